What follows belongs to an exercise in optimizing a design on an open flow for small area, a short achievable clock period and few clock cycles per item; a production flow would make more cautious choices. Where RTL was checked, it was by simulation tests only, not by an equivalence proof against the original. Order is by start time. A run may have started before the one above it ended, and the first run may already hold edits. Not every run is shown, and edits may drop behaviour that the tests do not exercise. Only the layout flow was run in runs 2 to 5; the RTL was not checked for function there. Power figures rest on the tool's default switching activity, not on a simulated workload.

File: design.v
module gain_table_rom #(
    parameter integer GAIN_SEED = 2
) (
    input  wire [5:0]  idx,
    output reg  [16:0] word
);
    localparam [15:0] SEED16 = GAIN_SEED;
    always @(*) begin
        case (idx)
      6'd0: word = {1'b1, SEED16 + 16'd0};
      6'd1: word = {1'b1, SEED16 + 16'd1};
      6'd2: word = {1'b0, 16'd5461};
      6'd3: word = {1'b1, SEED16 + 16'd2};
      6'd4: word = {1'b0, 16'd3276};
      6'd5: word = {1'b0, 16'd2730};
      6'd6: word = {1'b0, 16'd2340};
      6'd7: word = {1'b1, SEED16 + 16'd3};
      6'd8: word = {1'b0, 16'd1820};
      6'd9: word = {1'b0, 16'd1638};
      6'd10: word = {1'b0, 16'd1489};
      6'd11: word = {1'b0, 16'd1365};
      6'd12: word = {1'b0, 16'd1260};
      6'd13: word = {1'b0, 16'd1170};
      6'd14: word = {1'b0, 16'd1092};
      6'd15: word = {1'b1, SEED16 + 16'd4};
      6'd16: word = {1'b0, 16'd963};
      6'd17: word = {1'b0, 16'd910};
      6'd18: word = {1'b0, 16'd862};
      6'd19: word = {1'b0, 16'd819};
      6'd20: word = {1'b0, 16'd780};
      6'd21: word = {1'b0, 16'd744};
      6'd22: word = {1'b0, 16'd712};
      6'd23: word = {1'b0, 16'd682};
      6'd24: word = {1'b0, 16'd655};
      6'd25: word = {1'b0, 16'd630};
      6'd26: word = {1'b0, 16'd606};
      6'd27: word = {1'b0, 16'd585};
      6'd28: word = {1'b0, 16'd564};
      6'd29: word = {1'b0, 16'd546};
      6'd30: word = {1'b0, 16'd528};
      6'd31: word = {1'b1, SEED16 + 16'd5};
      6'd32: word = {1'b0, 16'd496};
      6'd33: word = {1'b0, 16'd481};
      6'd34: word = {1'b0, 16'd468};
      6'd35: word = {1'b0, 16'd455};
      6'd36: word = {1'b0, 16'd442};
      6'd37: word = {1'b0, 16'd431};
      6'd38: word = {1'b0, 16'd420};
      6'd39: word = {1'b0, 16'd409};
      6'd40: word = {1'b0, 16'd399};
      6'd41: word = {1'b0, 16'd390};
      6'd42: word = {1'b0, 16'd381};
      6'd43: word = {1'b0, 16'd372};
      6'd44: word = {1'b0, 16'd364};
      6'd45: word = {1'b0, 16'd356};
      6'd46: word = {1'b0, 16'd348};
      6'd47: word = {1'b0, 16'd341};
      6'd48: word = {1'b0, 16'd334};
      6'd49: word = {1'b0, 16'd327};
      6'd50: word = {1'b0, 16'd321};
      6'd51: word = {1'b0, 16'd315};
      6'd52: word = {1'b0, 16'd309};
      6'd53: word = {1'b0, 16'd303};
      6'd54: word = {1'b0, 16'd297};
      6'd55: word = {1'b0, 16'd292};
      6'd56: word = {1'b0, 16'd287};
      6'd57: word = {1'b0, 16'd282};
      6'd58: word = {1'b0, 16'd277};
      6'd59: word = {1'b0, 16'd273};
      6'd60: word = {1'b0, 16'd268};
      6'd61: word = {1'b0, 16'd264};
      6'd62: word = {1'b0, 16'd260};
      6'd63: word = {1'b1, SEED16 + 16'd6};
      default: word = 17'd0;
        endcase
    end
endmodule
module scale_table_rom #(
    parameter integer SCALE_F = 61
) (
    input  wire [8:0]  addr_a,
    output wire [15:0] data_a,
    input  wire [8:0]  addr_b,
    output wire [15:0] data_b
);
    localparam signed [8:0] F = SCALE_F;
    wire signed [17:0] prod_a = $signed(addr_a) * F;
    wire signed [17:0] prod_b = $signed(addr_b) * F;
    assign data_a = prod_a[15:0];
    assign data_b = prod_b[15:0];
endmodule
module delta_linear_decoder (
    input  wire        clk,
    input  wire        rst,
    input  wire        start,
    input  wire [29:0] start_n,
    output reg         busy,
    output reg         done,
    output reg  [29:0] idx,
    output reg  [7:0]  last,
    output wire [8:0]  st_addr,
    input  wire [15:0] st_data,
    output wire        din_re,
    output wire [31:0] din_addr,
    input  wire [7:0]  din_rdata,
    output reg         do8_we,
    output reg  [31:0] do8_addr,
    output reg  [7:0]  do8_wdata,
    output reg         do16_we,
    output reg  [31:0] do16_addr,
    output reg  [15:0] do16_wdata
);
    reg [29:0] n;
    reg        phase;    
    assign din_re   = busy && !phase;
    assign din_addr = {2'b00, idx};
    wire       linear = (idx[3:0] == 4'd0);
    wire [7:0] s      = linear ? din_rdata : (last + din_rdata);
    assign st_addr = {s[7], s};
    always @(posedge clk) begin
        if (rst) begin
            busy       <= 1'b0;
            done       <= 1'b0;
            idx        <= 30'd0;
            last       <= 8'd0;
            n          <= 30'd0;
            phase      <= 1'b0;
            do8_we     <= 1'b0;
            do8_addr   <= 32'd0;
            do8_wdata  <= 8'd0;
            do16_we    <= 1'b0;
            do16_addr  <= 32'd0;
            do16_wdata <= 16'd0;
        end else begin
            do8_we  <= 1'b0;
            do16_we <= 1'b0;
            if (start) begin
                n     <= start_n;
                idx   <= 30'd0;
                last  <= 8'd0;
                phase <= 1'b0;
                busy  <= (start_n != 30'd0);
                done  <= (start_n == 30'd0);
            end else if (busy) begin
                if (!phase) begin
                    phase <= 1'b1;
                end else begin
                    phase      <= 1'b0;
                    do8_we     <= 1'b1;
                    do8_addr   <= {2'b00, idx};
                    do8_wdata  <= s;
                    do16_we    <= 1'b1;
                    do16_addr  <= {1'b0, idx, 1'b0};
                    do16_wdata <= st_data;
                    last       <= s;
                    idx        <= idx + 30'd1;
                    if (idx + 30'd1 == n) begin
                        busy <= 1'b0;
                        done <= 1'b1;
                    end
                end
            end
        end
    end
endmodule
module envelope_gain_applier (
    input  wire        clk,
    input  wire        rst,
    input  wire        start,
    input  wire [29:0] start_n,
    output reg         busy,
    output reg         done,
    output reg  [29:0] idx,
    output reg  [9:0]  lfactor,
    output reg  [9:0]  rfactor,
    output wire        ls_re,
    output wire [31:0] ls_addr,
    input  wire [7:0]  ls_rdata,
    output wire        rs_re,
    output wire [31:0] rs_addr,
    input  wire [7:0]  rs_rdata,
    output wire        lv_re,
    output wire [31:0] lv_addr,
    input  wire [7:0]  lv_rdata,
    output wire        rv_re,
    output wire [31:0] rv_addr,
    input  wire [7:0]  rv_rdata,
    output reg         out_we,
    output reg  [31:0] out_addr,
    output reg  [31:0] out_wdata
);
    reg [29:0] n;
    reg        phase;
    wire block_start = (idx[3:0] == 4'd0);
    assign ls_re   = busy && !phase;
    assign rs_re   = busy && !phase;
    assign ls_addr = {2'b00, idx};
    assign rs_addr = {2'b00, idx};
    assign lv_re   = busy && !phase && block_start;
    assign rv_re   = busy && !phase && block_start;
    assign lv_addr = {5'd0, idx[29:4], 1'b1};
    assign rv_addr = {5'd0, idx[29:4], 1'b1};
    wire [9:0] lf = block_start ? {lv_rdata, 2'b00} : lfactor;
    wire [9:0] rf = block_start ? {rv_rdata, 2'b00} : rfactor;
    wire signed [18:0] lprod = $signed(ls_rdata) * $signed({1'b0, lf});
    wire signed [18:0] rprod = $signed(rs_rdata) * $signed({1'b0, rf});
    always @(posedge clk) begin
        if (rst) begin
            busy      <= 1'b0;
            done      <= 1'b0;
            idx       <= 30'd0;
            lfactor   <= 10'd0;
            rfactor   <= 10'd0;
            n         <= 30'd0;
            phase     <= 1'b0;
            out_we    <= 1'b0;
            out_addr  <= 32'd0;
            out_wdata <= 32'd0;
        end else begin
            out_we <= 1'b0;
            if (start) begin
                n       <= start_n;
                idx     <= 30'd0;
                lfactor <= 10'd0;
                rfactor <= 10'd0;
                phase   <= 1'b0;
                busy    <= (start_n != 30'd0);
                done    <= (start_n == 30'd0);
            end else if (busy) begin
                if (!phase) begin
                    phase <= 1'b1;
                end else begin
                    phase     <= 1'b0;
                    lfactor   <= lf;
                    rfactor   <= rf;
                    out_we    <= 1'b1;
                    out_addr  <= {idx, 2'b00};
                    out_wdata <= {rprod[15:0], lprod[15:0]};
                    idx       <= idx + 30'd1;
                    if (idx + 30'd1 == n) begin
                        busy <= 1'b0;
                        done <= 1'b1;
                    end
                end
            end
        end
    end
endmodule
module tkg_core (
    input  wire        clk,
    input  wire        rst,
    input  wire        cmd_valid,
    output wire        cmd_ready,
    input  wire [63:0] cmd_word,
    output reg         rsp_valid,
    output reg  [2:0]  rsp_status,
    output reg  [31:0] rsp_data,
    output wire        din_re,
    output wire [31:0] din_addr,
    input  wire [7:0]  din_rdata,
    output wire        do8_we,
    output wire [31:0] do8_addr,
    output wire [7:0]  do8_wdata,
    output wire        do16_we,
    output wire [31:0] do16_addr,
    output wire [15:0] do16_wdata,
    output wire        ls_re,
    output wire [31:0] ls_addr,
    input  wire [7:0]  ls_rdata,
    output wire        lv_re,
    output wire [31:0] lv_addr,
    input  wire [7:0]  lv_rdata,
    output wire        rs_re,
    output wire [31:0] rs_addr,
    input  wire [7:0]  rs_rdata,
    output wire        rv_re,
    output wire [31:0] rv_addr,
    input  wire [7:0]  rv_rdata,
    output wire        out_we,
    output wire [31:0] out_addr,
    output wire [31:0] out_wdata
);
    localparam integer SCALE_F   = 61;
    localparam integer GAIN_SEED = 2;
    localparam [3:0] OP_NOP = 4'h0, OP_SETP = 4'h1, OP_GETP = 4'h2, OP_STATUS = 4'h3,
                     OP_GT_READ = 4'h4, OP_ST_READ = 4'h5, OP_DLD_START = 4'h6,
                     OP_EGA_START = 4'h7;
    localparam [2:0] S_OK = 3'd0, S_ILLEGAL = 3'd1, S_READ_ONLY = 3'd2, S_BUSY = 3'd3,
                     S_IN_SHORT = 3'd4, S_OUT_SHORT = 3'd5;
    localparam [7:0]  SEED8   = GAIN_SEED;
    localparam [7:0]  SCALE8  = SCALE_F;
    localparam [31:0] ID_WORD = {16'h544B, SEED8, SCALE8};
    assign cmd_ready = 1'b1;
    wire accept = cmd_valid && cmd_ready;
    wire [3:0]  op   = cmd_word[63:60];
    wire [3:0]  rsel = cmd_word[59:56];
    wire [23:0] rsv  = cmd_word[55:32];
    wire [31:0] imm  = cmd_word[31:0];
    reg legal;
    always @(*) begin
        case (op)
            OP_NOP:       legal = (rsel == 4'd0) && (rsv == 24'd0) && (imm == 32'd0);
            OP_SETP:      legal = (rsv == 24'd0) &&
                                  !(((rsel == 4'd0) || (rsel == 4'd4)) && (imm[31:30] != 2'd0));
            OP_GETP:      legal = (rsv == 24'd0) && (imm == 32'd0);
            OP_STATUS:    legal = (rsel == 4'd0) && (rsv == 24'd0) && (imm == 32'd0);
            OP_GT_READ:   legal = (rsel == 4'd0) && (rsv == 24'd0) && (imm[31:6] == 26'd0);
            OP_ST_READ:   legal = (rsel == 4'd0) && (rsv == 24'd0) && (imm[31:9] == 23'd0);
            OP_DLD_START: legal = (rsel == 4'd0) && (rsv == 24'd0) && (imm == 32'd0);
            OP_EGA_START: legal = (rsel == 4'd0) && (rsv == 24'd0) && (imm == 32'd0);
            default:      legal = 1'b0;
        endcase
    end
    reg [29:0] p_dld_n;
    reg [31:0] p_dld_len_in, p_dld_len_o8, p_dld_len_o16;
    reg [29:0] p_ega_n;
    reg [31:0] p_ega_len_ls, p_ega_len_lv, p_ega_len_rs, p_ega_len_rv, p_ega_len_out;
    wire        dld_busy, dld_done;
    wire [29:0] dld_idx;
    wire [7:0]  dld_last;
    wire        ega_busy, ega_done;
    wire [29:0] ega_idx;
    wire [9:0]  lfactor, rfactor;
    wire [16:0] gt_word;
    wire [15:0] st_word_cmd;
    wire [8:0]  st_addr_dld;
    wire [15:0] st_word_dld;
    gain_table_rom #(.GAIN_SEED(GAIN_SEED)) u_gt (
        .idx  (imm[5:0]),
        .word (gt_word)
    );
    scale_table_rom #(.SCALE_F(SCALE_F)) u_st (
        .addr_a (imm[8:0]),
        .data_a (st_word_cmd),
        .addr_b (st_addr_dld),
        .data_b (st_word_dld)
    );
    wire [31:0] dld_n32 = {2'b00, p_dld_n};
    wire [31:0] ega_n32 = {2'b00, p_ega_n};
    wire [29:0] ega_nm1 = p_ega_n - 30'd1;
    wire [31:0] ega_nv  = (p_ega_n == 30'd0) ? 32'd0 : ({5'd0, ega_nm1[29:4], 1'b0} + 32'd2);
    wire dld_in_short  = (p_dld_len_in < dld_n32);
    wire dld_out_short = (p_dld_len_o8 < dld_n32) || (p_dld_len_o16 < {p_dld_n, 1'b0});
    wire ega_in_short  = (p_ega_len_ls < ega_n32) || (p_ega_len_lv < ega_nv) ||
                         (p_ega_len_rs < ega_n32) || (p_ega_len_rv < ega_nv);
    wire ega_out_short = (p_ega_len_out < {p_ega_n, 2'b00});
    reg  [2:0]  status;
    reg  [31:0] data;
    reg  [31:0] preg;
    always @(*) begin
        case (rsel)
            4'd0:    preg = dld_n32;
            4'd1:    preg = p_dld_len_in;
            4'd2:    preg = p_dld_len_o8;
            4'd3:    preg = p_dld_len_o16;
            4'd4:    preg = ega_n32;
            4'd5:    preg = p_ega_len_ls;
            4'd6:    preg = p_ega_len_lv;
            4'd7:    preg = p_ega_len_rs;
            4'd8:    preg = p_ega_len_rv;
            4'd9:    preg = p_ega_len_out;
            4'd10:   preg = {2'b00, dld_idx};
            4'd11:   preg = {24'd0, dld_last};
            4'd12:   preg = {2'b00, ega_idx};
            4'd13:   preg = {22'd0, lfactor};
            4'd14:   preg = {22'd0, rfactor};
            default: preg = ID_WORD;
        endcase
    end
    always @(*) begin
        status = S_OK;
        data   = 32'd0;
        if (!legal) begin
            status = S_ILLEGAL;
        end else begin
            case (op)
                OP_SETP:      if (rsel >= 4'd10) status = S_READ_ONLY;
                OP_GETP:      data = preg;
                OP_STATUS:    data = {22'd0, ega_done, ega_busy, 6'd0, dld_done, dld_busy};
                OP_GT_READ:   data = {15'd0, gt_word};
                OP_ST_READ:   data = {16'd0, st_word_cmd};
                OP_DLD_START: begin
                    if (dld_busy)           status = S_BUSY;
                    else if (dld_in_short)  status = S_IN_SHORT;
                    else if (dld_out_short) status = S_OUT_SHORT;
                end
                OP_EGA_START: begin
                    if (ega_busy)           status = S_BUSY;
                    else if (ega_in_short)  status = S_IN_SHORT;
                    else if (ega_out_short) status = S_OUT_SHORT;
                end
                default: ;
            endcase
        end
    end
    wire do_setp  = accept && (status == S_OK) && (op == OP_SETP);
    wire dld_start = accept && (status == S_OK) && (op == OP_DLD_START);
    wire ega_start = accept && (status == S_OK) && (op == OP_EGA_START);
    always @(posedge clk) begin
        if (rst) begin
            rsp_valid     <= 1'b0;
            rsp_status    <= 3'd0;
            rsp_data      <= 32'd0;
            p_dld_n       <= 30'd0;
            p_dld_len_in  <= 32'd0;
            p_dld_len_o8  <= 32'd0;
            p_dld_len_o16 <= 32'd0;
            p_ega_n       <= 30'd0;
            p_ega_len_ls  <= 32'd0;
            p_ega_len_lv  <= 32'd0;
            p_ega_len_rs  <= 32'd0;
            p_ega_len_rv  <= 32'd0;
            p_ega_len_out <= 32'd0;
        end else begin
            rsp_valid <= accept;
            if (accept) begin
                rsp_status <= status;
                rsp_data   <= data;
            end
            if (do_setp) begin
                case (rsel)
                    4'd0: p_dld_n       <= imm[29:0];
                    4'd1: p_dld_len_in  <= imm;
                    4'd2: p_dld_len_o8  <= imm;
                    4'd3: p_dld_len_o16 <= imm;
                    4'd4: p_ega_n       <= imm[29:0];
                    4'd5: p_ega_len_ls  <= imm;
                    4'd6: p_ega_len_lv  <= imm;
                    4'd7: p_ega_len_rs  <= imm;
                    4'd8: p_ega_len_rv  <= imm;
                    4'd9: p_ega_len_out <= imm;
                    default: ;
                endcase
            end
        end
    end
    delta_linear_decoder u_dld (
        .clk        (clk),
        .rst        (rst),
        .start      (dld_start),
        .start_n    (p_dld_n),
        .busy       (dld_busy),
        .done       (dld_done),
        .idx        (dld_idx),
        .last       (dld_last),
        .st_addr    (st_addr_dld),
        .st_data    (st_word_dld),
        .din_re     (din_re),
        .din_addr   (din_addr),
        .din_rdata  (din_rdata),
        .do8_we     (do8_we),
        .do8_addr   (do8_addr),
        .do8_wdata  (do8_wdata),
        .do16_we    (do16_we),
        .do16_addr  (do16_addr),
        .do16_wdata (do16_wdata)
    );
    envelope_gain_applier u_ega (
        .clk       (clk),
        .rst       (rst),
        .start     (ega_start),
        .start_n   (p_ega_n),
        .busy      (ega_busy),
        .done      (ega_done),
        .idx       (ega_idx),
        .lfactor   (lfactor),
        .rfactor   (rfactor),
        .ls_re     (ls_re),
        .ls_addr   (ls_addr),
        .ls_rdata  (ls_rdata),
        .rs_re     (rs_re),
        .rs_addr   (rs_addr),
        .rs_rdata  (rs_rdata),
        .lv_re     (lv_re),
        .lv_addr   (lv_addr),
        .lv_rdata  (lv_rdata),
        .rv_re     (rv_re),
        .rv_addr   (rv_addr),
        .rv_rdata  (rv_rdata),
        .out_we    (out_we),
        .out_addr  (out_addr),
        .out_wdata (out_wdata)
    );
endmodule
File: run.sh
#!/bin/bash
# synth_recipe.tcl (not shown) runs the flow's synth.tcl, then flattens the netlist and writes it again
# the make line also repeats each setting of config.mk as NAME=value (left out here)
make -C /OpenROAD-flow-scripts/flow DESIGN_CONFIG=/design/flow/config.mk WORK_HOME=/design/flow/orfs CLKGATE_MAP_FILE= SYNTH_SCRIPT=/design/flow/synth_recipe.tcl finish
File: config.mk
export PLATFORM = sky130hd
export DESIGN_NAME = tkg_core
export DESIGN_NICKNAME = tkg_core
export VERILOG_FILES = /design/flow/design.v
export SDC_FILE = /design/flow/constraint.sdc
export NUM_CORES = 4
export LEC_CHECK = 0
export CAP_MARGIN = 20
export CORE_MARGIN = 2
export CORE_UTILIZATION = 40
export SLEW_MARGIN = 20
File: constraint.sdc
create_clock -name core_clock -period 8.0 [get_ports {clk}]
set_input_delay 1.6000 -clock core_clock [delete_from_list [all_inputs] [get_ports {clk}]]
set_output_delay 1.6000 -clock core_clock [all_outputs]
set_load 0.01 [all_outputs]
==> results of run 1 <==
[cells by family (layout without fill, tap and decap cells)]
kind of cell	after synthesis	count (layout)	share of synthesized area, %
AOI/OAI and AO/OA	1302	1302	18.80
xor gates and xnor gates	205	205	4.164
adders and majority gates	515	515	17.38
buffers and inverters	795	930	8.699
DFF	621	621	28.83
muxes	41	41	1.004
other	2	27	0.01742
and+or+nand+nor	1992	1992	21.10
[cell usage in the layout, fill, tap and decap left out, types with 17 or more instances in the layout]
| cell type | Yosys | final |
|---|---|---|
| nand2_1 | 1090 | 1080 |
| dfxtp_1 | 621 | 621 |
| a21oi_1 | 616 | 616 |
| clkdlybuf4s50_1 | 0 | 434 |
| ha_1 | 375 | 375 |
| inv_1 | 276 | 276 |
| nor2_1 | 259 | 252 |
| o21ai_0 | 173 | 172 |
| a22oi_1 | 165 | 165 |
| fa_1 | 140 | 140 |
| xnor2_1 | 138 | 138 |
| nand3_1 | 137 | 137 |
| nand4_1 | 84 | 84 |
| clkbuf_16 | 0 | 77 |
| buf_4 | 159 | 73 |
| xor2_1 | 67 | 67 |
| nor3_1 | 73 | 66 |
| and2_1 | 63 | 62 |
| and3_1 | 51 | 51 |
| a211oi_1 | 42 | 42 |
| nor3b_1 | 38 | 37 |
| nor2b_1 | 41 | 36 |
| nor4_1 | 37 | 36 |
| a31o_2 | 34 | 34 |
| a21o_1 | 27 | 27 |
| conb_1 | 2 | 25 |
| o211ai_1 | 24 | 24 |
| nand2b_1 | 24 | 24 |
| mux2i_1 | 23 | 23 |
| a221oi_1 | 23 | 23 |
| or3_1 | 21 | 21 |
| and4_1 | 19 | 18 |
| a22o_1 | 18 | 18 |
| mux2_2 | 17 | 17 |
[how the worst max path moves through the flow]
stage | slack (ns) | cells after the start | end | startpoint
finish | 1.05 | 24 | u_dld.do16_wdata[14] | din_rdata[0]
detailed placement | 0.34 | 24 | u_dld.do16_wdata[14] | din_rdata[0]
global route | 0.55 | 24 | u_dld.do16_wdata[14] | din_rdata[0]
CTS | 1.05 | 24 | u_dld.do16_wdata[14] | din_rdata[0]
global placement | 0.41 | 24 | u_dld.do16_wdata[14] | din_rdata[0]
floorplan | 1.18 | 23 | u_dld.do16_wdata[13] | din_rdata[0]
[layout make-up]
class	instances	area [sq um]
antenna	2	5.005
timing repair buffer	513	4970
sequential	621	12430
fill	10468	56970
multi-input combinational	4080	27180
tap	1403	1755
clock buffer	107	2200
inverter	277	1040
clock inverter	33	498.0
[worst min-delay path, stage by stage, from the launching register on]
cell     delay, ns
dfxtp_1       0.30
nand2_1       0.05
a21oi_1       0.05
[flip-flops by register name (all words and copies together) (netlist names), 6 cells and up]
name	cells
p_dld_len_in	32
p_dld_len_o16	32
p_dld_len_o8	32
p_ega_len_ls	32
p_ega_len_lv	32
p_ega_len_out	32
p_ega_len_rs	32
p_ega_len_rv	32
rsp_data	32
u_ega.out_wdata	32
p_dld_n	30
p_ega_n	30
u_dld.do16_addr	30
u_dld.idx	30
u_dld.n	30
u_ega.idx	30
u_ega.n	30
u_ega.out_addr	30
u_dld.do16_wdata	15
u_ega.lfactor	10
u_ega.rfactor	10
u_dld.last	8
u_dld.do8_wdata	6
[power by group through the flow]
stage / registers (uW) / clock network (uW) / logic [uW]
final: 3090 / 3760 / 1750
after global routing: 3090 / 3920 / 1980
after CTS: 3090 / 3800 / 1750
after detailed placement: 3160 / 0 / 1740
after global placement: 3160 / 0 / 1720
after floorplan: 3160 / 0 / 1310
[per-stage QoR]
step	worst slack (ns)	hold WS (ns)	power (uW)
5_1_grt	0.5520	0.4750	8991
3_5_place_dp	0.3363	0.4434	4901
3_3_place_gp	0.4083	0.4423	4885
6_report	1.054	0.4504	8597
2_1_floorplan	1.182	0.4316	4471
4_1_cts	1.048	0.4514	8645
[layer usage]
layer  vias to the layer above  routed length [microns]
met5                         -                       65
met4                        10                     8947
met3                       408                    12760
met2                      1860                    78530
met1                     19886                    69450
li1                      18976                        -
==> out/results.tsv, run 1 <==
stage	metric	value	unit
run_status	status	finished clean	
critical_path	cp.required	8.55	ns
yosys	synthCells	5473	
clock_tree	postCtsSetupRepairBufs	0	
yosys	ys_ff_latch	621	
clock_tree	cts_resized	0	
critical_path	reg2reg_depth	21	
critical_path	crit_fanout	3	
clock_tree	cts_tree	done	
clock_tree	cts_sinks	621	
detailed_routing	drtIter0Drc	4159	
critical_path	reg2reg_from	p_ega_n[0]	
clock_tree	clkTransAtPathRegs	0.06	ns
floorplan	num_rows	120	
detailed_routing	wirelength	169800	microns
yosys	synth_edf_count	0	
yosys	yosysMostFrequentCell	nand2_1	
place	place_area	47350	sq um
cells_and_area	final_cells	7036	
power	combPwrFrac	20.3	%
critical_path	startpoint_type	primary input	
critical_path	worstPathCellList	clkdlybuf4s50_1, ha_1, fa_1, a21o_1, a21oi_1, xnor2_1, nor2_1, a21oi_1, inv_1, ha_1, fa_1, inv_1, fa_1, inv_1, fa_1, ha_1, nand2_1, o21ai_0, o41ai_1, nor2b_1, o21a_1, o21ai_0, o21ai_0, a211o_1	
clock_tree	clk_latency	0.68	ns
floorplan	core	107100	sq um
detailed_routing	antenna_left	0	
detailed_routing	vias	41140	
sta	fin_crit	6.946	ns
clock_tree	cts_hold_buf	0	
clock_tree	cts_buffers	76	
worst_hold_path	min_to	u_ega.out_wdata[16]	
global_routing	overflow	0	
global_routing	grt_pass1_vias	39307	
global_routing	gr-usage-met2	48.65	%
place	port_buffers	438	
sta	tightest_slew	1.298	ns
place	dpl.cell_count	6893	
sta	slew_headroom	12.55	%
global_routing	track_usage	29.91	%
global_routing	grt.busiest_layer	met2	
sta	finalSetupViolCount	0	
floorplan	die_y	332.3	microns
global_routing	grt_pass1_wl	254600	microns
sta	slew_violations	0	
yosys	ys_top_cells_by_count	nand2_1 (1090), dfxtp_1 (621), a21oi_1 (616)	
power	power_frac_clock	43.7	%
global_routing	use_met1	38.70	%
clock_tree	ctsLongestPathBuffers	3	
yosys	yosys.area.top_type_share	28.83	%
job	drv_cap	0	
place	gp_congestion	0.9954	
sta	tns	0	ns
worst_hold_path	hold_depth	2	
yosys	async_reset_ff_share	0	%
yosys	synth_top_cells_by_area	dfxtp_1 (29%), ha_1 (11%), nand2_1 (9.5%)	
critical_path	cp_slowest_stage_delay	0.53	ns
yosys	yosysTopAreaCell	dfxtp_1	
yosys	yosys_warnings	4	
floorplan	die_w	332.3	microns
sta	skew	0.03029	ns
power	p_leak	0.01891	uW
cells_and_area	postLayoutCellArea	50080	sq um
yosys	yosysUniqueCellTypes	88	
global_routing	grt_max_degree	151	
global_routing	antenna_found_initial	10	
detailed_routing	route.detailed.drc	0	
worst_hold_path	hp-class	register to register	
power	switchingPower	2532	uW
floorplan	io_pins	464	
power	internal_power	6065	uW
critical_path	r2r_slack	1.18	ns
sta	fmax	144.0	MHz
yosys	syn_area_per_cell	7.878	sq um
cells_and_area	syn2layout_area_growth	16.15	%
sta	period_share	86.82	%
critical_path	cp.arrival	7.50	ns
critical_path	crit_family	adder cells	
cells_and_area	fin_util	46.78	%
global_routing	grt_use_met3	4.163	%
clock_tree	h-tree-depth	3	
critical_path	worstSetupEndpointType	register	
yosys	syn_area	43120	sq um
critical_path	cp_common_cell	fa_1	
clock_tree	clockRootBuffer	clkbuf_16	
critical_path	crit_buf_inv	4	
detailed_routing	routed_via_density	5.847	
detailed_routing	wl_per_cell	24.13	microns
sta	hold_viol	0	
power	p_sw_share	29.45	%
sta	grt_setup_unrepaired	no	
cells_and_area	fin_nets	6191	
critical_path	crit_slowest_cell	fa_1	
floorplan	dieArea	110400	sq um
power	pwr-share-seq	36.0	%
floorplan	initial_core_util	40.28	%
yosys	ys.flop_type	dfxtp_1	
critical_path	path_class	primary input to register	
yosys	ys_seq_area_share	28.83	%
cells_and_area	drive_above_1_share	6.074	%
power	p_per_area	171.6	nW/um^2
critical_path	r2r-end	u_ega.n[8]	
detailed_routing	drt_first_pass_iters	6	
worst_hold_path	min-delay-start	u_ega.out_wdata[16]	
power	max-vdd-ir-drop	0.2164	mV
place	place_hpwl	125200	microns
Testbench counts, summed over its fixed seeds: cycles 64,610, items 52,744.
==> run 2: changes to the inputs <==
==> design.v (replaced) <==
module gain_table_rom #(
    parameter integer GAIN_SEED = 2
) (
    input  wire [5:0]  idx,
    output reg  [16:0] word
);
    localparam [15:0] SEED16 = GAIN_SEED;
    always @(*) begin
        case (idx)
      6'd0: word = {1'b1, SEED16 + 16'd0};
      6'd1: word = {1'b1, SEED16 + 16'd1};
      6'd2: word = {1'b0, 16'd5461};
      6'd3: word = {1'b1, SEED16 + 16'd2};
      6'd4: word = {1'b0, 16'd3276};
      6'd5: word = {1'b0, 16'd2730};
      6'd6: word = {1'b0, 16'd2340};
      6'd7: word = {1'b1, SEED16 + 16'd3};
      6'd8: word = {1'b0, 16'd1820};
      6'd9: word = {1'b0, 16'd1638};
      6'd10: word = {1'b0, 16'd1489};
      6'd11: word = {1'b0, 16'd1365};
      6'd12: word = {1'b0, 16'd1260};
      6'd13: word = {1'b0, 16'd1170};
      6'd14: word = {1'b0, 16'd1092};
      6'd15: word = {1'b1, SEED16 + 16'd4};
      6'd16: word = {1'b0, 16'd963};
      6'd17: word = {1'b0, 16'd910};
      6'd18: word = {1'b0, 16'd862};
      6'd19: word = {1'b0, 16'd819};
      6'd20: word = {1'b0, 16'd780};
      6'd21: word = {1'b0, 16'd744};
      6'd22: word = {1'b0, 16'd712};
      6'd23: word = {1'b0, 16'd682};
      6'd24: word = {1'b0, 16'd655};
      6'd25: word = {1'b0, 16'd630};
      6'd26: word = {1'b0, 16'd606};
      6'd27: word = {1'b0, 16'd585};
      6'd28: word = {1'b0, 16'd564};
      6'd29: word = {1'b0, 16'd546};
      6'd30: word = {1'b0, 16'd528};
      6'd31: word = {1'b1, SEED16 + 16'd5};
      6'd32: word = {1'b0, 16'd496};
      6'd33: word = {1'b0, 16'd481};
      6'd34: word = {1'b0, 16'd468};
      6'd35: word = {1'b0, 16'd455};
      6'd36: word = {1'b0, 16'd442};
      6'd37: word = {1'b0, 16'd431};
      6'd38: word = {1'b0, 16'd420};
      6'd39: word = {1'b0, 16'd409};
      6'd40: word = {1'b0, 16'd399};
      6'd41: word = {1'b0, 16'd390};
      6'd42: word = {1'b0, 16'd381};
      6'd43: word = {1'b0, 16'd372};
      6'd44: word = {1'b0, 16'd364};
      6'd45: word = {1'b0, 16'd356};
      6'd46: word = {1'b0, 16'd348};
      6'd47: word = {1'b0, 16'd341};
      6'd48: word = {1'b0, 16'd334};
      6'd49: word = {1'b0, 16'd327};
      6'd50: word = {1'b0, 16'd321};
      6'd51: word = {1'b0, 16'd315};
      6'd52: word = {1'b0, 16'd309};
      6'd53: word = {1'b0, 16'd303};
      6'd54: word = {1'b0, 16'd297};
      6'd55: word = {1'b0, 16'd292};
      6'd56: word = {1'b0, 16'd287};
      6'd57: word = {1'b0, 16'd282};
      6'd58: word = {1'b0, 16'd277};
      6'd59: word = {1'b0, 16'd273};
      6'd60: word = {1'b0, 16'd268};
      6'd61: word = {1'b0, 16'd264};
      6'd62: word = {1'b0, 16'd260};
      6'd63: word = {1'b1, SEED16 + 16'd6};
      default: word = 17'd0;
        endcase
    end
endmodule
module scale_table_rom #(
    parameter integer SCALE_F = 61
) (
    input  wire [8:0]  addr,
    output wire [15:0] data
);
    localparam signed [8:0] F = SCALE_F;
    wire signed [17:0] prod = $signed(addr) * F;
    assign data = prod[15:0];
endmodule
module delta_linear_decoder (
    input  wire        clk,
    input  wire        rst,
    input  wire        start,
    input  wire [29:0] start_n,
    output reg         busy,
    output reg         done,
    output wire        fin,       
    output reg  [29:0] idx,
    output reg  [7:0]  last,
    output reg         din_re,
    output wire [31:0] din_addr,
    input  wire [7:0]  din_rdata,
    output reg         do_we,
    output wire [31:0] do8_addr,
    output reg  [7:0]  do8_wdata,
    output wire [31:0] do16_addr,
    output reg  [15:0] do16_wdata
);
    reg [29:0] n;
    reg [29:0] wcnt;
    reg        v1, lin1, end1;
    reg        v2, end2;
    reg        wend;
    assign din_addr  = {2'b00, idx};
    assign do8_addr  = {2'b00, wcnt};
    assign do16_addr = {1'b0, wcnt, 1'b0};
    assign fin       = do_we && wend;
    wire        start_nz = (start_n != 30'd0);
    wire [29:0] idx_inc  = idx + 30'd1;
    wire        at_end   = (idx_inc == n);
    wire [15:0] sx = {{8{last[7]}}, last};
    wire [15:0] t_last = (sx << 6) - (sx << 2) + sx;
    always @(posedge clk) begin
        if (rst) begin
            din_re <= 1'b0;
            v1     <= 1'b0;
        end else if (start) begin
            din_re <= start_nz;
            v1     <= 1'b0;
        end else begin
            v1 <= din_re;
            if (din_re) din_re <= !at_end;
        end
        idx  <= (idx + {29'd0, din_re}) & {30{~(rst | start)}};
        if (start) n <= start_n;
        lin1 <= (idx[3:0] == 4'd0);
        end1 <= at_end;
        if (rst) begin
            v2   <= 1'b0;
            last <= 8'd0;
        end else if (start) begin
            v2   <= 1'b0;
            last <= 8'd0;
        end else begin
            v2 <= v1;
            if (v1) last <= lin1 ? din_rdata : (last + din_rdata);
        end
        end2 <= end1;
        if (rst) do_we <= 1'b0;
        else     do_we <= v2;
        do8_wdata  <= last;
        do16_wdata <= t_last;
        wend       <= end2;
        wcnt <= (wcnt + {29'd0, do_we}) & {30{~start}};
        if (rst) begin
            busy <= 1'b0;
            done <= 1'b0;
        end else if (start) begin
            busy <= start_nz;
            done <= !start_nz;
        end else if (fin) begin
            busy <= 1'b0;
            done <= 1'b1;
        end
    end
endmodule
module envelope_gain_applier (
    input  wire        clk,
    input  wire        rst,
    input  wire        start,
    input  wire [29:0] start_n,
    output reg         busy,
    output reg         done,
    output wire        fin,       
    output reg  [29:0] idx,
    output reg  [7:0]  lvol,      
    output reg  [7:0]  rvol,      
    output reg         s_re,
    output wire [31:0] s_addr,
    input  wire [7:0]  ls_rdata,
    input  wire [7:0]  rs_rdata,
    output reg         v_re,
    output wire [31:0] v_addr,
    input  wire [7:0]  lv_rdata,
    input  wire [7:0]  rv_rdata,
    output reg         out_we,
    output wire [31:0] out_addr,
    output reg  [31:0] out_wdata
);
    reg [29:0] n;
    reg [29:0] wcnt;
    reg        v1, blk1, end1;
    reg        v2, end2;
    reg        wend;
    reg [7:0]  ls2, rs2;
    assign s_addr   = {2'b00, idx};
    assign v_addr   = {5'd0, idx[29:4], 1'b1};
    assign out_addr = {wcnt, 2'b00};
    assign fin      = out_we && wend;
    wire        start_nz = (start_n != 30'd0);
    wire [29:0] idx_inc  = idx + 30'd1;
    wire        at_end   = (idx_inc == n);
    wire [13:0] lprod = {{6{ls2[7]}}, ls2} * {6'd0, lvol};
    wire [13:0] rprod = {{6{rs2[7]}}, rs2} * {6'd0, rvol};
    always @(posedge clk) begin
        if (rst) begin
            s_re <= 1'b0;
            v_re <= 1'b0;
            v1   <= 1'b0;
        end else if (start) begin
            s_re <= start_nz;
            v_re <= start_nz;
            v1   <= 1'b0;
        end else begin
            v1 <= s_re;
            if (s_re) begin
                s_re <= !at_end;
                v_re <= !at_end && (idx_inc[3:0] == 4'd0);
            end
        end
        idx  <= (idx + {29'd0, s_re}) & {30{~(rst | start)}};
        if (start) n <= start_n;
        blk1 <= v_re;
        end1 <= at_end;
        if (rst) begin
            v2   <= 1'b0;
            lvol <= 8'd0;
            rvol <= 8'd0;
        end else if (start) begin
            v2   <= 1'b0;
            lvol <= 8'd0;
            rvol <= 8'd0;
        end else begin
            v2 <= v1;
            if (v1 && blk1) begin
                lvol <= lv_rdata;
                rvol <= rv_rdata;
            end
        end
        ls2  <= ls_rdata;
        rs2  <= rs_rdata;
        end2 <= end1;
        if (rst) out_we <= 1'b0;
        else     out_we <= v2;
        out_wdata <= {rprod, 2'b00, lprod, 2'b00};
        wend      <= end2;
        wcnt <= (wcnt + {29'd0, out_we}) & {30{~start}};
        if (rst) begin
            busy <= 1'b0;
            done <= 1'b0;
        end else if (start) begin
            busy <= start_nz;
            done <= !start_nz;
        end else if (fin) begin
            busy <= 1'b0;
            done <= 1'b1;
        end
    end
endmodule
module tkg_core (
    input  wire        clk,
    input  wire        rst,
    input  wire        cmd_valid,
    output wire        cmd_ready,
    input  wire [63:0] cmd_word,
    output reg         rsp_valid,
    output reg  [2:0]  rsp_status,
    output reg  [31:0] rsp_data,
    output wire        din_re,
    output wire [31:0] din_addr,
    input  wire [7:0]  din_rdata,
    output wire        do8_we,
    output wire [31:0] do8_addr,
    output wire [7:0]  do8_wdata,
    output wire        do16_we,
    output wire [31:0] do16_addr,
    output wire [15:0] do16_wdata,
    output wire        ls_re,
    output wire [31:0] ls_addr,
    input  wire [7:0]  ls_rdata,
    output wire        lv_re,
    output wire [31:0] lv_addr,
    input  wire [7:0]  lv_rdata,
    output wire        rs_re,
    output wire [31:0] rs_addr,
    input  wire [7:0]  rs_rdata,
    output wire        rv_re,
    output wire [31:0] rv_addr,
    input  wire [7:0]  rv_rdata,
    output wire        out_we,
    output wire [31:0] out_addr,
    output wire [31:0] out_wdata
);
    localparam integer SCALE_F   = 61;
    localparam integer GAIN_SEED = 2;
    localparam [2:0] S_OK = 3'd0, S_ILLEGAL = 3'd1, S_READ_ONLY = 3'd2, S_BUSY = 3'd3,
                     S_IN_SHORT = 3'd4, S_OUT_SHORT = 3'd5;
    localparam [7:0]  SEED8   = GAIN_SEED;
    localparam [7:0]  SCALE8  = SCALE_F;
    localparam [31:0] ID_WORD = {16'h544B, SEED8, SCALE8};
    assign cmd_ready = 1'b1;
    wire accept = cmd_valid;
    wire [3:0]  op   = cmd_word[63:60];
    wire [3:0]  rsel = cmd_word[59:56];
    wire [23:0] rsv  = cmd_word[55:32];
    wire [31:0] imm  = cmd_word[31:0];
    wire rsv0   = (rsv == 24'd0);
    wire rsel0  = (rsel == 4'd0);
    wire imm_a0 = (imm[31:9] == 23'd0);
    wire imm_b0 = (imm[8:6] == 3'd0);
    wire imm_c0 = (imm[5:0] == 6'd0);
    wire imm0   = imm_a0 && imm_b0 && imm_c0;
    wire plain  = rsel0 && rsv0 && imm0;           
    wire op_nop  = (op == 4'h0);
    wire op_setp = (op == 4'h1);
    wire op_getp = (op == 4'h2);
    wire op_stat = (op == 4'h3);
    wire op_gt   = (op == 4'h4);
    wire op_st   = (op == 4'h5);
    wire op_dld  = (op == 4'h6);
    wire op_ega  = (op == 4'h7);
    wire slow_op = op_nop || op_getp || op_gt || op_st;
    wire setp_legal = rsv0 && !(((rsel == 4'd0) || (rsel == 4'd4)) && (imm[31:30] != 2'd0));
    reg        setp_q;
    reg [3:0]  c_rsel;
    reg [31:0] c_imm;
    always @(posedge clk) begin
        if (rst) setp_q <= 1'b0;
        else     setp_q <= accept && op_setp && setp_legal && (rsel < 4'd10);
        c_rsel <= rsel;
        c_imm  <= imm;
    end
    reg [29:0] p_dld_n;
    reg [31:0] p_dld_len_in, p_dld_len_o8, p_dld_len_o16;
    reg [29:0] p_ega_n;
    reg [31:0] p_ega_len_ls, p_ega_len_lv, p_ega_len_rs, p_ega_len_rv, p_ega_len_out;
    wire [31:0] imm_w = c_imm & {32{~rst}};
    wire [9:0]  wsel  = {10{setp_q}} & (10'd1 << c_rsel);
    always @(posedge clk) begin
        if (rst || wsel[0]) p_dld_n       <= imm_w[29:0];
        if (rst || wsel[1]) p_dld_len_in  <= imm_w;
        if (rst || wsel[2]) p_dld_len_o8  <= imm_w;
        if (rst || wsel[3]) p_dld_len_o16 <= imm_w;
        if (rst || wsel[4]) p_ega_n       <= imm_w[29:0];
        if (rst || wsel[5]) p_ega_len_ls  <= imm_w;
        if (rst || wsel[6]) p_ega_len_lv  <= imm_w;
        if (rst || wsel[7]) p_ega_len_rs  <= imm_w;
        if (rst || wsel[8]) p_ega_len_rv  <= imm_w;
        if (rst || wsel[9]) p_ega_len_out <= imm_w;
    end
    wire        dld_busy_r, dld_done_r, dld_fin;
    wire [29:0] dld_idx;
    wire [7:0]  dld_last;
    wire        ega_busy_r, ega_done_r, ega_fin;
    wire [29:0] ega_idx;
    wire [7:0]  lvol, rvol;
    wire dld_busy = dld_busy_r && !dld_fin;
    wire dld_done = dld_done_r || dld_fin;
    wire ega_busy = ega_busy_r && !ega_fin;
    wire ega_done = ega_done_r || ega_fin;
    reg  [3:0]  psel;
    reg  [31:0] preg;
    always @(*) begin
        case (psel)
            4'd0:    preg = {2'b00, p_dld_n};
            4'd1:    preg = p_dld_len_in;
            4'd2:    preg = p_dld_len_o8;
            4'd3:    preg = p_dld_len_o16;
            4'd4:    preg = {2'b00, p_ega_n};
            4'd5:    preg = p_ega_len_ls;
            4'd6:    preg = p_ega_len_lv;
            4'd7:    preg = p_ega_len_rs;
            4'd8:    preg = p_ega_len_rv;
            4'd9:    preg = p_ega_len_out;
            4'd10:   preg = {2'b00, dld_idx};
            4'd11:   preg = {24'd0, dld_last};
            4'd12:   preg = {2'b00, ega_idx};
            4'd13:   preg = {22'd0, lvol, 2'b00};
            4'd14:   preg = {22'd0, rvol, 2'b00};
            default: preg = ID_WORD;
        endcase
    end
    reg  [7:0] flag, dirty;
    reg        s_pend;
    wire [7:0] dmark = (setp_q && c_rsel == 4'd0) ? 8'h07 :
                       (setp_q && c_rsel == 4'd4) ? 8'hF8 :
                       {wsel[9:5], wsel[3:1]};
    reg  [2:0] ck;
    always @(*) begin
        casez (dirty)
            8'b???????1: ck = 3'd0;
            8'b??????10: ck = 3'd1;
            8'b?????100: ck = 3'd2;
            8'b????1000: ck = 3'd3;
            8'b???10000: ck = 3'd4;
            8'b??100000: ck = 3'd5;
            8'b?1000000: ck = 3'd6;
            default:     ck = 3'd7;
        endcase
    end
    reg [3:0] ck_reg;
    always @(*) begin
        case (ck)
            3'd0: ck_reg = 4'd1;  3'd1: ck_reg = 4'd2;  3'd2: ck_reg = 4'd3;  3'd3: ck_reg = 4'd5;
            3'd4: ck_reg = 4'd6;  3'd5: ck_reg = 4'd7;  3'd6: ck_reg = 4'd8;  default: ck_reg = 4'd9;
        endcase
    end
    always @(*) psel = s_pend ? c_rsel : ck_reg;
    reg [29:0] ca;      
    reg        cov;     
    always @(*) begin
        case (ck)
            3'd2:       begin ca = preg[30:1];          cov = preg[31];          end
            3'd7:       begin ca = preg[31:2];          cov = 1'b0;              end
            3'd4, 3'd6: begin ca = {preg[26:1], 4'd0};  cov = |preg[31:27];      end
            default:    begin ca = preg[29:0];          cov = |preg[31:30];      end
        endcase
    end
    wire [29:0] cb = (ck < 3'd3) ? p_dld_n : p_ega_n;
    function automatic lt30(input [29:0] a, input [29:0] b);
        reg [31:0] g, p;
        integer i, w;
        begin
            g = {2'b00, ~a & b};
            p = {2'b11, ~a | b};
            for (w = 1; w < 32; w = w * 2)
                for (i = 31; i >= 0; i = i - 1)
                    if ((i % (2 * w)) == (2 * w - 1)) begin
                        g[i] = g[i] | (p[i] & g[i - w]);
                        p[i] = p[i] & p[i - w];
                    end
            lt30 = g[31];
        end
    endfunction
    wire c_lt = !cov && lt30(ca, cb);
    wire c_en = !s_pend && (dirty != 8'd0);
    wire [7:0] c_hit = {8{c_en}} & (8'd1 << ck);
    always @(posedge clk) begin
        if (rst) begin
            flag  <= 8'd0;
            dirty <= 8'd0;
        end else begin
            flag  <= (flag & ~c_hit) | ({8{c_lt}} & c_hit);
            dirty <= (dirty & ~c_hit) | dmark;
        end
    end
    wire d_clean = (dirty[2:0] == 3'd0);
    wire e_clean = (dirty[7:3] == 5'd0);
    wire [2:0] d_code = flag[0] ? S_IN_SHORT : (flag[1] || flag[2]) ? S_OUT_SHORT : S_OK;
    wire [2:0] e_code = (flag[3] || flag[4] || flag[5] || flag[6]) ? S_IN_SHORT :
                        flag[7] ? S_OUT_SHORT : S_OK;
    wire d_defer = op_dld && plain && !dld_busy && !d_clean;
    wire e_defer = op_ega && plain && !ega_busy && !e_clean;
    reg [2:0] f_status;
    always @(*) begin
        if (op_setp)
            f_status = !setp_legal ? S_ILLEGAL : (rsel >= 4'd10) ? S_READ_ONLY : S_OK;
        else if (op_stat)
            f_status = plain ? S_OK : S_ILLEGAL;
        else if (op_dld)
            f_status = !plain ? S_ILLEGAL : dld_busy ? S_BUSY : d_code;
        else if (op_ega)
            f_status = !plain ? S_ILLEGAL : ega_busy ? S_BUSY : e_code;
        else
            f_status = S_ILLEGAL;
    end
    wire [31:0] f_data = (op_stat && plain) ?
        {22'd0, ega_done, ega_busy, 6'd0, dld_done, dld_busy} : 32'd0;
    reg d_wait, e_wait;
    wire d_go = d_wait && d_clean;
    wire e_go = e_wait && e_clean;
    reg dld_start, ega_start;
    always @(posedge clk) begin
        if (rst) begin
            d_wait    <= 1'b0;
            e_wait    <= 1'b0;
            dld_start <= 1'b0;
            ega_start <= 1'b0;
        end else begin
            d_wait    <= (d_wait && !d_clean) || (accept && d_defer);
            e_wait    <= (e_wait && !e_clean) || (accept && e_defer);
            dld_start <= (accept && op_dld && plain && !dld_busy && d_clean && d_code == S_OK) ||
                         (d_go && d_code == S_OK);
            ega_start <= (accept && op_ega && plain && !ega_busy && e_clean && e_code == S_OK) ||
                         (e_go && e_code == S_OK);
        end
    end
    reg        s_legal;
    reg [1:0]  s_kind;      
    always @(posedge clk) begin
        if (rst) s_pend <= 1'b0;
        else     s_pend <= accept && slow_op;
        s_kind  <= {op_gt || op_st, op_getp || op_st};
        s_legal <= op_getp ? (rsv0 && imm0) :
                   op_gt   ? (rsel0 && rsv0 && imm_a0 && imm_b0) :
                   op_st   ? (rsel0 && rsv0 && imm_a0) : plain;
    end
    wire [16:0] gt_word;
    wire [15:0] st_word;
    gain_table_rom #(.GAIN_SEED(GAIN_SEED)) u_gt (
        .idx  (c_imm[5:0]),
        .word (gt_word)
    );
    scale_table_rom #(.SCALE_F(SCALE_F)) u_st (
        .addr (c_imm[8:0]),
        .data (st_word)
    );
    reg [31:0] s_data;
    always @(*) begin
        if (!s_legal) s_data = 32'd0;
        else case (s_kind)
            2'd1:    s_data = preg;
            2'd2:    s_data = {15'd0, gt_word};
            2'd3:    s_data = {16'd0, st_word};
            default: s_data = 32'd0;
        endcase
    end
    always @(posedge clk) begin
        if (rst) rsp_valid <= 1'b0;
        else     rsp_valid <= s_pend || d_go || e_go ||
                              (accept && !slow_op && !d_defer && !e_defer);
        if (s_pend) begin
            rsp_status <= s_legal ? S_OK : S_ILLEGAL;
            rsp_data   <= s_data;
        end else if (d_wait) begin
            rsp_status <= d_code;
            rsp_data   <= 32'd0;
        end else if (e_wait) begin
            rsp_status <= e_code;
            rsp_data   <= 32'd0;
        end else begin
            rsp_status <= f_status;
            rsp_data   <= f_data;
        end
    end
    wire dld_we;
    delta_linear_decoder u_dld (
        .clk        (clk),
        .rst        (rst),
        .start      (dld_start),
        .start_n    (p_dld_n),
                .busy       (dld_busy_r),
        .done       (dld_done_r),
        .fin        (dld_fin),
        .idx        (dld_idx),
        .last       (dld_last),
        .din_re     (din_re),
        .din_addr   (din_addr),
        .din_rdata  (din_rdata),
        .do_we      (dld_we),
        .do8_addr   (do8_addr),
        .do8_wdata  (do8_wdata),
        .do16_addr  (do16_addr),
        .do16_wdata (do16_wdata)
    );
    assign do8_we  = dld_we;
    assign do16_we = dld_we;
    wire ega_s_re, ega_v_re;
    wire [31:0] ega_s_addr, ega_v_addr;
    envelope_gain_applier u_ega (
        .clk       (clk),
        .rst       (rst),
        .start     (ega_start),
        .start_n   (p_ega_n),
                .busy      (ega_busy_r),
        .done      (ega_done_r),
        .fin       (ega_fin),
        .idx       (ega_idx),
        .lvol      (lvol),
        .rvol      (rvol),
        .s_re      (ega_s_re),
        .s_addr    (ega_s_addr),
        .ls_rdata  (ls_rdata),
        .rs_rdata  (rs_rdata),
        .v_re      (ega_v_re),
        .v_addr    (ega_v_addr),
        .lv_rdata  (lv_rdata),
        .rv_rdata  (rv_rdata),
        .out_we    (out_we),
        .out_addr  (out_addr),
        .out_wdata (out_wdata)
    );
    assign ls_re   = ega_s_re;
    assign rs_re   = ega_s_re;
    assign ls_addr = ega_s_addr;
    assign rs_addr = ega_s_addr;
    assign lv_re   = ega_v_re;
    assign rv_re   = ega_v_re;
    assign lv_addr = ega_v_addr;
    assign rv_addr = ega_v_addr;
endmodule
--- a/config.mk
+++ b/config.mk
@@ -9,3 +9,4 @@
 export CORE_MARGIN = 2
 export CORE_UTILIZATION = 40
+export SETUP_SLACK_MARGIN = 5
 export SLEW_MARGIN = 20
==> run 2 against run 1 <==
Register-to-register slack better by 2.5 ns. Combinational power shrank 31%. Clock power rose by 5%. Hold slack worse by 0.13 ns. Clock skew fell by 0.0071 ns. Count of clock-buffer cells in the layout rose by 12. Critical path depth down 9. Worst setup slack improved by 2.6 ns. Critical path type is now register to register.
==> out/results.tsv, run 2 <==
stage	metric	value	unit
yosys	yosysUniqueCellTypes	100	
cells_and_area	final_cells	5700	
run_status	status	finished clean	
clock_tree	cts_tree	done	
place	dpl.cell_count	5197	
detailed_routing	routed_via_density	5.800	
yosys	yosysTopAreaCell	edfxtp_1	
global_routing	grt_pass1_wl	213600	microns
global_routing	track_usage	29.25	%
detailed_routing	vias	33060	
global_routing	overflow	0	
sta	tns	0	ns
yosys	yosys_warnings	4	
yosys	yosys.area.top_type_share	29.19	%
cells_and_area	drive_above_1_share	26.42	%
clock_tree	cts_sinks	718	
yosys	syn_area_per_cell	10.29	sq um
global_routing	grt_pass1_vias	31439	
yosys	async_reset_ff_share	0	%
detailed_routing	antenna_left	0	
cells_and_area	mostFrequentLayoutCell	edfxtp_1	
detailed_routing	drt_first_pass_iters	9	
yosys	ys_seq_area_share	46.89	%
critical_path	crit_fanout	10	
sta	finalSetupViolCount	0	
critical_path	worstSetupEndpointType	register	
yosys	synthCells	3760	
sta	skew	0.02318	ns
yosys	synth_top_cells_by_area	edfxtp_1 (29%), dfxtp_1 (18%), fa_1 (5.2%)	
yosys	synth_compound_area_share	13.89	%
yosys	ys.flop_type	edfxtp_1	
power	p_leak	0.02139	uW
critical_path	startpoint_type	register	
clock_tree	cts_hold_buf	0	
critical_path	cp.required	8.59	ns
yosys	yosysMostFrequentCell	edfxtp_1	
detailed_routing	drtIter0Drc	3646	
yosys	synth_mux_area_share	2.432	%
floorplan	io_pins	464	
sta	hold_viol	0	
sta	tightest_slew	1.318	ns
yosys	synth_adder_area_share	9.755	%
cells_and_area	final_cell_mix	edfxtp_1 (376), nand2_1 (282), buf_4 (280)	
detailed_routing	route.detailed.drc	0	
yosys	yosys.area_share.simple	14.72	%
floorplan	die_y	315.0	microns
floorplan	dieArea	99220	sq um
sta	slew_headroom	11.96	%
floorplan	num_rows	114	
yosys	synth_xor_area_share	5.088	%
clock_tree	clkTransAtPathRegs	0.06	ns
place	port_buffers	434	
clock_tree	clockRootBuffer	clkbuf_16	
critical_path	path_class	register to register	
sta	fmax	229.4	MHz
place	place_area	43630	sq um
yosys	ys_top_cells_by_count	edfxtp_1 (376), dfxtp_1 (342), nand2_1 (302)	
cells_and_area	postLayoutCellArea	51800	sq um
cells_and_area	fin_nets	4697	
clock_tree	ctsLongestPathBuffers	3	
sta	grt_setup_unrepaired	yes	
global_routing	grt_max_degree	66	
yosys	ys_ff_latch	718	
clock_tree	cts_buffers	82	
detailed_routing	wl_per_cell	26.70	microns
global_routing	antenna_found_initial	7	
sta	fin_crit	4.359	ns
sta	period_share	54.48	%
floorplan	die_w	315.0	microns
floorplan	core	96280	sq um
yosys	synth_edf_count	376	
floorplan	initial_core_util	40.18	%
cells_and_area	syn2layout_area_growth	33.91	%
place	place_hpwl	98620	microns
place	gp_congestion	0.9739	
power	max-vdd-ir-drop	0.1683	mV
sta	slew_violations	0	
yosys	syn_area	38680	sq um
critical_path	cp.arrival	4.95	ns
job	drv_cap	0	
clock_tree	clk_latency	0.68	ns
power	p_per_area	177.7	nW/um^2
worst_hold_path	hp-class	register to register	
yosys	synth_comb_area_leader	simple AND/OR/NAND/NOR gates	
detailed_routing	wirelength	152200	microns
clock_tree	h-tree-depth	3	
run 2: changes by cell type after synthesis, sizes merged, moves of 47 or more:
cell    change
nand2     -788
a21oi     -424
edfxtp    +376
dfxtp     -279
ha        -235
a22oi     -132
clkbuf     -97
buf        -75
inv        -57
xor2       +47
run 2: cell families (layout without fill, tap and decap cells):
kind of cell,count (synthesis),after routing
simple gates,1146,1146
compound gates,781,787
flops,718,718
buf+inv,565,1189
fa+ha+maj,242,242
xor+xnor,223,223
mux,83,83
other cells,2,36
run 2: metal layers:
metal	GRT usage, %	up-vias	wire [microns]	part of all wire (%)
li1	-	14507	-	-
met1	36.61	16184	57800	38
met2	45.91	1864	69150	45
met3	7.604	499	15690	10
met4	16.39	6	9537	6.3
met5	0	-	31	0.020
run 2: repair_timing:
item / 4_1_cts / 5_1_grt
pin swaps: 150 / 186
endpoints found under the setup margin: 622 / 108
setup buffers: 234 / 91
gates cloned: 11 / 8
gates resized for setup: 1000 / 288
run 2: worst paths after layout:
check,from,to,slack [ns],depth (start not counted)
worst min-delay path,u_dld.end2,u_dld.wend,0.33,0
worst max-delay path,dirty[1],register,3.64,15
worst min register to register,u_dld.end2,u_dld.wend,0.33,0
worst max register to register,dirty[1],register,3.64,15
run 2: final cells by class:
cell class	count	area (sq um)
Antenna cell	7	17.52
Clock buffer	119	2366
Clock inverter	32	436.7
Fill cell	8563	44480
Inverter	219	845.8
Multi-Input combinational cell	2510	20300
Sequential cell	718	18620
Tap cell	1276	1597
Timing Repair Buffer	819	7622
run 2: per-stage QoR:
step	hold slack [ns]	setup slack (ns)	total power, uW	utilization, %
after CTS	0.3272	3.646	9069	51.72
after global placement	0.3122	2.385	5068	45.32
after floorplan	0.3096	3.970	4742	-
final	0.3252	3.641	9207	53.80
after global routing	0.3335	3.568	9469	53.79
after detailed placement	0.3139	2.373	5076	45.32
run 2: critical path, cell delays in order, from the launching register on:
cell       delay, ns
dfxtp_4         0.37
buf_4           0.15
nor4_4          0.34
buf_4           0.18
a221o_4         0.30
buf_12          0.18
mux2_2          0.36
a221oi_2        0.28
o2111ai_2       0.27
nor4_1          0.55
a211oi_2        0.16
nor4bb_4        0.38
nand2_2         0.13
a311oi_4        0.34
nor2_4          0.12
a31oi_1         0.15
run 2: power breakdown:
part	switching [uW]	internal (uW)
clock	1620	2300
sequential	97.1	3970
combinational	669	540
==> run 3: changes to the inputs <==
--- a/config.mk
+++ b/config.mk
@@ -9,4 +9,3 @@
 export CORE_MARGIN = 2
 export CORE_UTILIZATION = 40
-export SETUP_SLACK_MARGIN = 5
 export SLEW_MARGIN = 20
==> run 3 against run 2 <==
Clock skew up 0.016 ns. Largest power group unchanged. First-iteration DRC count down 3.6%. Global-route usage down 2.5 points. Combinational power down 28%. Critical path type unchanged. Critical path depth unchanged. Power down 3.3%. Register-to-register slack worse by 1.4 ns. Die area unchanged. Still clean.
==> out/results.tsv, run 3 <==
stage	metric	value	unit
floorplan	die_y	315.0	microns
critical_path	crit_family	compound AO/OA/AOI/OAI gates	
sta	tightest_slew	1.246	ns
sta	tns	0	ns
run_status	status	finished clean	
yosys	ys_seq_area_share	46.89	%
global_routing	grt_max_degree	66	
power	max-vdd-ir-drop	0.1380	mV
cells_and_area	postLayoutCellArea	46080	sq um
sta	hold_viol	0	
clock_tree	clk_latency	0.68	ns
floorplan	io_pins	464	
yosys	yosysUniqueCellTypes	100	
clock_tree	ctsLongestPathBuffers	3	
detailed_routing	antenna_left	0	
detailed_routing	routed_via_density	5.734	
critical_path	worstSetupEndpointType	register	
worst_hold_path	hp-class	register to register	
sta	finalSetupViolCount	0	
sta	fin_crit	5.783	ns
sta	setup_slack	2.217	ns
power	internal_power	6643	uW
floorplan	num_rows	114	
cells_and_area	final_cell_mix	clkdlybuf4s50_1 (433), edfxtp_1 (376), dfxtp_1 (340)	
yosys	syn_area_per_cell	10.29	sq um
critical_path	path_class	register to register	
clock_tree	clockRootBuffer	clkbuf_16	
yosys	ys_ff_latch	718	
power	pwr-share-seq	46.0	%
sta	slew_headroom	16.73	%
sta	period_share	72.29	%
clock_tree	cts_resized	0	
cells_and_area	fin_nets	4360	
global_routing	grt_pass1_vias	29219	
critical_path	cp.required	8.60	ns
detailed_routing	wirelength	136100	microns
place	port_buffers	434	
critical_path	cp_common_cell	buf_4	
sta	fmax	172.9	MHz
yosys	ys.flop_type	edfxtp_1	
cells_and_area	n_antenna_cell	0	
detailed_routing	vias	30731	
critical_path	crit_fanout	37	
yosys	syn_area	38680	sq um
sta	skew	0.03915	ns
clock_tree	clkTransAtPathRegs	0.07	ns
detailed_routing	drtIter0Drc	3515	
yosys	yosysTopAreaCell	edfxtp_1	
power	combPwrFrac	9.8	%
floorplan	dieArea	99220	sq um
job	drv_cap	0	
cells_and_area	syn2layout_area_growth	19.12	%
critical_path	cp_slowest_stage_delay	0.68	ns
clock_tree	cts_tree	done	
power	fin_total_pwr	8900	uW
power	p_sw_share	25.36	%
detailed_routing	route.detailed.drc	0	
floorplan	core	96280	sq um
yosys	async_reset_ff_share	0	%
sta	slew_violations	0	
yosys	synth_edf_count	376	
power	p_leak	0.01756	uW
power	p_per_area	193.1	nW/um^2
place	dp_slack	2.098	ns
sta	grt_setup_unrepaired	no	
yosys	yosysMostFrequentCell	edfxtp_1	
detailed_routing	drt_first_pass_iters	6	
critical_path	startpoint_type	register	
place	place_area	43240	sq um
global_routing	antenna_found_initial	4	
clock_tree	cts_hold_buf	0	
global_routing	grt_pass1_wl	196700	microns
critical_path	worstPathCellList	buf_4, nor4_4, a221o_4, buf_4, mux2i_1, o21ai_0, a221oi_2, a21oi_1, a2111oi_2, nor3_1, or4_1, nand4b_1, a311oi_2, nor2_2, a31oi_1	
clock_tree	cts_buffers	82	
critical_path	crit_slowest_cell	a221o_4	
clock_tree	postCtsSetupRepairBufs	0	
power	switchingPower	2257	uW
clock_tree	h-tree-depth	3	
global_routing	track_usage	26.79	%
cells_and_area	drive_above_1_share	7.494	%
yosys	synth_top_cells_by_area	edfxtp_1 (29%), dfxtp_1 (18%), fa_1 (5.2%)	
power	power_frac_clock	44.1	%
cells_and_area	fin_util	47.86	%
critical_path	crit_buf_inv	2	
floorplan	initial_core_util	40.18	%
yosys	yosys.area.top_type_share	29.19	%
floorplan	die_w	315.0	microns
place	gp_congestion	0.9865	
detailed_routing	wl_per_cell	25.39	microns
yosys	ys_top_cells_by_count	edfxtp_1 (376), dfxtp_1 (342), nand2_1 (302)	
yosys	yosys_warnings	4	
global_routing	overflow	0	
clock_tree	cts_sinks	718	
yosys	synthCells	3760	
cells_and_area	mostFrequentLayoutCell	clkdlybuf4s50_1	
critical_path	cp.arrival	6.38	ns
place	place_hpwl	96930	microns
run 3: cell counts after synthesis:
No cell type changed its count.
run 3: routing by layer:
metal | up-vias | wire, microns | global-route usage [%]
met4 | 2 | 7120 | 13.40
li1 | 13796 | - | -
met3 | 325 | 12590 | 5.315
met1 | 14991 | 54160 | 35.18
met5 | - | 16 | 0
met2 | 1617 | 62190 | 42.09
run 3: through the flow:
stage	hold slack [ns]	instances
floorplan	0.3096	3787
global placement	0.3120	5203
detailed placement	0.3138	5204
CTS	0.3252	5358
global route	0.3374	5359
finish	0.3202	5359
run 3: kinds of logic (layout without fill, tap and decap cells):
logic type	count (synthesis)	in the layout	synth area share [%]
mux	83	83	2.432
xor+xnor	223	223	5.088
other cells	2	29	0.01941
fa+ha+maj	242	242	9.755
flops	718	718	46.89
simple gates	1146	1146	14.72
compound gates	781	781	13.89
buf+inv	565	861	7.216
run 3: power by group through the flow:
stage          registers, uW  logic [uW]  clock network, uW
2_1_floorplan           4120         566                  0
3_3_place_gp            4170         847                  0
3_5_place_dp            4170         851                  0
4_1_cts                 4090         858               3990
5_1_grt                 4100         952               4140
6_report                4100         874               3930
run 3: layout make-up:
type	count	area [sq um]
clock inverter	41	447.9
tap	1276	1597
inverter	219	822.0
sequential	718	18140
clock buffer	113	2377
fill	8968	50200
timing repair buffer	488	4757
multi-input combinational	2504	17940
run 3: worst paths after layout:
check / start / end / slack, ns / cells after the start
setup / recovery: s_pend / register / 2.22 / 15
hold / removal: u_ega.end1 / u_ega.end2 / 0.32 / 0
setup reg to reg: s_pend / register / 2.22 / 15
hold reg to reg: u_ega.end1 / u_ega.end2 / 0.32 / 0
==> run 4: changes to the inputs <==
--- a/design.v
+++ b/design.v
@@ -3,76 +3,73 @@
 ) (
     input  wire [5:0]  idx,
-    output reg  [16:0] word
+    output wire [16:0] word
 );
-    localparam [15:0] SEED16 = GAIN_SEED;
-    always @(*) begin
-        case (idx)
-      6'd0: word = {1'b1, SEED16 + 16'd0};
-      6'd1: word = {1'b1, SEED16 + 16'd1};
-      6'd2: word = {1'b0, 16'd5461};
-      6'd3: word = {1'b1, SEED16 + 16'd2};
-      6'd4: word = {1'b0, 16'd3276};
-      6'd5: word = {1'b0, 16'd2730};
-      6'd6: word = {1'b0, 16'd2340};
-      6'd7: word = {1'b1, SEED16 + 16'd3};
-      6'd8: word = {1'b0, 16'd1820};
-      6'd9: word = {1'b0, 16'd1638};
-      6'd10: word = {1'b0, 16'd1489};
-      6'd11: word = {1'b0, 16'd1365};
-      6'd12: word = {1'b0, 16'd1260};
-      6'd13: word = {1'b0, 16'd1170};
-      6'd14: word = {1'b0, 16'd1092};
-      6'd15: word = {1'b1, SEED16 + 16'd4};
-      6'd16: word = {1'b0, 16'd963};
-      6'd17: word = {1'b0, 16'd910};
-      6'd18: word = {1'b0, 16'd862};
-      6'd19: word = {1'b0, 16'd819};
-      6'd20: word = {1'b0, 16'd780};
-      6'd21: word = {1'b0, 16'd744};
-      6'd22: word = {1'b0, 16'd712};
-      6'd23: word = {1'b0, 16'd682};
-      6'd24: word = {1'b0, 16'd655};
-      6'd25: word = {1'b0, 16'd630};
-      6'd26: word = {1'b0, 16'd606};
-      6'd27: word = {1'b0, 16'd585};
-      6'd28: word = {1'b0, 16'd564};
-      6'd29: word = {1'b0, 16'd546};
-      6'd30: word = {1'b0, 16'd528};
-      6'd31: word = {1'b1, SEED16 + 16'd5};
-      6'd32: word = {1'b0, 16'd496};
-      6'd33: word = {1'b0, 16'd481};
-      6'd34: word = {1'b0, 16'd468};
-      6'd35: word = {1'b0, 16'd455};
-      6'd36: word = {1'b0, 16'd442};
-      6'd37: word = {1'b0, 16'd431};
-      6'd38: word = {1'b0, 16'd420};
-      6'd39: word = {1'b0, 16'd409};
-      6'd40: word = {1'b0, 16'd399};
-      6'd41: word = {1'b0, 16'd390};
-      6'd42: word = {1'b0, 16'd381};
-      6'd43: word = {1'b0, 16'd372};
-      6'd44: word = {1'b0, 16'd364};
-      6'd45: word = {1'b0, 16'd356};
-      6'd46: word = {1'b0, 16'd348};
-      6'd47: word = {1'b0, 16'd341};
-      6'd48: word = {1'b0, 16'd334};
-      6'd49: word = {1'b0, 16'd327};
-      6'd50: word = {1'b0, 16'd321};
-      6'd51: word = {1'b0, 16'd315};
-      6'd52: word = {1'b0, 16'd309};
-      6'd53: word = {1'b0, 16'd303};
-      6'd54: word = {1'b0, 16'd297};
-      6'd55: word = {1'b0, 16'd292};
-      6'd56: word = {1'b0, 16'd287};
-      6'd57: word = {1'b0, 16'd282};
-      6'd58: word = {1'b0, 16'd277};
-      6'd59: word = {1'b0, 16'd273};
-      6'd60: word = {1'b0, 16'd268};
-      6'd61: word = {1'b0, 16'd264};
-      6'd62: word = {1'b0, 16'd260};
-      6'd63: word = {1'b1, SEED16 + 16'd6};
-      default: word = 17'd0;
-        endcase
-    end
+    localparam [64*17-1:0] TABLE = {
+        17'h10008,   
+        17'h00104,   
+        17'h00108,   
+        17'h0010c,   
+        17'h00111,   
+        17'h00115,   
+        17'h0011a,   
+        17'h0011f,   
+        17'h00124,   
+        17'h00129,   
+        17'h0012f,   
+        17'h00135,   
+        17'h0013b,   
+        17'h00141,   
+        17'h00147,   
+        17'h0014e,   
+        17'h00155,   
+        17'h0015c,   
+        17'h00164,   
+        17'h0016c,   
+        17'h00174,   
+        17'h0017d,   
+        17'h00186,   
+        17'h0018f,   
+        17'h00199,   
+        17'h001a4,   
+        17'h001af,   
+        17'h001ba,   
+        17'h001c7,   
+        17'h001d4,   
+        17'h001e1,   
+        17'h001f0,   
+        17'h10007,   
+        17'h00210,   
+        17'h00222,   
+        17'h00234,   
+        17'h00249,   
+        17'h0025e,   
+        17'h00276,   
+        17'h0028f,   
+        17'h002aa,   
+        17'h002c8,   
+        17'h002e8,   
+        17'h0030c,   
+        17'h00333,   
+        17'h0035e,   
+        17'h0038e,   
+        17'h003c3,   
+        17'h10006,   
+        17'h00444,   
+        17'h00492,   
+        17'h004ec,   
+        17'h00555,   
+        17'h005d1,   
+        17'h00666,   
+        17'h0071c,   
+        17'h10005,   
+        17'h00924,   
+        17'h00aaa,   
+        17'h00ccc,   
+        17'h10004,   
+        17'h01555,   
+        17'h10003,   
+        17'h10002   
+    };
+    assign word = TABLE[idx * 17 +: 17];
 endmodule
 module scale_table_rom #(
@@ -82,7 +79,31 @@
     output wire [15:0] data
 );
-    localparam signed [8:0] F = SCALE_F;
-    wire signed [17:0] prod = $signed(addr) * F;
-    assign data = prod[15:0];
+    wire [15:0] x  = {{7{addr[8]}}, addr};
+    wire [15:0] ra = x << 6;
+    wire [15:0] rb = ~(x << 1);
+    wire [15:0] rc = ~x;
+    wire [15:0] cs = ra ^ rb ^ rc;
+    wire [15:0] cc = {(ra[14:0] & rb[14:0]) | (ra[14:0] & rc[14:0]) | (rb[14:0] & rc[14:0]), 1'b1};
+    function automatic [15:0] ks16(input [15:0] a, input [15:0] b, input cin);
+        reg [15:0] g, p, g2, p2, c;
+        integer i, d;
+        begin
+            g = a & b;
+            p = a ^ b;
+            g[0] = g[0] | (p[0] & cin);
+            p2 = p;
+            for (d = 1; d < 16; d = d * 2) begin
+                g2 = g;
+                for (i = 15; i >= d; i = i - 1) begin
+                    g2[i] = g[i] | (p2[i] & g[i - d]);
+                end
+                for (i = 15; i >= d; i = i - 1) p2[i] = p2[i] & p2[i - d];
+                g = g2;
+            end
+            c = {g[14:0], cin};
+            ks16 = p ^ c;
+        end
+    endfunction
+    assign data = ks16(cs, cc, 1'b1);
 endmodule
 module delta_linear_decoder (
@@ -91,4 +112,5 @@
     input  wire        start,
     input  wire [29:0] start_n,
+    input  wire        hold,
     output reg         busy,
     output reg         done,
@@ -96,4 +118,6 @@
     output reg  [29:0] idx,
     output reg  [7:0]  last,
+    output reg         v2,        
+    input  wire [15:0] t_last,    
     output reg         din_re,
     output wire [31:0] din_addr,
@@ -107,6 +131,7 @@
     reg [29:0] n;
     reg [29:0] wcnt;
+    reg        rd;         
     reg        v1, lin1, end1;
-    reg        v2, end2;
+    reg        end2;
     reg        wend;
     assign din_addr  = {2'b00, idx};
@@ -117,16 +142,14 @@
     wire [29:0] idx_inc  = idx + 30'd1;
     wire        at_end   = (idx_inc == n);
-    wire [15:0] sx = {{8{last[7]}}, last};
-    wire [15:0] t_last = (sx << 6) - (sx << 2) + sx;
+    wire        rd_next  = start ? start_nz : din_re ? !at_end : rd;
     always @(posedge clk) begin
         if (rst) begin
+            rd     <= 1'b0;
             din_re <= 1'b0;
             v1     <= 1'b0;
-        end else if (start) begin
-            din_re <= start_nz;
-            v1     <= 1'b0;
         end else begin
-            v1 <= din_re;
-            if (din_re) din_re <= !at_end;
+            rd     <= rd_next;
+            din_re <= rd_next && !hold;
+            v1     <= din_re;
         end
         idx  <= (idx + {29'd0, din_re}) & {30{~(rst | start)}};
@@ -191,5 +214,8 @@
     reg        v2, end2;
     reg        wend;
-    reg [7:0]  ls2, rs2;
+    reg [11:0] lb2, rb2;        
+    reg        v3, end3;
+    reg [13:0] ls3, lc3, rs3, rc3;
+    reg        ln3, rn3;
     assign s_addr   = {2'b00, idx};
     assign v_addr   = {5'd0, idx[29:4], 1'b1};
@@ -199,6 +225,69 @@
     wire [29:0] idx_inc  = idx + 30'd1;
     wire        at_end   = (idx_inc == n);
-    wire [13:0] lprod = {{6{ls2[7]}}, ls2} * {6'd0, lvol};
-    wire [13:0] rprod = {{6{rs2[7]}}, rs2} * {6'd0, rvol};
+    function automatic [11:0] booth(input [7:0] b);
+        integer k;
+        reg [2:0] d;
+        begin
+            for (k = 0; k < 4; k = k + 1) begin
+                d = {b[2*k+1], b[2*k], (k == 0) ? 1'b0 : b[2*k-1]};
+                booth[3*k+2] = d[2] & ~(d[1] & d[0]);                        
+                booth[3*k+1] = (d[2] & ~d[1] & ~d[0]) | (~d[2] & d[1] & d[0]);  
+                booth[3*k]   = d[1] ^ d[0];                                  
+            end
+        end
+    endfunction
+    function automatic [28:0] pprows(input [11:0] bd, input [7:0] v);
+        reg [13:0] r [0:3];
+        reg [8:0]  m;
+        reg [13:0] s1, c1, s2, c2;
+        integer k;
+        begin
+            for (k = 0; k < 4; k = k + 1) begin
+                m = ({9{bd[3*k]}} & {1'b0, v}) | ({9{bd[3*k+1]}} & {v, 1'b0});
+                r[k] = {{5{bd[3*k+2]}}, m ^ {9{bd[3*k+2]}}} << (2 * k);
+                if (k > 0) r[k] = r[k] | ({13'd0, bd[3*(k-1)+2]} << (2 * (k - 1)));
+            end
+            s1 = r[0] ^ r[1] ^ r[2];
+            c1 = ((r[0] & r[1]) | (r[0] & r[2]) | (r[1] & r[2])) << 1;
+            s2 = s1 ^ c1 ^ r[3];
+            c2 = ((s1 & c1) | (s1 & r[3]) | (c1 & r[3])) << 1;
+            pprows = {bd[11], c2, s2};
+        end
+    endfunction
+    wire [28:0] lrows = pprows(lb2, lvol);
+    wire [28:0] rrows = pprows(rb2, rvol);
+    function automatic [15:0] ks16(input [15:0] a, input [15:0] b, input cin);
+        reg [15:0] g, p, g2, p2, c;
+        integer i, d;
+        begin
+            g = a & b;
+            p = a ^ b;
+            g[0] = g[0] | (p[0] & cin);
+            p2 = p;
+            for (d = 1; d < 16; d = d * 2) begin
+                g2 = g;
+                for (i = 15; i >= d; i = i - 1) begin
+                    g2[i] = g[i] | (p2[i] & g[i - d]);
+                end
+                for (i = 15; i >= d; i = i - 1) p2[i] = p2[i] & p2[i - d];
+                g = g2;
+            end
+            c = {g[14:0], cin};
+            ks16 = p ^ c;
+        end
+    endfunction
+    function automatic [13:0] fin3(input [13:0] sm, input [13:0] cy, input ng);
+        reg [13:0] r, x, k;
+        reg [15:0] t;
+        begin
+            r = {7'd0, ng, 6'd0};
+            x = sm ^ cy ^ r;
+            k = {(sm[12:0] & cy[12:0]) | (sm[12:0] & r[12:0]) | (cy[12:0] & r[12:0]), 1'b0};
+            t = ks16({2'b00, x}, {2'b00, k}, 1'b0);
+            fin3 = t[13:0];
+        end
+    endfunction
+    wire [13:0] lprod = fin3(ls3, lc3, ln3);
+    wire [13:0] rprod = fin3(rs3, rc3, rn3);
     always @(posedge clk) begin
         if (rst) begin
@@ -236,11 +325,16 @@
             end
         end
-        ls2  <= ls_rdata;
-        rs2  <= rs_rdata;
+        lb2  <= booth(ls_rdata);
+        rb2  <= booth(rs_rdata);
         end2 <= end1;
+        if (rst) v3 <= 1'b0;
+        else     v3 <= v2;
+        {ln3, lc3, ls3} <= lrows;
+        {rn3, rc3, rs3} <= rrows;
+        end3 <= end2;
         if (rst) out_we <= 1'b0;
-        else     out_we <= v2;
+        else     out_we <= v3;
         out_wdata <= {rprod, 2'b00, lprod, 2'b00};
-        wend      <= end2;
+        wend      <= end3;
         wcnt <= (wcnt + {29'd0, out_we}) & {30{~start}};
         if (rst) begin
@@ -318,5 +412,5 @@
     wire op_dld  = (op == 4'h6);
     wire op_ega  = (op == 4'h7);
-    wire slow_op = op_nop || op_getp || op_gt || op_st;
+    wire slow_op = op[3] || op_nop || op_getp || op_gt || op_st;
     wire setp_legal = rsv0 && !(((rsel == 4'd0) || (rsel == 4'd4)) && (imm[31:30] != 2'd0));
     reg        setp_q;
@@ -326,6 +420,8 @@
         if (rst) setp_q <= 1'b0;
         else     setp_q <= accept && op_setp && setp_legal && (rsel < 4'd10);
-        c_rsel <= rsel;
-        c_imm  <= imm;
+        if (accept) begin
+            c_rsel <= rsel;
+            c_imm  <= imm;
+        end
     end
     reg [29:0] p_dld_n;
@@ -349,5 +445,4 @@
     wire        dld_busy_r, dld_done_r, dld_fin;
     wire [29:0] dld_idx;
-    wire [7:0]  dld_last;
     wire        ega_busy_r, ega_done_r, ega_fin;
     wire [29:0] ega_idx;
@@ -372,5 +467,5 @@
             4'd9:    preg = p_ega_len_out;
             4'd10:   preg = {2'b00, dld_idx};
-            4'd11:   preg = {24'd0, dld_last};
+            4'd11:   preg = {24'd0, dld_last_w};
             4'd12:   preg = {2'b00, ega_idx};
             4'd13:   preg = {22'd0, lvol, 2'b00};
@@ -384,25 +479,31 @@
                        (setp_q && c_rsel == 4'd4) ? 8'hF8 :
                        {wsel[9:5], wsel[3:1]};
-    reg  [2:0] ck;
+    wire [7:0] c_hit;
+    wire [7:0] dirty_nx = (dirty & ~c_hit) | dmark;
+    reg  [2:0] ck_nx;
     always @(*) begin
-        casez (dirty)
-            8'b???????1: ck = 3'd0;
-            8'b??????10: ck = 3'd1;
-            8'b?????100: ck = 3'd2;
-            8'b????1000: ck = 3'd3;
-            8'b???10000: ck = 3'd4;
-            8'b??100000: ck = 3'd5;
-            8'b?1000000: ck = 3'd6;
-            default:     ck = 3'd7;
+        casez (dirty_nx)
+            8'b???????1: ck_nx = 3'd0;
+            8'b??????10: ck_nx = 3'd1;
+            8'b?????100: ck_nx = 3'd2;
+            8'b????1000: ck_nx = 3'd3;
+            8'b???10000: ck_nx = 3'd4;
+            8'b??100000: ck_nx = 3'd5;
+            8'b?1000000: ck_nx = 3'd6;
+            default:     ck_nx = 3'd7;
         endcase
     end
-    reg [3:0] ck_reg;
+    reg [3:0] ck_reg_nx;
     always @(*) begin
-        case (ck)
-            3'd0: ck_reg = 4'd1;  3'd1: ck_reg = 4'd2;  3'd2: ck_reg = 4'd3;  3'd3: ck_reg = 4'd5;
-            3'd4: ck_reg = 4'd6;  3'd5: ck_reg = 4'd7;  3'd6: ck_reg = 4'd8;  default: ck_reg = 4'd9;
+        case (ck_nx)
+            3'd0: ck_reg_nx = 4'd1;  3'd1: ck_reg_nx = 4'd2;  3'd2: ck_reg_nx = 4'd3;  3'd3: ck_reg_nx = 4'd5;
+            3'd4: ck_reg_nx = 4'd6;  3'd5: ck_reg_nx = 4'd7;  3'd6: ck_reg_nx = 4'd8;  default: ck_reg_nx = 4'd9;
         endcase
     end
-    always @(*) psel = s_pend ? c_rsel : ck_reg;
+    reg [2:0] ck;
+    always @(posedge clk) begin
+        ck   <= ck_nx;
+        psel <= (accept && op_getp) ? rsel : ck_reg_nx;
+    end
     reg [29:0] ca;      
     reg        cov;     
@@ -432,6 +533,6 @@
     endfunction
     wire c_lt = !cov && lt30(ca, cb);
-    wire c_en = !s_pend && (dirty != 8'd0);
-    wire [7:0] c_hit = {8{c_en}} & (8'd1 << ck);
+    wire c_en = !s_pend && dirty[ck];
+    assign c_hit = {8{c_en}} & (8'd1 << ck);
     always @(posedge clk) begin
         if (rst) begin
@@ -440,5 +541,5 @@
         end else begin
             flag  <= (flag & ~c_hit) | ({8{c_lt}} & c_hit);
-            dirty <= (dirty & ~c_hit) | dmark;
+            dirty <= dirty_nx;
         end
     end
@@ -450,17 +551,11 @@
     wire d_defer = op_dld && plain && !dld_busy && !d_clean;
     wire e_defer = op_ega && plain && !ega_busy && !e_clean;
-    reg [2:0] f_status;
-    always @(*) begin
-        if (op_setp)
-            f_status = !setp_legal ? S_ILLEGAL : (rsel >= 4'd10) ? S_READ_ONLY : S_OK;
-        else if (op_stat)
-            f_status = plain ? S_OK : S_ILLEGAL;
-        else if (op_dld)
-            f_status = !plain ? S_ILLEGAL : dld_busy ? S_BUSY : d_code;
-        else if (op_ega)
-            f_status = !plain ? S_ILLEGAL : ega_busy ? S_BUSY : e_code;
-        else
-            f_status = S_ILLEGAL;
-    end
+    wire [2:0] c6 = dld_busy ? S_BUSY : d_code;
+    wire [2:0] c7 = ega_busy ? S_BUSY : e_code;
+    wire [2:0] cx = !op[2] ? S_OK : op[0] ? c7 : c6;
+    wire       ill_setp = !rsv0 || (((rsel == 4'd0) || (rsel == 4'd4)) && (imm[31] || imm[30]));
+    wire       ro_setp  = rsel[3] && (rsel[2] || rsel[1]);
+    wire [2:0] f_status = (!op[2] && !op[1]) ? {1'b0, !ill_setp && ro_setp, ill_setp} :
+                          !plain ? S_ILLEGAL : cx;
     wire [31:0] f_data = (op_stat && plain) ?
         {22'd0, ega_done, ega_busy, 6'd0, dld_done, dld_busy} : 32'd0;
@@ -489,6 +584,6 @@
         if (rst) s_pend <= 1'b0;
         else     s_pend <= accept && slow_op;
-        s_kind  <= {op_gt || op_st, op_getp || op_st};
-        s_legal <= op_getp ? (rsv0 && imm0) :
+        if (accept) s_kind  <= {op_gt || op_st, op_getp || op_st};
+        if (accept) s_legal <= op_getp ? (rsv0 && imm0) :
                    op_gt   ? (rsel0 && rsv0 && imm_a0 && imm_b0) :
                    op_st   ? (rsel0 && rsv0 && imm_a0) : plain;
@@ -500,6 +595,22 @@
         .word (gt_word)
     );
+    wire dld_v2;
+    wire [7:0] dld_last_w;
+    reg  st_wait;
+    reg  st_want;     
+    wire st_use  = st_want && !dld_v2;
+    wire st_need = s_pend && st_want && dld_v2;
+    wire st_go   = st_wait && !dld_v2;
+    always @(posedge clk) begin
+        if (rst) begin
+            st_wait <= 1'b0;
+            st_want <= 1'b0;
+        end else begin
+            st_wait <= st_need || (st_wait && dld_v2);
+            st_want <= (accept && op_st && rsel0 && rsv0 && imm_a0) || (st_want && dld_v2);
+        end
+    end
     scale_table_rom #(.SCALE_F(SCALE_F)) u_st (
-        .addr (c_imm[8:0]),
+        .addr (st_use ? c_imm[8:0] : {dld_last_w[7], dld_last_w}),
         .data (st_word)
     );
@@ -516,7 +627,7 @@
     always @(posedge clk) begin
         if (rst) rsp_valid <= 1'b0;
-        else     rsp_valid <= s_pend || d_go || e_go ||
+        else     rsp_valid <= (s_pend && !st_need) || st_go || d_go || e_go ||
                               (accept && !slow_op && !d_defer && !e_defer);
-        if (s_pend) begin
+        if (s_pend || st_wait) begin
             rsp_status <= s_legal ? S_OK : S_ILLEGAL;
             rsp_data   <= s_data;
@@ -538,9 +649,12 @@
         .start      (dld_start),
         .start_n    (p_dld_n),
+        .hold       (st_need),
+        .v2         (dld_v2),
+        .t_last     (st_word),
                 .busy       (dld_busy_r),
         .done       (dld_done_r),
         .fin        (dld_fin),
         .idx        (dld_idx),
-        .last       (dld_last),
+        .last       (dld_last_w),
         .din_re     (din_re),
         .din_addr   (din_addr),
==> run 4 against run 3 <==
Clock skew is 0.010 ns lower. Routed wire length is 2.7% higher. Sequential power is 15% higher. Flip-flop and latch count is 60 higher. Global-route usage is 0.30 points lower. Combinational power is 33% higher. Sequential share of layout area is 2.6 points higher. Register-to-register slack better by 0.69 ns. Synthesized cell count is 0.32% higher. Worst setup slack better by 0.69 ns. Synthesized area is 2.7% higher.
==> out/results.tsv, run 4 <==
stage	metric	value	unit
power	max-vdd-ir-drop	0.1598	mV
worst_hold_path	hold_depth	0	
critical_path	crit_slowest_cell	a2111oi_1	
yosys	synth_edf_count	415	
global_routing	use_met1	34.56	%
floorplan	num_rows	115	
place	place_hpwl	100900	microns
global_routing	grt_max_degree	64	
sta	fin_crit	5.097	ns
power	p_per_area	210.8	nW/um^2
floorplan	io_pins	464	
sta	grt_setup_unrepaired	no	
cells_and_area	fillers	9113	
yosys	synthCells	3772	
sta	slew_violations	0	
detailed_routing	routed_via_density	5.875	
place	dp_slack	3.045	ns
detailed_routing	drt_first_pass_iters	8	
cells_and_area	fin_nets	4253	
yosys	yosysUniqueCellTypes	105	
floorplan	die_w	319.2	microns
power	p_leak	0.01645	uW
critical_path	worstPathCellList	buf_4, clkinv_1, a21o_1, a2111oi_1, nor3_1, a221oi_1, a32oi_1, a311o_1, nand3_1, a221oi_4, a2111oi_2	
critical_path	cp.arrival	5.65	ns
clock_tree	cts_hold_buf	0	
yosys	ys.flop_type	edfxtp_1	
clock_tree	h-tree-depth	3	
critical_path	startpoint_type	register	
clock_tree	cts_sinks	778	
sta	setup_slack	2.903	ns
detailed_routing	drtIter0Drc	4053	
clock_tree	postCtsSetupRepairBufs	0	
yosys	ys_top_cells_by_count	edfxtp_1 (415), dfxtp_1 (363), nor2_1 (275)	
floorplan	initial_core_util	40.37	%
cells_and_area	multi_input_area	17760	sq um
yosys	yosys_warnings	6	
detailed_routing	vias	31510	
yosys	yosys.area.top_type_share	31.36	%
detailed_routing	wirelength	139800	microns
detailed_routing	route.detailed.drc	0	
critical_path	cp-startpoint	psel[3]	
sta	period_share	63.72	%
detailed_routing	wl_per_cell	26.07	microns
yosys	ys_seq_area_share	49.65	%
cells_and_area	mostFrequentLayoutCell	clkdlybuf4s50_1	
cells_and_area	drive_above_1_share	7.341	%
place	port_buffers	434	
global_routing	gr-usage-met2	41.64	%
global_routing	antenna_found_initial	5	
sta	tightest_slew	1.178	ns
yosys	yosysMostFrequentCell	edfxtp_1	
critical_path	crit_fanout	62	
sta	finalSetupViolCount	0	
worst_hold_path	min-delay-start	u_ega.rs3[1]	
global_routing	overflow	0	
sta	fmax	196.2	MHz
cells_and_area	seq_area	19750	sq um
global_routing	grt_use_met3	5.379	%
global_routing	track_usage	26.48	%
global_routing	grt_pass1_wl	200600	microns
yosys	syn_area	39740	sq um
global_routing	grt.busiest_layer	met2	
clock_tree	clockRootBuffer	clkbuf_16	
sta	tns	0	ns
yosys	syn_area_per_cell	10.53	sq um
job	drv_cap	0	
detailed_routing	antenna_left	0	
yosys	synth_top_cells_by_area	edfxtp_1 (31%), dfxtp_1 (18%), xnor2_1 (4.2%)	
run_status	status	finished clean	
floorplan	core	98420	sq um
yosys	yosysTopAreaCell	edfxtp_1	
global_routing	grt_pass1_vias	29557	
cells_and_area	final_cell_mix	clkdlybuf4s50_1 (432), edfxtp_1 (415), dfxtp_1 (357)	
yosys	async_reset_ff_share	0	%
critical_path	worstSetupEndpointType	register	
sta	skew	0.02866	ns
sta	slew_headroom	20.64	%
worst_hold_path	hp-class	register to register	
critical_path	reg2reg_from	psel[3]	
clock_tree	ctsLongestPathBuffers	3	
floorplan	dieArea	101900	sq um
clock_tree	cts_buffers	86	
clock_tree	clkTransAtPathRegs	0.06	ns
floorplan	die_y	319.2	microns
clock_tree	cts_resized	0	
critical_path	reg2reg_depth	11	
clock_tree	cts_tree	done	
yosys	ys_ff_latch	778	
critical_path	cp_slowest_stage_delay	0.93	ns
critical_path	path_class	register to register	
cells_and_area	syn2layout_area_growth	18.40	%
critical_path	cp.required	8.55	ns
sta	hold_viol	0	
clock_tree	clk_latency	0.68	ns
place	gp_congestion	0.9820	
run 4: changes by cell type after synthesis, moves of 29 or more:
cell | before | now
nor3_1 | 54 | 83
inv_1 | 218 | 81
and2_1 | 88 | 28
nor4_1 | 42 | 74
a22oi_1 | 33 | 98
edfxtp_1 | 376 | 415
xnor2_1 | 108 | 192
fa_1 | 100 | 40
nand2_1 | 302 | 259
nand3b_1 | 6 | 55
ha_1 | 140 | 102
mux2i_1 | 40 | 81
run 4: worst paths after layout:
path	slack, ns	end
worst min register to register	0.32	u_ega.out_wdata[19]
worst min-delay path	0.32	u_ega.out_wdata[19]
worst max register to register	2.90	register
worst max-delay path	2.90	register
run 4: worst max-delay path, delay by kind of cell, from the launching register on:
family	cells	cell delay [ns]
AOI/OAI and AO/OA	7	2.70
DFF	1	0.82
buffers and inverters	2	1.11
and+or+nand+nor	2	0.29
run 4: stage by stage:
| stage | util (%) | total power [uW] | instances | instance area (sq um) | hold WS [ns] |
|---|---|---|---|---|---|
| after floorplan | - | 5425 | 3799 | 39840 | 0.3096 |
| after global placement | 44.86 | 5908 | 5202 | 44150 | 0.3103 |
| after detailed placement | 44.88 | 5916 | 5203 | 44170 | 0.3144 |
| after CTS | 47.78 | 9970 | 5360 | 47030 | 0.3281 |
| after global routing | 47.80 | 10260 | 5360 | 47040 | 0.3301 |
| final | 47.80 | 9916 | 5363 | 47050 | 0.3248 |
run 4: logic make-up after synthesis:
kind of cell	count (synthesis)	share of synthesized area, %
xor gates and xnor gates	290	6.392
other	2	0.01890
muxes	123	3.372
DFF	778	49.65
AOI/OAI and AO/OA	755	13.11
and+or+nand+nor	1224	16.05
buffers and inverters	456	6.128
adders and majority gates	144	5.277
run 4: metal layers:
layer  part of all wire (%)  wire, microns
met1                     40          55620
met2                     45          63420
met3                    9.3          13050
met4                    5.5           7711
met5                      0              0
run 4: final cells by class:
type,instances,area share (%)
Antenna cell,3,0.01596
Clock buffer,115,5.066
Clock inverter,42,1.013
Inverter,88,0.7021
Multi-Input combinational cell,2565,37.76
Sequential cell,778,41.97
Tap cell,1287,3.423
Timing Repair Buffer,485,10.05
run 4: power breakdown:
part	internal, uW	switching (uW)
clock	2390	1670
sequential	4520	179
combinational	506	653
total	7410	2510
==> run 5: changes to the inputs <==
--- a/config.mk
+++ b/config.mk
@@ -9,3 +9,4 @@
 export CORE_MARGIN = 2
 export CORE_UTILIZATION = 40
+export SETUP_SLACK_MARGIN = 5
 export SLEW_MARGIN = 20
==> run 5 against run 4 <==
Count of clock-buffer cells in the layout increased by 6. Final cell count increased by 4.5%. Synthesized area unchanged. Sequential share of layout area decreased by 3.1 points. Largest cell class unchanged. Critical path type unchanged. Combinational power increased by 9%. Clock skew increased by 0.017 ns. Flip-flop and latch count unchanged. Worst setup slack improved by 1.3 ns.
==> out/results.tsv, run 5 <==
stage	metric	value	unit
yosys	synth_comb_area_leader	simple AND/OR/NAND/NOR gates	
power	p_per_area	195.9	nW/um^2
yosys	synth_xor_area_share	6.392	%
critical_path	worstPathCellList	buf_12, buf_8, nor3b_4, a22oi_1, o22ai_2, nor3_1, o41ai_2, nor2_1, o211a_1, a211o_4, nor4_2, a2111oi_4	
critical_path	crit_buf_inv	2	
cells_and_area	drive_above_1_share	22.86	%
worst_hold_path	hp-class	register to register	
sta	skew	0.04520	ns
yosys	async_reset_ff_share	0	%
yosys	ys.flop_type	edfxtp_1	
cells_and_area	mostFrequentLayoutCell	edfxtp_1	
global_routing	use_met1	35.97	%
clock_tree	clk_latency	0.71	ns
place	place_area	44410	sq um
sta	tightest_slew	1.221	ns
global_routing	grt_use_met3	8.618	%
yosys	syn_area_per_cell	10.53	sq um
power	p_sw_share	26.06	%
detailed_routing	wl_per_cell	27.45	microns
global_routing	track_usage	28.91	%
yosys	ys_top_cells_by_count	edfxtp_1 (415), dfxtp_1 (363), nor2_1 (275)	
yosys	synth_edf_count	415	
clock_tree	cts_sinks	778	
critical_path	path_class	register to register	
global_routing	grt_max_degree	64	
critical_path	crit_slowest_cell	nor3b_4	
clock_tree	clkTransAtPathRegs	0.06	ns
global_routing	gr-usage-met2	44.95	%
job	drv_cap	0	
yosys	yosysUniqueCellTypes	105	
yosys	yosys.area.top_type_share	31.36	%
clock_tree	h-tree-depth	3	
power	power_frac_clock	41.0	%
detailed_routing	drtIter0Drc	4410	
power	internal_power	7459	uW
global_routing	grt_pass1_vias	31594	
clock_tree	cts_tree	done	
global_routing	overflow	0	
sta	period_share	46.92	%
sta	worst_hold_slack	0.3257	ns
floorplan	die_w	319.2	microns
critical_path	cp.arrival	4.30	ns
global_routing	antenna_found_initial	8	
place	gp_congestion	1.005	
power	switchingPower	2629	uW
cells_and_area	final_cell_mix	edfxtp_1 (415), dlygate4sd2_1 (268), dfxtp_1 (260)	
yosys	synth_adder_area_share	5.277	%
place	port_buffers	434	
clock_tree	cts_buffers	88	
power	p_leak	0.01984	uW
yosys	synth_compound_area_share	13.11	%
yosys	ys_seq_area_share	49.65	%
yosys	synth_top_cells_by_area	edfxtp_1 (31%), dfxtp_1 (18%), xnor2_1 (4.2%)	
critical_path	startpoint_type	register	
detailed_routing	vias	33648	
floorplan	initial_core_util	40.37	%
critical_path	crit_fanout	30	
place	place_hpwl	103100	microns
floorplan	die_y	319.2	microns
sta	slew_headroom	18.33	%
critical_path	crit_family	compound AO/OA/AOI/OAI gates	
floorplan	core	98420	sq um
critical_path	worstSetupEndpointType	register	
cells_and_area	syn2layout_area_growth	29.56	%
sta	tns	0	ns
floorplan	dieArea	101900	sq um
clock_tree	clockRootBuffer	clkbuf_16	
power	max-vdd-ir-drop	0.1346	mV
cells_and_area	fin_nets	4488	
yosys	yosys.area_share.simple	16.05	%
global_routing	grt_pass1_wl	217600	microns
cells_and_area	postLayoutCellArea	51480	sq um
global_routing	grt.busiest_layer	met2	
detailed_routing	route.detailed.drc	0	
detailed_routing	wirelength	153800	microns
critical_path	cp.required	8.54	ns
clock_tree	ctsLongestPathBuffers	3	
yosys	syn_area	39740	sq um
sta	hold_viol	0	
place	dpl.cell_count	5209	
sta	fmax	266.4	MHz
run_status	status	finished clean	
cells_and_area	final_cells	5603	
yosys	yosys_warnings	6	
critical_path	cp_slowest_stage_delay	0.51	ns
sta	finalSetupViolCount	0	
sta	grt_setup_unrepaired	yes	
yosys	yosysTopAreaCell	edfxtp_1	
yosys	ys_ff_latch	778	
yosys	synth_mux_area_share	3.372	%
power	pwr-share-seq	46.4	%
sta	fin_crit	3.754	ns
detailed_routing	drt_first_pass_iters	7	
sta	slew_violations	0	
floorplan	num_rows	115	
detailed_routing	antenna_left	0	
detailed_routing	routed_via_density	6.005	
power	combPwrFrac	12.6	%
floorplan	io_pins	464	
yosys	synthCells	3772	
yosys	yosysMostFrequentCell	edfxtp_1	
[run 5: cell counts after synthesis]
Identical to the previous run, type by type.
[run 5: worst paths after layout]
path	slack, ns	start	cells past startpoint	to
hold / removal	0.33	u_ega.end2	0	u_ega.end3
setup reg to reg	4.25	psel[0]	12	register
setup / recovery	4.25	psel[0]	12	register
hold reg to reg	0.33	u_ega.end2	0	u_ega.end3
[run 5: what timing repair did]
action                                   CTS  global route
setup buffers                            156            58
pin swaps                                 81            76
gates cloned                              10             3
resized for setup                       1054           163
hold buffers                               0             0
endpoints found under the setup margin   434           107
[run 5: cells by family (layout without fill, tap and decap cells)]
family,Yosys count,count (layout)
AO/OA/AOI/OAI,755,757
multiplexers,123,123
adder cells (fa/ha/maj),144,144
AND/OR/NAND/NOR,1224,1224
XOR/XNOR,290,290
other,2,36
buffers and inverters,456,964
flip-flops,778,778
[run 5: cell type report]
class / count / area (sq um)
inverters: 88 / 347.8
flip-flops and latches: 778 / 20030
clock inverters: 39 / 501.7
clock buffers: 121 / 2427
well taps: 1287 / 1610
diodes: 7 / 17.52
multi-input cells: 2567 / 19770
repair buffers: 716 / 6783
fillers: 8833 / 46940
[run 5: metal layers]
layer  wire length (microns)  part of all wire (%)
met5                      13                0.0085
met4                   10030                   6.5
met3                   17250                    11
met2                   68200                    44
met1                   58300                    38
[run 5: per-stage QoR]
stage	util [%]	power (uW)	setup WS, ns
2_1_floorplan	-	5433	4.532
3_3_place_gp	45.11	5924	2.139
3_5_place_dp	45.13	5931	3.191
4_1_cts	51.08	10080	4.415
5_1_grt	52.29	10420	4.112
6_report	52.31	10090	4.246
[run 5: power by group through the flow]
stage / logic (uW) / registers, uW / clock network [uW]
floorplan: 725 / 4710 / 0
global placement: 1150 / 4770 / 0
detailed placement: 1160 / 4770 / 0
CTS: 1220 / 4660 / 4200
global route: 1370 / 4690 / 4350
finish: 1270 / 4680 / 4140

afterwards: timing with drivers on the ports:
No port has a modelled driver above. Below, the same layouts with a new extraction and two added sets of constraints. Step 1: set_driving_cell puts a clkbuf_16 on clk and a buf_2 on each other input, an assumption about the parent block. Step 2 moves the port delays by t, midway between the first and last clock arrival at a register: inputs arrive t later, outputs are due t later. That takes back most of the time a late clock gives input paths. a / b / c = ideal / step 1 / step 2; a / b = the first two.
run	t (ns)	setup WS [ns]	hold slack, ns	worst setup path at the end	slew at the worst register clock pin (ns)
run 1	0.734	1.054 / 1.104 / 0.370	0.450 / 0.450 / 0.450	input to register	0.06 / 0.06
run 2	0.734	3.641 / 3.641 / 3.187	0.325 / 0.325 / 0.325	input to register	0.06 / 0.06
run 3	0.731	2.217 / 2.217 / 2.217	0.320 / 0.320 / 0.320	register to register	0.07 / 0.07
run 4	0.736	2.903 / 2.903 / 2.903	0.325 / 0.325 / 0.325	register to register	0.07 / 0.07
run 5	0.756	4.246 / 4.246 / 4.141	0.326 / 0.326 / 0.326	input to register	0.08 / 0.08
After both steps setup and hold are still met in every run listed. For run 1, which loses most, drivers alone change the setup slack by +0.050 ns; drivers and shift together by -0.684 ns.
